What follows belongs to an exercise in optimizing a design on an open flow for small area; a production flow would make more cautious choices. Where RTL was checked, it was by simulation tests only, not by an equivalence proof against the original. Runs are listed by start time; runs that overlapped did not see each other's results, and the first one shown may already differ from the original design. Not every run is shown, and edits may drop behaviour that the tests do not exercise. Function not checked in run 1: the RTL went through the layout flow alone. Power is estimated from default activity; no workload was simulated. The clock port is modelled as an ideal driver; clocking choices that lean on that would not hold on a real chip.

File: flow/run.sh
#!/bin/bash
# synth_recipe.tcl (not shown) runs the flow's synth.tcl, then flattens the netlist and writes it again
# the make line also repeats each setting of config.mk as NAME=value (left out here)
make -C /OpenROAD-flow-scripts/flow DESIGN_CONFIG=/design/flow/config.mk WORK_HOME=/design/flow/orfs CLKGATE_MAP_FILE= SYNTH_SCRIPT=/design/flow/synth_recipe.tcl finish
File: flow/config.mk
export PLATFORM = sky130hd
export DESIGN_NAME = ppogatt_te
export DESIGN_NICKNAME = ppogatt_te
export VERILOG_FILES = /design/flow/design.v
export SDC_FILE = /design/flow/constraint.sdc
export NUM_CORES = 4
export LEC_CHECK = 0
export CAP_MARGIN = 20
export CORE_MARGIN = 2
export CORE_UTILIZATION = 40
export PLACE_DENSITY = 0.6
export SLEW_MARGIN = 20
File: flow/design.v
module ppogatt_te (
    input  wire         clk,
    input  wire         rst,             
    input  wire         init,            
    input  wire         tick,            
    input  wire         tx_ready_in,     
    input  wire         rx_valid,        
    input  wire [5:0]   rx_len,
    input  wire [255:0] rx_data,
    input  wire         sub_valid,       
    input  wire [5:0]   sub_len,
    input  wire [247:0] sub_data,
    output wire         sub_ready,
    output reg          sub_reject,      
    output wire         tx_valid,        
    output wire [5:0]   tx_len,
    output wire [255:0] tx_frame,
    input  wire         tx_busy,         
    output wire         deliver_valid,   
    output wire [4:0]   deliver_len,
    output wire [247:0] deliver_data,
    output wire         log_valid,       
    output wire [2:0]   log_code,
    output wire         conn_lost,       
    output wire [1:0]   link_state       
);
    localparam MTU             = 32;
    localparam MAX_PAYLOAD     = 31;
    localparam MAX_RETX        = 5;
    localparam RESET_MAX_RETRY = 5;
    localparam RTO_TICKS       = 6;
    localparam RESET_RTO_TICKS = 10;
    localparam BUSY_WAIT_TICKS = 3;
    localparam [1:0] L_DISC = 2'd0, L_AWAIT = 2'd1, L_EST = 2'd2;
    localparam [2:0] C_DATA = 3'd0, C_ACK = 3'd1, C_RESET_REQ = 3'd2,
                     C_RESET_ACK = 3'd3;
    localparam [2:0] LOG_MALFORMED = 3'd1, LOG_UNKNOWN_CMD = 3'd2,
                     LOG_BUSY_WAIT = 3'd3, LOG_RETX_CEIL = 3'd4,
                     LOG_RESET_CEIL = 3'd5;
    localparam [2:0] A_NONE = 3'd0, A_HOLD = 3'd1, A_RSTACK = 3'd2,
                     A_RSTREQ = 3'd3, A_RTIMEOUT = 3'd4, A_ACK = 3'd5,
                     A_RTO = 3'd6, A_NEWDATA = 3'd7;
    reg [1:0] link;
    reg       req_pending;
    reg [3:0] reset_age;
    reg [2:0] reset_retry;
    reg       rst_ack_pending;
    reg [255:0] rxq_data [0:3];
    reg [5:0]   rxq_len  [0:3];
    reg [1:0]   rxq_rd, rxq_wr;
    reg [2:0]   rxq_cnt;
    reg [4:0] rx_cursor;
    reg [4:0] last_delivered;
    reg       ack_pending;
    reg [247:0] txq_data [0:3];
    reg [4:0]   txq_len  [0:3];
    reg [1:0]   txq_rd, txq_wr;
    reg [2:0]   txq_cnt;
    reg         ofq_valid;
    reg [4:0]   ofq_seq;
    reg [247:0] ofq_payload;
    reg [4:0]   ofq_len;
    reg [2:0]   ofq_retx;
    reg [2:0]   ofq_age;
    reg [4:0] next_tx_seq;
    reg         hold_valid;
    reg [255:0] hold_frame;
    reg [5:0]   hold_len;
    reg [2:0]   hold_kind;
    reg [4:0]   hold_seq;
    reg [1:0]   wait_age;
    reg         ready_seen;
    reg         last_was_tx;
    wire [255:0] rx_head     = rxq_data[rxq_rd];
    wire [5:0]   rx_head_len = rxq_len[rxq_rd];
    wire [2:0]   rx_cmd      = rx_head[2:0];
    wire [4:0]   rx_seq      = rx_head[7:3];
    wire [247:0] txq_head     = txq_data[txq_rd];
    wire [4:0]   txq_head_len = txq_len[txq_rd];
    reg [2:0] tx_action;
    always @* begin
        if (hold_valid)
            tx_action = (ready_seen || wait_age == BUSY_WAIT_TICKS) ? A_HOLD : A_NONE;
        else if (rst_ack_pending)
            tx_action = A_RSTACK;
        else if (link == L_AWAIT && req_pending)
            tx_action = A_RSTREQ;
        else if (link == L_AWAIT && reset_age == RESET_RTO_TICKS)
            tx_action = A_RTIMEOUT;
        else if (link == L_EST && ack_pending)
            tx_action = A_ACK;
        else if (link == L_EST && ofq_valid && ofq_age == RTO_TICKS)
            tx_action = A_RTO;
        else if (link == L_EST && txq_cnt != 3'd0 && !ofq_valid)
            tx_action = A_NEWDATA;
        else
            tx_action = A_NONE;
    end
    wire rx_en = (rxq_cnt != 3'd0);
    wire tx_en = (tx_action != A_NONE);
    wire rx_go = rx_en && (!tx_en || last_was_tx);
    wire tx_go = tx_en && !rx_go;
    reg         send;
    reg [255:0] send_frame;
    reg [5:0]   send_len;
    reg [2:0]   send_kind;
    reg [4:0]   send_seq;
    always @* begin
        send       = 1'b0;
        send_frame = 256'd0;
        send_len   = 6'd1;
        send_kind  = C_DATA;
        send_seq   = 5'd0;
        if (tx_go) begin
            case (tx_action)
                A_HOLD: begin
                    send       = 1'b1;
                    send_frame = hold_frame;
                    send_len   = hold_len;
                    send_kind  = hold_kind;
                    send_seq   = hold_seq;
                end
                A_RSTACK: begin
                    send       = 1'b1;
                    send_frame = {248'd0, 5'd0, C_RESET_ACK};
                    send_kind  = C_RESET_ACK;
                end
                A_RSTREQ: begin
                    send       = 1'b1;
                    send_frame = {248'd0, 5'd0, C_RESET_REQ};
                    send_kind  = C_RESET_REQ;
                end
                A_ACK: begin
                    send       = 1'b1;
                    send_frame = {248'd0, last_delivered, C_ACK};
                    send_kind  = C_ACK;
                    send_seq   = last_delivered;
                end
                A_RTO: begin
                    if (ofq_retx < MAX_RETX) begin
                        send       = 1'b1;
                        send_frame = {ofq_payload, ofq_seq, C_DATA};
                        send_len   = {1'b0, ofq_len} + 6'd1;
                        send_kind  = C_DATA;
                        send_seq   = ofq_seq;
                    end
                end
                A_NEWDATA: begin
                    send       = 1'b1;
                    send_frame = {txq_head, next_tx_seq, C_DATA};
                    send_len   = {1'b0, txq_head_len} + 6'd1;
                    send_kind  = C_DATA;
                    send_seq   = next_tx_seq;
                end
                default: ;
            endcase
        end
    end
    assign tx_valid = send;
    assign tx_frame = send_frame;
    assign tx_len   = send_len;
    wire send_ok   = send && !tx_busy;
    wire send_busy = send && tx_busy;
    wire [4:0] rx_dist   = rx_seq - rx_cursor;       
    wire       rx_empty  = (rx_head_len == 6'd0);
    wire       rx_is_data = rx_go && !rx_empty && rx_cmd == C_DATA && link == L_EST;
    wire       rx_inorder = rx_is_data && rx_dist == 5'd0;
    wire       rx_dup     = rx_is_data && rx_dist[4];    
    assign deliver_valid = rx_inorder;
    assign deliver_len   = rx_head_len[4:0] - 5'd1;
    assign deliver_data  = rx_head[255:8];
    wire [4:0] retire_dist = ofq_seq - rx_seq;
    wire       retire_hit  = ofq_valid && (retire_dist == 5'd0 || retire_dist[4]);
    reg [2:0] log_c;
    reg       lost;
    always @* begin
        log_c = 3'd0;
        lost  = 1'b0;
        if (rx_go) begin
            if (rx_empty)
                log_c = LOG_MALFORMED;
            else if (rx_cmd[2])
                log_c = LOG_UNKNOWN_CMD;
        end
        if (tx_go) begin
            case (tx_action)
                A_HOLD:     if (!ready_seen) log_c = LOG_BUSY_WAIT;
                A_RTO:      if (ofq_retx >= MAX_RETX) log_c = LOG_RETX_CEIL;
                A_RTIMEOUT: if (reset_retry >= RESET_MAX_RETRY) begin
                                log_c = LOG_RESET_CEIL;
                                lost  = 1'b1;
                            end
                default: ;
            endcase
        end
    end
    assign log_valid  = (log_c != 3'd0);
    assign log_code   = log_c;
    assign conn_lost  = lost;
    assign link_state = link;
    assign sub_ready  = (txq_cnt != 3'd4);
    reg [1:0] link_n;
    reg       req_pending_n;
    reg [3:0] reset_age_n;
    reg [2:0] reset_retry_n;
    reg       rst_ack_pending_n;
    reg [1:0] rxq_rd_n, rxq_wr_n;
    reg [2:0] rxq_cnt_n;
    reg [4:0] rx_cursor_n, last_delivered_n;
    reg       ack_pending_n;
    reg [1:0] txq_rd_n, txq_wr_n;
    reg [2:0] txq_cnt_n;
    reg       ofq_valid_n;
    reg [4:0] ofq_seq_n;
    reg [2:0] ofq_retx_n, ofq_age_n;
    reg       ofq_load;
    reg [4:0] next_tx_seq_n;
    reg       hold_valid_n;
    reg       hold_load;
    reg [1:0] wait_age_n;
    reg       ready_seen_n;
    reg       rx_push, tx_push;
    task clear_seq_state;
        begin
            rx_cursor_n       = 5'd0;
            last_delivered_n  = 5'd31;
            ack_pending_n     = 1'b0;
            ofq_valid_n       = 1'b0;
            next_tx_seq_n     = 5'd0;
            hold_valid_n      = 1'b0;
            wait_age_n        = 2'd0;
            ready_seen_n      = 1'b0;
            req_pending_n     = 1'b0;
            rst_ack_pending_n = 1'b0;
            reset_age_n       = 4'd0;
            reset_retry_n     = 3'd0;
        end
    endtask
    always @* begin
        link_n            = link;
        req_pending_n     = req_pending;
        reset_age_n       = reset_age;
        reset_retry_n     = reset_retry;
        rst_ack_pending_n = rst_ack_pending;
        rxq_rd_n          = rxq_rd;
        rxq_wr_n          = rxq_wr;
        rxq_cnt_n         = rxq_cnt;
        rx_cursor_n       = rx_cursor;
        last_delivered_n  = last_delivered;
        ack_pending_n     = ack_pending;
        txq_rd_n          = txq_rd;
        txq_wr_n          = txq_wr;
        txq_cnt_n         = txq_cnt;
        ofq_valid_n       = ofq_valid;
        ofq_seq_n         = ofq_seq;
        ofq_retx_n        = ofq_retx;
        ofq_age_n         = ofq_age;
        ofq_load          = 1'b0;
        next_tx_seq_n     = next_tx_seq;
        hold_valid_n      = hold_valid;
        hold_load         = 1'b0;
        wait_age_n        = wait_age;
        ready_seen_n      = ready_seen;
        rx_push           = 1'b0;
        tx_push           = 1'b0;
        if (rx_go) begin
            rxq_rd_n  = rxq_rd + 2'd1;
            rxq_cnt_n = rxq_cnt - 3'd1;
            if (!rx_empty) begin
                case (rx_cmd)
                    C_DATA: begin
                        if (rx_inorder) begin
                            rx_cursor_n      = rx_seq + 5'd1;
                            last_delivered_n = rx_seq;
                            ack_pending_n    = 1'b1;
                        end else if (rx_dup) begin
                            ack_pending_n    = 1'b1;
                        end
                    end
                    C_ACK: begin
                        if (link == L_EST && retire_hit)
                            ofq_valid_n = 1'b0;
                    end
                    C_RESET_REQ: begin
                        clear_seq_state;
                        rst_ack_pending_n = 1'b1;
                        link_n            = L_EST;
                    end
                    C_RESET_ACK: begin
                        if (link == L_AWAIT) begin
                            link_n        = L_EST;
                            req_pending_n = 1'b0;
                            reset_age_n   = 4'd0;
                            reset_retry_n = 3'd0;
                            if (hold_valid && hold_kind == C_RESET_REQ) begin
                                hold_valid_n = 1'b0;
                                wait_age_n   = 2'd0;
                                ready_seen_n = 1'b0;
                            end
                        end
                    end
                    default: ;   
                endcase
            end
        end
        if (tx_go) begin
            case (tx_action)
                A_RSTACK:  rst_ack_pending_n = 1'b0;
                A_RSTREQ: begin
                    req_pending_n = 1'b0;
                    reset_age_n   = 4'd0;
                end
                A_RTIMEOUT: begin
                    if (reset_retry < RESET_MAX_RETRY) begin
                        reset_retry_n = reset_retry + 3'd1;
                        req_pending_n = 1'b1;
                    end else begin
                        link_n        = L_DISC;
                        reset_age_n   = 4'd0;
                        reset_retry_n = 3'd0;
                    end
                end
                A_ACK:     ack_pending_n = 1'b0;
                A_RTO: begin
                    if (ofq_retx < MAX_RETX) begin
                        ofq_retx_n = ofq_retx + 3'd1;
                    end else begin
                        clear_seq_state;
                        link_n        = L_AWAIT;
                        req_pending_n = 1'b1;
                    end
                end
                A_NEWDATA: begin
                    txq_rd_n      = txq_rd + 2'd1;
                    txq_cnt_n     = txq_cnt - 3'd1;
                    ofq_valid_n   = 1'b1;
                    ofq_load      = 1'b1;
                    ofq_seq_n     = next_tx_seq;
                    ofq_retx_n    = 3'd0;
                    ofq_age_n     = 3'd0;
                    next_tx_seq_n = next_tx_seq + 5'd1;
                end
                default: ;
            endcase
            if (send) begin
                wait_age_n   = 2'd0;
                ready_seen_n = 1'b0;
                if (send_ok) begin
                    if (tx_action == A_HOLD)
                        hold_valid_n = 1'b0;
                    if (send_kind == C_DATA && ofq_valid_n && ofq_seq_n == send_seq)
                        ofq_age_n = 3'd0;
                    if (send_kind == C_RESET_REQ && link_n == L_AWAIT)
                        reset_age_n = 4'd0;
                end else begin
                    hold_valid_n = 1'b1;
                    hold_load    = 1'b1;
                end
            end
        end
        if (init) begin
            clear_seq_state;
            rxq_rd_n      = 2'd0;
            rxq_wr_n      = 2'd0;
            rxq_cnt_n     = 3'd0;
            txq_rd_n      = 2'd0;
            txq_wr_n      = 2'd0;
            txq_cnt_n     = 3'd0;
            link_n        = L_AWAIT;
            req_pending_n = 1'b1;
        end
        if (tick) begin
            if (ofq_valid_n && ofq_age_n != RTO_TICKS)
                ofq_age_n = ofq_age_n + 3'd1;
            if (link_n == L_AWAIT && !req_pending_n && reset_age_n != RESET_RTO_TICKS)
                reset_age_n = reset_age_n + 4'd1;
            if (hold_valid_n && wait_age_n != BUSY_WAIT_TICKS)
                wait_age_n = wait_age_n + 2'd1;
        end
        if (tx_ready_in && hold_valid_n)
            ready_seen_n = 1'b1;
        if (rx_valid && rx_len <= MTU && rxq_cnt != 3'd4) begin
            rx_push   = 1'b1;
            rxq_wr_n  = rxq_wr_n + 2'd1;
            rxq_cnt_n = rxq_cnt_n + 3'd1;
        end
        if (sub_valid && sub_len <= MAX_PAYLOAD && sub_ready) begin
            tx_push   = 1'b1;
            txq_wr_n  = txq_wr_n + 2'd1;
            txq_cnt_n = txq_cnt_n + 3'd1;
        end
    end
    wire [1:0] rxq_wslot = init ? 2'd0 : rxq_wr;
    wire [1:0] txq_wslot = init ? 2'd0 : txq_wr;
    always @(posedge clk) begin
        if (rst) begin
            link            <= L_DISC;
            req_pending     <= 1'b0;
            reset_age       <= 4'd0;
            reset_retry     <= 3'd0;
            rst_ack_pending <= 1'b0;
            rxq_rd          <= 2'd0;
            rxq_wr          <= 2'd0;
            rxq_cnt         <= 3'd0;
            rx_cursor       <= 5'd0;
            last_delivered  <= 5'd31;
            ack_pending     <= 1'b0;
            txq_rd          <= 2'd0;
            txq_wr          <= 2'd0;
            txq_cnt         <= 3'd0;
            ofq_valid       <= 1'b0;
            ofq_seq         <= 5'd0;
            ofq_retx        <= 3'd0;
            ofq_age         <= 3'd0;
            next_tx_seq     <= 5'd0;
            hold_valid      <= 1'b0;
            wait_age        <= 2'd0;
            ready_seen      <= 1'b0;
            last_was_tx     <= 1'b0;
            sub_reject      <= 1'b0;
        end else begin
            link            <= link_n;
            req_pending     <= req_pending_n;
            reset_age       <= reset_age_n;
            reset_retry     <= reset_retry_n;
            rst_ack_pending <= rst_ack_pending_n;
            rxq_rd          <= rxq_rd_n;
            rxq_wr          <= rxq_wr_n;
            rxq_cnt         <= rxq_cnt_n;
            rx_cursor       <= rx_cursor_n;
            last_delivered  <= last_delivered_n;
            ack_pending     <= ack_pending_n;
            txq_rd          <= txq_rd_n;
            txq_wr          <= txq_wr_n;
            txq_cnt         <= txq_cnt_n;
            ofq_valid       <= ofq_valid_n;
            ofq_seq         <= ofq_seq_n;
            ofq_retx        <= ofq_retx_n;
            ofq_age         <= ofq_age_n;
            next_tx_seq     <= next_tx_seq_n;
            hold_valid      <= hold_valid_n;
            wait_age        <= wait_age_n;
            ready_seen      <= ready_seen_n;
            if (rx_go)
                last_was_tx <= 1'b0;
            else if (tx_go)
                last_was_tx <= 1'b1;
            sub_reject      <= sub_valid && sub_len > MAX_PAYLOAD;
        end
    end
    always @(posedge clk) begin
        if (!rst && rx_push) begin
            rxq_data[rxq_wslot] <= rx_data;
            rxq_len[rxq_wslot]  <= rx_len;
        end
        if (!rst && tx_push) begin
            txq_data[txq_wslot] <= sub_data;
            txq_len[txq_wslot]  <= sub_len[4:0];
        end
        if (ofq_load) begin
            ofq_payload <= txq_head;
            ofq_len     <= txq_head_len;
        end
        if (hold_load) begin
            hold_frame <= send_frame;
            hold_len   <= send_len;
            hold_kind  <= send_kind;
            hold_seq   <= send_seq;
        end
    end
endmodule
File: flow/constraint.sdc
create_clock -name core_clock -period 10.0 [get_ports {clk}]
set_input_delay 2.0000 -clock core_clock [delete_from_list [all_inputs] [get_ports {clk}]]
set_output_delay 2.0000 -clock core_clock [all_outputs]
set_load 0.01 [all_outputs]
==> results of run 1 <==
## how the worst min path moves through the flow
stage,startpoint,endpoint,slack [ns],cells past startpoint
floorplan,last_delivered[1],last_delivered[1],0.43,2
global route,ofq_retx[2],ofq_retx[2],0.54,2
global placement,reset_retry[2],reset_retry[2],0.48,2
finish,ofq_age[1],ofq_age[1],0.50,2
detailed placement,ofq_age[1],ofq_age[1],0.48,2
CTS,ofq_age[1],ofq_age[1],0.49,2
## state kept, by name, summed over array words and instances (netlist names), 4 cells and up, named ones only
name	count
hold_frame	256
ofq_payload	248
txq_len	20
rx_cursor	5
rxq_data	1024
hold_len	6
hold_seq	5
reset_age	4
rxq_len	24
last_delivered	5
next_tx_seq	5
ofq_seq	5
ofq_len	5
txq_data	992
## metal layers
layer	global-route usage, %	up-vias	part of all wire, %
li1	-	21900	-
met2	31.8	2031	47
met1	26.6	27000	40
met4	6.19	92	3.0
met5	0	-	0.22
met3	6.95	521	9.6
## through the flow
stage                     power [µW]  utilization [%]
after global placement         14300             46.1
after floorplan                13500                -
after CTS                      24700             49.8
after detailed placement       14400             46.1
final                          24400             49.9
after global routing           25200             49.8
## cells in the final DEF (no fill, tap or decap), types with 59 or more instances in the layout
cell | synthesis | layout
mux4_2 | 515 | 515
nand2_1 | 308 | 308
clkinv_1 | 0 | 61
nor2_1 | 89 | 89
clkdlybuf4s50_1 | 0 | 1049
a22oi_1 | 261 | 260
clkbuf_16 | 0 | 306
dfxtp_1 | 63 | 59
clkbuf_1 | 167 | 67
a21oi_1 | 292 | 292
edfxtp_1 | 2583 | 2583
## cells by family (layout without fill, tap and decap cells)
group,Yosys count,count (layout),synth area share (%)
flops,2646,2646,79.6
compound gates,649,649,4.18
simple gates,539,539,2.49
mux,527,527,11.8
buf+inv,292,1659,1.15
fa+ha+maj,37,37,0.467
xor+xnor,36,36,0.318
other cells,0,29,0
## power groups by stage
stage / sequential [µW] / combinational (µW) / clock (µW)
CTS: 12400 / 1750 / 10600
detailed placement: 12600 / 1750 / 0
floorplan: 12600 / 809 / 0
global placement: 12600 / 1730 / 0
global route: 12400 / 1830 / 11000
finish: 12400 / 1720 / 10300
## cell type report
type	instances	area, µm²
fill	19900	123000
sequential	2646	78800
multi-input combinational	1788	19200
timing repair buffer	1113	11300
clock buffer	373	7910
tap	3312	4140
clock inverter	129	1200
inverter	44	173
antenna	29	72.6
## worst min-delay path: cells and delay by family (launching register included)
family / cells / cell delay, ns
flops: 1 / 0.32
compound gates: 1 / 0.06
simple gates: 1 / 0.07
==> flow_results.org, run 1 <==
** Outcome
- The run finished with no timing, DRC or antenna violations.

** Setup path
- The critical path crosses 10 cells after its start point.
- Data required time at the worst endpoint :: roughly 8.0 ns
- Slowest CP cell :: buf_4
- The worst setup path is of the flip-flop to output port kind.
- STA classifies the critical path startpoint as a flip-flop.
- Cell count of the worst reg-to-reg path :: 15
- The largest single stage delay on the critical path is between 0.6 and 0.7 ns.
- Critical Path Fanout Max :: ~140
- Critical path cell sequence :: inv_1 -> ha_1 -> nor2b_1 -> o21a_2 -> nor4_4 -> buf_4 -> buf_12 -> a22oi_1 -> a21oi_1 -> clkdlybuf4s50_1
- Buf+Inv Stages, Crit Path :: 4
- The worst register-to-register path ends at ofq_age[0].
- Origin of the critical flop-to-flop path :: link[1]
- Worst setup path start :: txq_cnt[0]
- End point of the critical path :: tx_frame[172]
- For flop-to-flop paths, the worst setup slack is approximately 4.8 ns.
- Grouping stages by cell kind, the critical path spends the most delay in buffers and inverters.
- Type of destination of the critical path :: output port
- Critical Path AT :: a little over 5 ns

** Yosys
- The synthesized design contains 2583 enable-type register cells.
- By area the synthesized netlist is led by edfxtp_1 (78%), mux4_2 (12%), a22oi_1 (2.0%), a21oi_1 (1.5%), dfxtp_1 (1.3%).
- For this run, the number of Yosys warnings is 1.
- The biggest area contributor in the post-synthesis netlist is edfxtp_1.
- Counting flops and latches in the post-synthesis netlist gives about 2600.
- After synthesis, the largest area contributor takes up about 78% of total cell area.
- Synthesized cell area :: ~99000 µm²
- Sequential cells were found to cover 79.6% of the synthesized design area.
- Average size of a mapped cell :: 21.0 µm²
- Asr flop ratio synth :: 0%
- Total nets after synthesis :: 5287
- Synthesis instantiated 89 different standard cells from the library.
- The most used flip-flop cell after synthesis is edfxtp_1.
- Among all cell types in the netlist, the one instantiated most often is edfxtp_1.
- Number of instances in the synthesized netlist :: 4726
- Synth top cells by count :: edfxtp_1 (2583), mux4_2 (515), nand2_1 (308)

** Global routing
- First-pass GRT wire length :: around 370000 µm
- Tot GR Track Use :: slightly above 20%
- The number of antenna violations at the first check in global routing was 99.
- Maximum number of pins on one net before global-route repair :: between 150 and 200
- Total global routing overflow :: 0
- The via count of the first global-routing pass is between 50000 and 60000.

** Clock network
- CTS placed an instance of clkbuf_16 at the clock tree root.
- TritonCTS clock tree :: done
- The tree built by TritonCTS fans out to between 2000 and 3000 sinks.
- Number of post-CTS setup repair buffers :: 0
- After clock tree synthesis, the clock-pin slew on the worst setup and hold paths is around 0.06 ns.
- Max Root-Sink Buffers :: 4
- In this run the number of H-tree levels came out at 5.
- Cts repair resizes :: 0
- Number of buffers added to fix hold violations after cts :: 0
- Latest clock arrival within the worst-skew pair :: 0.94 ns
- CTS Buf Count :: a little under 300

** Die
- The core region is roughly 250000 µm².
- The floorplan has 182 rows.
- The floorplan step set the die width to about 500 µm.
- Initial core utilization :: between 40% and 50%
- I/O pin total :: 1050
- From bottom edge to top edge, the die measures roughly 500 µm.
- The die covers around 250000 µm².

** Place
- Prior to clock tree synthesis, the placed netlist has a worst setup slack of 3.85 ns.
- The placed instances occupy a cell area of between 100000 and 150000 µm².
- HPWL after detailed placement :: 165000 µm
- Cell count after placement :: 8903
- Input and output buffers added on the ports amount to 1049.
- Gpl congestion :: around 0.84

** Hold path
- The tightest min-delay check is of the flip-flop to flip-flop type.

** Pwr
- Summed over all cells, the static leakage comes to 0.0371 µW.
- Sequential cells account for around half of the total power.
- Cell Int Power :: between 15000 and 20000 µW
- Portion of total power attributed to combinational logic :: under 10%
- Of the total power, the share spent switching nets is about a fifth.
- Maximum VDD drop :: 152 µV
- Power spread over the standard cell area amounts to 199 nW/µm².
- The clock network burns between 40 and 50% of the power.
- Switching Power :: slightly above 5000 µW

** Route
- The first TritonRoute pass finished after 6 iterations.
- Wires add up to 262000 µm.
- Final antenna-violating net count :: 0
- The detailed router placed around 50000 vias in this run.
- For this block, the initial DRC count from the detailed router was roughly 4900.
- Average detailed-routed wire length per instance :: between 20 and 30 µm
- Via/cell ratio :: ~5.5
- Drc violations :: 0

** STA
- Crit path time final :: between 7 and 8 ns
- Summed over all failing endpoints, the final setup total negative slack is 0 ns.
- Clock skew on the completed layout was measured at between 0.1 and 0.15 ns.
- Hold is met by ~0.50 ns.
- Count of endpoints failing setup in the final report :: 0
- Slew HR :: 15.6%
- Worst slew pin tran :: ~1.3 ns
- Setup repair after global routing missed its margin :: false
- For this run, the top clock speed supported by timing is about 140 MHz.
- The worst path uses a little under three quarters of the clock period.
- Final Hold Fails :: 0
- Max-slew violations :: 0
- Setup slack closes at 2.89 ns.

** Finish
- Share of layout cells above drive strength 1 :: 16.4%
- For this run, the number of standard cells in the final layout without fillers is approximately 9400.
- Layout area overhead :: 23.9%
- The net count of the finished layout is approximately 6500.
- After routing the design area is ~120000 µm².

** Flow run
- Number of maximum-capacitance constraint violations :: 0
==> run 2: changes to the inputs <==
==> flow/design.v (replaced) <==
module ppogatt_te (
    input  wire         clk,
    input  wire         rst,             
    input  wire         init,            
    input  wire         tick,            
    input  wire         tx_ready_in,     
    input  wire         rx_valid,        
    input  wire [5:0]   rx_len,
    input  wire [255:0] rx_data,
    input  wire         sub_valid,       
    input  wire [5:0]   sub_len,
    input  wire [247:0] sub_data,
    output wire         sub_ready,
    output reg          sub_reject,      
    output wire         tx_valid,        
    output wire [5:0]   tx_len,
    output wire [255:0] tx_frame,
    input  wire         tx_busy,         
    output wire         deliver_valid,   
    output wire [4:0]   deliver_len,
    output wire [247:0] deliver_data,
    output wire         log_valid,       
    output wire [2:0]   log_code,
    output wire         conn_lost,       
    output wire [1:0]   link_state       
);
    localparam MAX_RETX        = 5;
    localparam RESET_MAX_RETRY = 5;
    localparam RTO_TICKS       = 6;
    localparam RESET_RTO_TICKS = 10;
    localparam BUSY_WAIT_TICKS = 3;
    localparam [1:0] L_DISC = 2'd0, L_AWAIT = 2'd1, L_EST = 2'd2;
    localparam [1:0] K_DATA = 2'd0, K_ACK = 2'd1, K_RESET_REQ = 2'd2,
                     K_RESET_ACK = 2'd3;
    localparam [2:0] LOG_MALFORMED = 3'd1, LOG_UNKNOWN_CMD = 3'd2,
                     LOG_BUSY_WAIT = 3'd3, LOG_RETX_CEIL = 3'd4,
                     LOG_RESET_CEIL = 3'd5;
    localparam [2:0] A_NONE = 3'd0, A_HOLD = 3'd1, A_RSTACK = 3'd2,
                     A_RSTREQ = 3'd3, A_RTIMEOUT = 3'd4, A_ACK = 3'd5,
                     A_RTO = 3'd6, A_NEWDATA = 3'd7;
    localparam RW = 259;     
    localparam TW = 253;     
    reg [1:0] link;
    reg       req_pending;
    reg [3:0] reset_age;
    reg [2:0] reset_retry;
    reg       rst_ack_pending;
    reg [RW-1:0] rxq [0:3];
    reg [1:0]    rxq_rd;
    reg [2:0]    rxq_cnt;
    reg [4:0] last_delivered;
    reg       ack_pending;
    reg [TW-1:0] txq [0:4];
    reg [4:0]    txq_rd;         
    reg [4:0]    txq_wr;         
    reg [2:0]    txq_cnt;
    reg       ofq_valid;
    reg [2:0] ofq_retx;
    reg [2:0] ofq_age;
    reg [4:0] next_tx_seq;
    reg       hold_valid;
    reg [1:0] hold_kind;
    reg [4:0] hold_seq;
    reg [1:0] wait_age;
    reg       ready_seen;
    reg       last_was_tx;
    wire [1:0] rxq_wr = rxq_rd + rxq_cnt[1:0];
    reg [RW-1:0] rx_head;
    integer k;
    always @* begin
        rx_head = {RW{1'b0}};
        for (k = 0; k < 4; k = k + 1)
            rx_head = rx_head | (rxq[k] & {RW{rxq_rd == k}});
    end
    wire [247:0] rx_payload = rx_head[258:11];
    wire         rx_isd     = rx_head[10];
    wire [4:0]   rx_seq     = rx_head[9:5];
    wire [4:0]   rx_lenf    = rx_head[4:0];
    wire         rx_empty   = !rx_isd && rx_lenf[3];
    wire [2:0]   rx_cmd     = rx_lenf[2:0];    
    wire [4:0] ofq_seq = next_tx_seq - 5'd1;
    wire [4:0] txq_out = {txq_rd[0], txq_rd[4:1]};
    wire       use_out = ofq_valid || hold_valid;
    wire [4:0] txq_sel = use_out ? txq_out : txq_rd;
    reg [TW-1:0] tx_slot;
    always @* begin
        tx_slot = {TW{1'b0}};
        for (k = 0; k < 5; k = k + 1)
            tx_slot = tx_slot | (txq[k] & {TW{txq_sel[k]}});
    end
    reg [2:0] tx_action;
    always @* begin
        if (hold_valid)
            tx_action = (ready_seen || wait_age == BUSY_WAIT_TICKS) ? A_HOLD : A_NONE;
        else if (rst_ack_pending)
            tx_action = A_RSTACK;
        else if (link == L_AWAIT && req_pending)
            tx_action = A_RSTREQ;
        else if (link == L_AWAIT && reset_age == RESET_RTO_TICKS)
            tx_action = A_RTIMEOUT;
        else if (link == L_EST && ack_pending)
            tx_action = A_ACK;
        else if (link == L_EST && ofq_valid && ofq_age == RTO_TICKS)
            tx_action = A_RTO;
        else if (link == L_EST && txq_cnt != 3'd0 && !ofq_valid)
            tx_action = A_NEWDATA;
        else
            tx_action = A_NONE;
    end
    wire rx_en = (rxq_cnt != 3'd0);
    wire tx_en = (tx_action != A_NONE);
    wire rx_go = rx_en && (!tx_en || last_was_tx);
    wire tx_go = tx_en && !rx_go;
    reg       send;
    reg [1:0] send_kind;
    reg [4:0] send_seq;
    always @* begin
        send      = 1'b0;
        send_kind = K_DATA;
        send_seq  = 5'd0;
        if (tx_go) begin
            case (tx_action)
                A_HOLD: begin
                    send      = 1'b1;
                    send_kind = hold_kind;
                    send_seq  = hold_seq;
                end
                A_RSTACK: begin
                    send      = 1'b1;
                    send_kind = K_RESET_ACK;
                end
                A_RSTREQ: begin
                    send      = 1'b1;
                    send_kind = K_RESET_REQ;
                end
                A_ACK: begin
                    send      = 1'b1;
                    send_kind = K_ACK;
                    send_seq  = last_delivered;
                end
                A_RTO: begin
                    if (ofq_retx < MAX_RETX) begin
                        send      = 1'b1;
                        send_seq  = ofq_seq;
                    end
                end
                A_NEWDATA: begin
                    send      = 1'b1;
                    send_seq  = next_tx_seq;
                end
                default: ;
            endcase
        end
    end
    wire send_data = (send_kind == K_DATA);
    assign tx_valid = send;
    assign tx_frame = {tx_slot[252:5], send_seq, 1'b0, send_kind};
    assign tx_len   = send_data ? ({1'b0, tx_slot[4:0]} + 6'd1) : 6'd1;
    wire send_ok = send && !tx_busy;
    wire [4:0] rx_dist    = rx_seq - last_delivered - 5'd1;
    wire       rx_is_data = rx_go && rx_isd && link == L_EST;
    wire       rx_inorder = rx_is_data && rx_dist == 5'd0;
    wire       rx_dup     = rx_is_data && rx_dist[4];
    assign deliver_valid = rx_inorder;
    assign deliver_len   = rx_lenf;
    assign deliver_data  = rx_payload;
    wire [4:0] retire_dist = ofq_seq - rx_seq;
    wire       retire_hit  = ofq_valid && (retire_dist == 5'd0 || retire_dist[4]);
    reg [2:0] log_c;
    reg       lost;
    always @* begin
        log_c = 3'd0;
        lost  = 1'b0;
        if (rx_go) begin
            if (rx_empty)
                log_c = LOG_MALFORMED;
            else if (!rx_isd && rx_cmd[2])
                log_c = LOG_UNKNOWN_CMD;
        end
        if (tx_go) begin
            case (tx_action)
                A_HOLD:     if (!ready_seen) log_c = LOG_BUSY_WAIT;
                A_RTO:      if (ofq_retx >= MAX_RETX) log_c = LOG_RETX_CEIL;
                A_RTIMEOUT: if (reset_retry >= RESET_MAX_RETRY) begin
                                log_c = LOG_RESET_CEIL;
                                lost  = 1'b1;
                            end
                default: ;
            endcase
        end
    end
    assign log_valid  = (log_c != 3'd0);
    assign log_code   = log_c;
    assign conn_lost  = lost;
    assign link_state = link;
    assign sub_ready  = (txq_cnt != 3'd4);
    reg [1:0] link_n;
    reg       req_pending_n;
    reg [3:0] reset_age_n;
    reg [2:0] reset_retry_n;
    reg       rst_ack_pending_n;
    reg [1:0] rxq_rd_n, rxq_wbase;
    reg [2:0] rxq_cnt_n;
    reg [4:0] last_delivered_n;
    reg       ack_pending_n;
    reg [4:0] txq_rd_n, txq_wbase, txq_wr_n;
    reg [2:0] txq_cnt_n;
    reg       ofq_valid_n;
    reg [2:0] ofq_retx_n, ofq_age_n;
    reg [4:0] next_tx_seq_n;
    reg       hold_valid_n;
    reg       hold_load;
    reg [1:0] wait_age_n;
    reg       ready_seen_n;
    reg       rx_push, tx_push;
    task clear_seq_state;
        begin
            last_delivered_n  = 5'd31;
            ack_pending_n     = 1'b0;
            ofq_valid_n       = 1'b0;
            next_tx_seq_n     = 5'd0;
            hold_valid_n      = 1'b0;
            wait_age_n        = 2'd0;
            ready_seen_n      = 1'b0;
            req_pending_n     = 1'b0;
            rst_ack_pending_n = 1'b0;
            reset_age_n       = 4'd0;
            reset_retry_n     = 3'd0;
        end
    endtask
    always @* begin
        link_n            = link;
        req_pending_n     = req_pending;
        reset_age_n       = reset_age;
        reset_retry_n     = reset_retry;
        rst_ack_pending_n = rst_ack_pending;
        rxq_rd_n          = rxq_rd;
        rxq_cnt_n         = rxq_cnt;
        last_delivered_n  = last_delivered;
        ack_pending_n     = ack_pending;
        txq_rd_n          = txq_rd;
        txq_cnt_n         = txq_cnt;
        ofq_valid_n       = ofq_valid;
        ofq_retx_n        = ofq_retx;
        ofq_age_n         = ofq_age;
        next_tx_seq_n     = next_tx_seq;
        hold_valid_n      = hold_valid;
        hold_load         = 1'b0;
        wait_age_n        = wait_age;
        ready_seen_n      = ready_seen;
        rx_push           = 1'b0;
        tx_push           = 1'b0;
        rxq_wbase         = rxq_wr;
        txq_wbase         = txq_wr;
        if (rx_go) begin
            rxq_rd_n  = rxq_rd + 2'd1;
            rxq_cnt_n = rxq_cnt - 3'd1;
            if (rx_isd) begin
                if (rx_inorder) begin
                    last_delivered_n = rx_seq;
                    ack_pending_n    = 1'b1;
                end else if (rx_dup) begin
                    ack_pending_n    = 1'b1;
                end
            end else if (!rx_empty) begin
                case (rx_cmd)
                    3'd1: begin  
                        if (link == L_EST && retire_hit)
                            ofq_valid_n = 1'b0;
                    end
                    3'd2: begin  
                        clear_seq_state;
                        rst_ack_pending_n = 1'b1;
                        link_n            = L_EST;
                    end
                    3'd3: begin  
                        if (link == L_AWAIT) begin
                            link_n        = L_EST;
                            req_pending_n = 1'b0;
                            reset_age_n   = 4'd0;
                            reset_retry_n = 3'd0;
                            if (hold_valid && hold_kind == K_RESET_REQ) begin
                                hold_valid_n = 1'b0;
                                wait_age_n   = 2'd0;
                                ready_seen_n = 1'b0;
                            end
                        end
                    end
                    default: ;
                endcase
            end
        end
        if (tx_go) begin
            case (tx_action)
                A_RSTACK:  rst_ack_pending_n = 1'b0;
                A_RSTREQ: begin
                    req_pending_n = 1'b0;
                    reset_age_n   = 4'd0;
                end
                A_RTIMEOUT: begin
                    if (reset_retry < RESET_MAX_RETRY) begin
                        reset_retry_n = reset_retry + 3'd1;
                        req_pending_n = 1'b1;
                    end else begin
                        link_n        = L_DISC;
                        reset_age_n   = 4'd0;
                        reset_retry_n = 3'd0;
                    end
                end
                A_ACK:     ack_pending_n = 1'b0;
                A_RTO: begin
                    if (ofq_retx < MAX_RETX) begin
                        ofq_retx_n = ofq_retx + 3'd1;
                    end else begin
                        clear_seq_state;
                        link_n        = L_AWAIT;
                        req_pending_n = 1'b1;
                    end
                end
                A_NEWDATA: begin
                    txq_rd_n      = {txq_rd[3:0], txq_rd[4]};
                    txq_cnt_n     = txq_cnt - 3'd1;
                    ofq_valid_n   = 1'b1;
                    ofq_retx_n    = 3'd0;
                    ofq_age_n     = 3'd0;
                    next_tx_seq_n = next_tx_seq + 5'd1;
                end
                default: ;
            endcase
            if (send) begin
                wait_age_n   = 2'd0;
                ready_seen_n = 1'b0;
                if (send_ok) begin
                    if (tx_action == A_HOLD)
                        hold_valid_n = 1'b0;
                    if (send_data && ofq_valid_n)
                        ofq_age_n = 3'd0;
                    if (send_kind == K_RESET_REQ && link_n == L_AWAIT)
                        reset_age_n = 4'd0;
                end else begin
                    hold_valid_n = 1'b1;
                    hold_load    = 1'b1;
                end
            end
        end
        if (init) begin
            clear_seq_state;
            rxq_rd_n      = 2'd0;
            rxq_cnt_n     = 3'd0;
            rxq_wbase     = 2'd0;
            txq_cnt_n     = 3'd0;
            txq_wbase     = txq_rd_n;
            link_n        = L_AWAIT;
            req_pending_n = 1'b1;
        end
        if (tick) begin
            if (ofq_valid_n && ofq_age_n != RTO_TICKS)
                ofq_age_n = ofq_age_n + 3'd1;
            if (link_n == L_AWAIT && !req_pending_n && reset_age_n != RESET_RTO_TICKS)
                reset_age_n = reset_age_n + 4'd1;
            if (hold_valid_n && wait_age_n != BUSY_WAIT_TICKS)
                wait_age_n = wait_age_n + 2'd1;
        end
        if (tx_ready_in && hold_valid_n)
            ready_seen_n = 1'b1;
        if (rx_valid && rx_len <= 6'd32 && rxq_cnt != 3'd4) begin
            rx_push   = 1'b1;
            rxq_cnt_n = rxq_cnt_n + 3'd1;
        end
        txq_wr_n = txq_wbase;
        if (sub_valid && sub_len <= 6'd31 && sub_ready) begin
            tx_push   = 1'b1;
            txq_cnt_n = txq_cnt_n + 3'd1;
            txq_wr_n  = {txq_wbase[3:0], txq_wbase[4]};
        end
    end
    wire       in_empty = (rx_len == 6'd0);
    wire       in_isd   = !in_empty && rx_data[2:0] == 3'd0;
    wire [5:0] in_lenm1 = rx_len - 6'd1;
    wire [4:0] in_lenf  = in_isd ? in_lenm1[4:0] : {1'b0, in_empty, rx_data[2:0]};
    wire [RW-1:0] rx_entry = {rx_data[255:8], in_isd, rx_data[7:3], in_lenf};
    wire [TW-1:0] tx_entry = {sub_data, sub_len[4:0]};
    always @(posedge clk) begin
        if (rst) begin
            link            <= L_DISC;
            req_pending     <= 1'b0;
            reset_age       <= 4'd0;
            reset_retry     <= 3'd0;
            rst_ack_pending <= 1'b0;
            rxq_rd          <= 2'd0;
            rxq_cnt         <= 3'd0;
            last_delivered  <= 5'd31;
            ack_pending     <= 1'b0;
            txq_rd          <= 5'b00001;
            txq_wr          <= 5'b00001;
            txq_cnt         <= 3'd0;
            ofq_valid       <= 1'b0;
            ofq_retx        <= 3'd0;
            ofq_age         <= 3'd0;
            next_tx_seq     <= 5'd0;
            hold_valid      <= 1'b0;
            wait_age        <= 2'd0;
            ready_seen      <= 1'b0;
            last_was_tx     <= 1'b0;
            sub_reject      <= 1'b0;
        end else begin
            link            <= link_n;
            req_pending     <= req_pending_n;
            reset_age       <= reset_age_n;
            reset_retry     <= reset_retry_n;
            rst_ack_pending <= rst_ack_pending_n;
            rxq_rd          <= rxq_rd_n;
            rxq_cnt         <= rxq_cnt_n;
            last_delivered  <= last_delivered_n;
            ack_pending     <= ack_pending_n;
            txq_rd          <= txq_rd_n;
            txq_wr          <= txq_wr_n;
            txq_cnt         <= txq_cnt_n;
            ofq_valid       <= ofq_valid_n;
            ofq_retx        <= ofq_retx_n;
            ofq_age         <= ofq_age_n;
            next_tx_seq     <= next_tx_seq_n;
            hold_valid      <= hold_valid_n;
            wait_age        <= wait_age_n;
            ready_seen      <= ready_seen_n;
            if (rx_go)
                last_was_tx <= 1'b0;
            else if (tx_go)
                last_was_tx <= 1'b1;
            sub_reject      <= sub_valid && sub_len > 6'd31;
        end
    end
    always @(posedge clk) begin
        for (k = 0; k < 4; k = k + 1)
            if (!rst && rx_push && rxq_wbase == k)
                rxq[k] <= rx_entry;
        for (k = 0; k < 5; k = k + 1)
            if (!rst && tx_push && txq_wbase[k])
                txq[k] <= tx_entry;
        if (hold_load) begin
            hold_kind <= send_kind;
            hold_seq  <= send_seq;
        end
    end
endmodule
==> run 2 against run 1 <==
Compared with the run above: hold slack better by 0.021 ns; sequential share of layout area is 1.9 points higher; wire length is 7.1% lower; clock power shrank 17%; register-to-register slack gained 0.02 ns; utilization increased by 0.42 points; setup slack worse by 0.14 ns; critical path type unchanged; largest cell class unchanged; largest power group unchanged; highest routed layer unchanged.
==> flow_results.org, run 2 <==
** Finish
- Most used cells in the layout excluding fill and tap cells :: edfxtp_1 (2308), clkdlybuf4s50_1 (1048), a22oi_1 (766), nand2_1 (546), a222oi_1 (255) (was edfxtp_1 (2583), clkdlybuf4s50_1 (1049), mux4_2 (515), nand2_1 (308), clkbuf_16 (306))
- Register ranked first by flip-flop count :: txq (was rxq_data)
- Number of filler cells placed in the layout :: 17200 (was 19900)
- Layout area overhead :: 25.3% (was 23.9%)
- Largest registers: txq: 1265 flops, rxq: 1036 flops (was rxq_data: 1024 flops, txq_data: 992 flops, hold_frame: 256 flops).
- The fraction of final layout cells with drive strength greater than 1 is 6.98% (was 16.4%).
- Storage cell area :: 70400 µm² (was 78800 µm²)
- The number of cells in the finished layout apart from fillers was 8783 (was 9434).
- Net count, final :: 6290 (was 6451)
- Number of flip-flops in the largest register :: 1265 (was 1024)
- The most frequent standard cell in the layout excluding fill and tap cells is edfxtp_1 (unchanged).
- Multi-input combinational cell area :: 13500 µm² (was 19200 µm²)
- The core utilization of the finished layout is 50.3% (was 49.9%).

** Yosys
- The cell count after synthesis is 4669 (was 4726).
- Synth top cells by count: edfxtp_1 (2308), a22oi_1 (766), nand2_1 (546) (was edfxtp_1 (2583), mux4_2 (515), nand2_1 (308)).
- The proportion of netlist area held by the largest area contributor was 81.6% (was 78.3%).
- The portion of the post-synthesis area used by sequential elements is 82.9% (was 79.6%).
- The post-synthesis average cell area is 18.2 µm² (was 21.0 µm²).
- The number of distinct library cells after synthesis came to 80 (was 89).
- Synthesized cell area :: 84900 µm² (was 99100 µm²)
- Number of synthesis warnings :: 3 (was 1)
- Asr flop ratio synth :: 0% (unchanged)
- Most numerous cell in the Yosys netlist :: edfxtp_1 (unchanged)
- Post-synth EDFFs :: 2308 (was 2583)
- Total nets after synthesis :: 5225 (was 5287)
- Most used DFF post-synth :: edfxtp_1 (unchanged)
- The post-synthesis cell type with the largest combined area is edfxtp_1 (unchanged).
- Largest cells by area after synthesis :: edfxtp_1 (82%), a22oi_1 (6.8%), a222oi_1 (3.0%), nand2_1 (2.4%), dfxtp_1 (1.2%) (was edfxtp_1 (78%), mux4_2 (12%), a22oi_1 (2.0%), a21oi_1 (1.5%), dfxtp_1 (1.3%))
- The number of synthesized register bits was 2361 (was 2646).

** Die
- Initial core utilization :: 40.1% (was 40.2%)
- I/O pin total :: 1050 (unchanged)
- The total die area is 216000 µm² (was 252000 µm²).
- Number of cell rows :: 169 (was 182)
- The overall die width came to 465 µm (was 502 µm).
- The height of the die came to 465 µm (was 502 µm).
- Floorplan Core Area :: 211000 µm² (was 246000 µm²)

** Route
- Drc violations :: 0 (unchanged)
- Total Wirelength :: 244000 µm (was 262000 µm)
- The number of detailed-routing iterations run before antenna repair is 8 (was 6).
- Via/cell ratio :: 5.60 (was 5.46)
- The count of vias placed by the detailed router came to 49100 (was 51500).
- The wire length per cell was 27.7 µm (was 27.8 µm).
- The violation count after the first detailed-routing iteration was 5869 (was 4850).
- Final antenna-violating net count :: 0 (unchanged)

** Setup path
- Critical Path AT :: 5.25 ns (was 5.11 ns)
- The beginning of the critical path is rxq_rd[0] (was txq_cnt[0]).
- The startpoint-to-endpoint class of the critical path is flip-flop to output port (unchanged).
- Critical Path Fanout Max :: 49 (was 143)
- Cell count of the worst reg-to-reg path :: 9 (was 15)
- Type of destination of the critical path :: output port (unchanged)
- The minimum setup slack among reg-to-reg paths was 4.83 ns (was 4.81 ns).
- The critical path startpoint category is a flip-flop (unchanged).
- End point of the critical path :: deliver_valid (was tx_frame[172])
- The reg-to-reg endpoint is txq[2][207] (was ofq_age[0]).
- The worst path required time is 8.00 ns (about the same).
- The worst reg2reg path startpoint was link[1] (unchanged).

** Pwr
- Pwr per Cell Area :: 205 nW/µm² (was 199 nW/µm²)
- The total design power was 21800 µW (was 24400 µW).
- The leakage power figure came to 0.0342 µW (was 0.0371 µW).
- The worst IR drop on VDD was 217 µV (was 152 µV).

** Place
- The count of input and output buffers was 1048 (was 1049).
- The final weighted congestion in routability-driven placement was 0.842 (was 0.837).
- Cell count after placement :: 8319 (was 8903)
- Place WS :: 3.68 ns (was 3.85 ns)
- The HPWL after detailed placement came to 149000 µm (was 165000 µm).

** Global routing
- Via count of the first global-routing pass :: 47400 (was 51500)
- Maximum number of pins on one net before global-route repair :: 157 (was 153)
- Number of antenna violations at the first check in global routing :: 101 (was 99)
- First-pass GRT wire length :: 345000 µm (was 372000 µm)
- The global router's overall resource usage was 21.7% (was 20.2%).
- The residual overflow from global routing is 0 (unchanged).

** STA
- Clock skew after layout :: 0.0917 ns (was 0.107 ns)
- Final cycle utilization of the critical path :: 72.5% (was 71.1%)
- The final-report hold violation count came to 0 (unchanged).
- Setup repair after global routing missed its margin :: false (unchanged)
- The summed negative setup slack over all endpoints was 0 ns (unchanged).
- The clock period minus worst slack is 7.25 ns (was 7.11 ns).
- The remaining max-slew budget at the tightest pin came to 18.2% (was 15.6%).
- The transition time at the pin with the least slew margin came to 1.23 ns (was 1.27 ns).
- The final number of max-transition violations came to 0 (unchanged).
- Count of endpoints failing setup in the final report :: 0 (unchanged)
- Max Clk Rate :: 138 MHz (was 141 MHz)
- Final worst-path setup slack :: 2.75 ns (was 2.89 ns)

** Outcome
- Run status :: finished clean (unchanged)

** Clock network
- Latest clock arrival within the worst-skew pair :: 0.90 ns (was 0.94 ns)
- The total of cells resized after clock tree synthesis is 0 (unchanged).
- Max Root-Sink Buffers :: 3 (was 4)
- The post-CTS repair timing setup buffer count came to 0 (unchanged).
- The total number of clock tree sinks came to 2361 (was 2646).
- The cell chosen for the clock root was clkbuf_16 (unchanged).
- Clock H-tree levels :: 4 (was 5)
- The number of buffers created by CTS is 234 (was 297).
- The clock tree from TritonCTS was done (unchanged).
- Number of buffers added to fix hold violations after cts :: 0 (unchanged)
- Clock slew at reported path FFs :: 0.06 ns (about the same)

** Hold path
- The kind of path behind the tightest hold check is flip-flop to flip-flop (unchanged).

** Flow run
- The max-cap check violation count is 0 (unchanged).
==> run 2: cell count changes after synthesis, moves of 10 or more <==
cell      before   now
a222oi_1       0   255
clkbuf_1     167   232
mux4_2       515     0
a21oi_1      292    40
dfxtp_1       63    53
buf_1         74    36
nor2_1        89    77
nand2_1      308   546
nand2b_1      19     4
a22oi_1      261   766
edfxtp_1    2583  2308
==> run 2: power breakdown <==
group	total (µW)	internal [µW]	switching [µW]
combinational	2090	890	1200
clock	8550	4860	3690
sequential	11200	11100	56.2
total	21800	16900	4950
==> run 2: cell families after synthesis <==
family	count (synthesis)	synth area share (%)
flip-flops	2361	82.9
AO/OA/AOI/OAI	1165	11.0
AND/OR/NAND/NOR	745	3.69
buffers and inverters	316	1.42
adder cells (fa/ha/maj)	33	0.492
XOR/XNOR	29	0.299
multiplexers	19	0.233
other	1	0.00442
==> run 2: how the worst min path moves through the flow <==
stage	to	cells after the start	from	slack, ns
final	reset_retry[2]	2	reset_retry[2]	0.52
after global routing	reset_retry[1]	2	reset_retry[1]	0.56
after CTS	reset_retry[2]	2	reset_retry[2]	0.52
after detailed placement	reset_retry[2]	2	reset_retry[2]	0.51
after global placement	reset_retry[1]	2	reset_retry[1]	0.51
after floorplan	reset_retry[2]	2	reset_retry[2]	0.48
==> run 2: cell type report <==
class | instances | share of cell area, %
Antenna cell | 33 | 0.0777
Clock buffer | 300 | 5.81
Clock inverter | 131 | 1.30
Inverter | 41 | 0.145
Multi-Input combinational cell | 1992 | 12.7
Sequential cell | 2361 | 66.2
Tap cell | 2821 | 3.32
Timing Repair Buffer | 1104 | 10.5
==> run 2: critical path, stage by stage, from the launching register on <==
cell and delay [ns]:
dfxtp_1 0.53, inv_1 0.18, ha_4 0.39, a22o_1 0.29, a221oi_1 0.43, inv_1 0.13
ha_1 0.29, a21oi_1 0.16, xnor2_1 0.11, o311ai_0 0.49, o311ai_1 0.35, nor3_4 0.39
clkdlybuf4s50_1 0.67
==> run 2: routing by layer <==
metal,vias up,routed length [µm],track usage (%)
li1,21400,-,-
met1,25000,95400,27.9
met2,2121,114000,33.5
met3,430,26300,8.70
met4,102,7490,7.54
met5,-,633,0
==> run 2: through the flow <==
step                hold slack, ns  area (µm²)
finish                       0.520      106000
global route                 0.560      106000
CTS                          0.521      106000
detailed placement           0.513       98700
global placement             0.505       98700
floorplan                    0.477       84900
==> run 3: changes to the inputs <==
--- a/flow/config.mk
+++ b/flow/config.mk
@@ -9,4 +9,6 @@
 export CORE_MARGIN = 2
 export CORE_UTILIZATION = 40
+export CTS_BUF_LIST = sky130_fd_sc_hd__clkbuf_4 sky130_fd_sc_hd__clkbuf_8
+export CTS_CLUSTER_SIZE = 20
 export PLACE_DENSITY = 0.6
 export SLEW_MARGIN = 20
==> run 3 against run 2 <==
Compared with the run above: cell count increased by 3.1%; area after synthesis stayed put; via count rose by 1.6%; maximum frequency down 1.7%; global-route usage increased by 0.19 points; wire length is 1.0% higher; combinational power about the same; non-clock buffer count unchanged; clock-buffer cell count grew 243; first-iteration DRC count fell by 7.4%.
==> flow_results.org, run 3 <==
** Clock network
- CTS Buf Count :: 397 (was 234)
- The total of cells resized after clock tree synthesis came to 0 (unchanged).
- The source-to-sink clock delay at the later pin of the worst-skew pair was 1.12 ns (was 0.90 ns).
- The cell chosen for the clock root was clkbuf_8 (was clkbuf_16).
- The total number of H-tree levels came to 5 (was 4).
- The clock input transition at the sequential cells of the worst setup and hold paths came to 0.06 ns (about the same).
- The maximum clock path buffer count was 4 (was 3).
- The clock tree from TritonCTS is done (unchanged).
- The post-CTS repair timing setup buffer count was 0 (unchanged).
- Clock net sink count :: 2361 (unchanged)
- The number of buffers added to fix hold violations after cts is 0 (unchanged).

** Yosys
- Number of instances in the synthesized netlist :: 4669 (unchanged)
- The number of distinct library cells after synthesis was 80 (unchanged).
- The share of the synthesized area in compound gates (AO/OA/AOI/OAI) is 11.0% (unchanged).
- Post-synth EDFFs :: 2308 (unchanged)
- Area share of fa/ha/maj cells after synthesis :: 0.492% (unchanged)
- The post-synthesis cell type with the largest combined area is edfxtp_1 (unchanged).
- Largest cells by area after synthesis :: edfxtp_1 (82%), a22oi_1 (6.8%), a222oi_1 (3.0%), nand2_1 (2.4%), dfxtp_1 (1.2%) (unchanged)
- The parity-gate share of the synthesized area counting xor and xnor cells was 0.299% (unchanged).
- Sequential cell area fraction in the yosys report :: 82.9% (unchanged)
- The number of synthesized register bits is 2361 (unchanged).
- The most numerous cell in the Yosys netlist is edfxtp_1 (unchanged).
- Synthesized cell area :: 84900 µm² (unchanged)
- Yosys top cell area share :: 81.6% (unchanged)
- Number of synthesis warnings :: 3 (unchanged)
- The dominant combinational cell family by area after synthesis is compound AO/OA/AOI/OAI gates (unchanged).
- Most used DFF post-synth :: edfxtp_1 (unchanged)
- Multiplexer share of the synthesized area :: 0.233% (unchanged)
- Total nets after synthesis :: 5225 (unchanged)
- Average size of a mapped cell :: 18.2 µm² (unchanged)
- Synthesized-area fraction occupied by and/or/nand/nor cells :: 3.69% (unchanged)
- Synth top cells by count :: edfxtp_1 (2308), a22oi_1 (766), nand2_1 (546) (unchanged)
- Asr flop ratio synth :: 0% (unchanged)

** Global routing
- Via count of the first global-routing pass :: 49100 (was 47400)
- The largest net degree at the start of global routing is 157 (unchanged).
- First-pass GRT wire length :: 349000 µm (was 345000 µm)
- Total global routing overflow :: 0 (unchanged)
- The global router's overall resource usage is 21.9% (was 21.7%).
- The number of antenna violations at the first check in global routing came to 109 (was 101).

** Die
- The row count came to 169 (unchanged).
- Floorplan Core Area :: 211000 µm² (unchanged)
- X dimension of the die :: 465 µm (unchanged)
- Initial core utilization :: 40.1% (unchanged)
- Die Y :: 465 µm (unchanged)
- Die Area :: 216000 µm² (unchanged)
- The number of top-level design ports was 1050 (unchanged).

** Route
- The routed wire length came to 246000 µm (was 244000 µm).
- The count of antenna-violating nets left after detailed routing came to 0 (unchanged).
- The number of detailed-routing iterations run before antenna repair was 9 (was 8).
- Drc violations :: 0 (unchanged)
- Initial DRC count :: 5433 (was 5869)
- Via/cell ratio :: 5.52 (was 5.60)
- The wire length per cell was 27.2 µm (was 27.7 µm).
- The count of vias placed by the detailed router came to 49900 (was 49100).

** STA
- Slew HR :: 20.4% (was 18.2%)
- The transition time at the pin with the least slew margin came to 1.19 ns (was 1.23 ns).
- The count of endpoints failing setup in the final report is 0 (unchanged).
- Setup repair after global routing missed its margin: false (unchanged).
- Final Hold Fails :: 0 (unchanged)
- The final number of max-transition violations is 0 (unchanged).
- The highest clock rate was 136 MHz (was 138 MHz).
- Crit path time final :: 7.38 ns (was 7.25 ns)
- Final cycle utilization of the critical path :: 73.8% (was 72.5%)
- The worst-case setup margin in the final layout was 2.62 ns (was 2.75 ns).
- The summed negative setup slack over all endpoints is 0 ns (unchanged).
- The final clock skew came to 0.147 ns (was 0.0917 ns).

** Hold path
- The kind of path behind the tightest hold check was flip-flop to flip-flop (unchanged).
- The worst-case hold path end point is reset_retry[2] (unchanged).
- Worst hold path stage count :: 2 (unchanged)
- Start point of the worst hold path :: reset_retry[2] (unchanged)

** Flow run
- The max-cap check violation count was 0 (unchanged).

** Outcome
- Run status :: finished clean (unchanged)

** Pwr
- The total design power is 21300 µW (was 21800 µW).
- Total leakage power :: 0.0344 µW (was 0.0342 µW)
- Maximum VDD drop :: 141 µV (was 217 µV)
- The power density over cell area is 200 nW/µm² (was 205 nW/µm²).

** Finish
- Net count, final :: 6453 (was 6290)
- Most used cells in the layout excluding fill and tap cells: edfxtp_1 (2308), clkdlybuf4s50_1 (1048), a22oi_1 (766), nand2_1 (546), clkbuf_8 (404) (was edfxtp_1 (2308), clkdlybuf4s50_1 (1048), a22oi_1 (766), nand2_1 (546), a222oi_1 (255)).
- The fraction of final layout cells with drive strength greater than 1 came to 11.0% (was 6.98%).
- Number of flip-flops in the largest register :: 1265 (unchanged)
- Register ranked first by flip-flop count :: txq (unchanged)
- The area of all placed cells without fillers came to 106000 µm² (about the same).
- Largest registers: txq: 1265 flops, rxq: 1036 flops (unchanged).
- Leading cell type in the layout, fill and taps excluded :: edfxtp_1 (unchanged)
- Layout area overhead :: 25.0% (was 25.3%)

** Place
- The count of input and output buffers is 1048 (unchanged).
- The post-place instance area was 98700 µm² (unchanged).
- Gpl congestion :: 0.842 (unchanged)
- HPWL after detailed placement :: 149000 µm (unchanged)
- The pre-CTS setup slack is 3.68 ns (unchanged).

** Setup path
- Worst reg2reg path endpoint :: txq[2][207] (unchanged)
- The critical path startpoint category is a flip-flop (unchanged).
- WS Path Type :: flip-flop to output port (unchanged)
- The worst path required time is 8.00 ns (about the same).
- Type of destination of the critical path :: output port (unchanged)
- Origin of the critical flop-to-flop path :: link[1] (unchanged)
- The highest fanout seen on the critical path was 49 (unchanged).
- The minimum setup slack among reg-to-reg paths is 4.77 ns (was 4.83 ns).
- The arrival time at the worst endpoint came to 5.38 ns (was 5.25 ns).
- Cell count of the worst reg-to-reg path :: 9 (unchanged)
[run 3: cell counts after synthesis]
No cell type changed its count.
[run 3: power breakdown]
group	leakage (µW)	internal [µW]	switching (µW)
Clock	0.00390	4300	3720
Combinational	0.00919	890	1200
Sequential	0.0213	11100	55.7
Total	0.0344	16300	4980
[run 3: cell type report]
type / instances / area (µm²)
fill: 17400 / 105000
sequential: 2361 / 70400
multi-input combinational: 1992 / 13500
timing repair buffer: 1104 / 11200
clock buffer: 543 / 6600
tap: 2821 / 3530
clock inverter: 154 / 751
inverter: 41 / 154
antenna: 35 / 87.6
[run 3: worst max-delay path by stage]
stage	end	startpoint
finish	deliver_valid	rxq_rd[0]
global route	deliver_valid	rxq_rd[0]
CTS	tx_len[5]	hold_valid
detailed placement	deliver_valid	rxq_rd[0]
global placement	deliver_valid	rxq_rd[0]
floorplan	rxq[1][0]	rx_len[0]
[run 3: cells by family (layout without fill, tap and decap cells)]
family          Yosys count  count (layout)
xor+xnor                 29              29
compound gates         1165            1165
mux                      19              19
fa+ha+maj                33              33
simple gates            745             745
flops                  2361            2361
buf+inv                 316            1842
other cells               1              36
[run 3: critical path: stages (launching register included)]
cell	delay, ns
dfxtp_1	0.51
inv_1	0.18
ha_4	0.39
a22o_1	0.29
a221oi_1	0.43
inv_1	0.12
ha_1	0.29
a21oi_1	0.16
xnor2_1	0.11
o311ai_0	0.48
o311ai_1	0.34
nor3_4	0.38
clkdlybuf4s50_1	0.67
[run 3: per-stage QoR]
stage / hold WS, ns / cells / utilization (%)
final: 0.521 / 9051 / 50.2
after global routing: 0.562 / 9038 / 50.2
after CTS: 0.521 / 9016 / 50.2
after detailed placement: 0.513 / 8319 / 46.7
after global placement: 0.505 / 8319 / 46.7
after floorplan: 0.477 / 4669 / -
[run 3: per-layer routing]
layer,global-route usage [%],routed length (µm),vias to the layer above
li1,-,-,21800
met1,27.7,96500,25300
met2,33.7,115000,2233
met3,9.29,26500,496
met4,8.11,7420,96
met5,0,620,-
==> run 4: changes to the inputs <==
--- a/flow/design.v
+++ b/flow/design.v
@@ -119,11 +119,10 @@
         send_kind = K_DATA;
         send_seq  = 5'd0;
-        if (tx_go) begin
+        if (hold_valid) begin
+            send      = tx_go;
+            send_kind = hold_kind;
+            send_seq  = hold_seq;
+        end else if (tx_go) begin
             case (tx_action)
-                A_HOLD: begin
-                    send      = 1'b1;
-                    send_kind = hold_kind;
-                    send_seq  = hold_seq;
-                end
                 A_RSTACK: begin
                     send      = 1'b1;
@@ -210,5 +209,4 @@
     reg [4:0] next_tx_seq_n;
     reg       hold_valid_n;
-    reg       hold_load;
     reg [1:0] wait_age_n;
     reg       ready_seen_n;
@@ -246,5 +244,4 @@
         next_tx_seq_n     = next_tx_seq;
         hold_valid_n      = hold_valid;
-        hold_load         = 1'b0;
         wait_age_n        = wait_age;
         ready_seen_n      = ready_seen;
@@ -340,5 +337,4 @@
                 end else begin
                     hold_valid_n = 1'b1;
-                    hold_load    = 1'b1;
                 end
             end
@@ -438,8 +434,6 @@
             if (!rst && tx_push && txq_wbase[k])
                 txq[k] <= tx_entry;
-        if (hold_load) begin
-            hold_kind <= send_kind;
-            hold_seq  <= send_seq;
-        end
+        hold_kind <= send_kind;
+        hold_seq  <= send_seq;
     end
 endmodule
==> flow/flow/run.sh (new file) <==
#!/bin/bash
# Standard layout, with two changes to how it is made:
#  - the port buffers that buffer_ports inserts are buf_1 cells
#  - clock tree synthesis uses larger sink clusters and inserts no dummy loads
set -uo pipefail
export BUFFER_PORTS_ARGS="-buffer_cell sky130_fd_sc_hd__buf_1"
export CTS_ARGS="-sink_clustering_enable -repair_clock_nets -dont_use_dummy_load -sink_clustering_size 26 -sink_clustering_max_diameter 100"
bash standard.sh > standard.log 2>&1
rc=$?
tail -20 standard.log
exit $rc
==> flow/standard.sh (new file) <==
#!/bin/bash
# synth_recipe.tcl (not shown) runs the flow's synth.tcl, then flattens the netlist and writes it again
# the make line also repeats each setting of config.mk as NAME=value (left out here)
make -C /OpenROAD-flow-scripts/flow DESIGN_CONFIG=/design/flow/config.mk WORK_HOME=/design/flow/orfs CLKGATE_MAP_FILE= SYNTH_SCRIPT=/design/flow/synth_recipe.tcl "${@:-finish}"
--- a/flow/config.mk
+++ b/flow/config.mk
@@ -8,7 +8,5 @@
 export CAP_MARGIN = 20
 export CORE_MARGIN = 2
-export CORE_UTILIZATION = 40
-export CTS_BUF_LIST = sky130_fd_sc_hd__clkbuf_4 sky130_fd_sc_hd__clkbuf_8
-export CTS_CLUSTER_SIZE = 20
-export PLACE_DENSITY = 0.6
+export CORE_UTILIZATION = 55
+export PLACE_DENSITY = 0.7
 export SLEW_MARGIN = 20
removed: flow/run.sh
==> run 4 against run 3 <==
Compared with the run above: die area is 27% lower; global-route usage grew 5.3 points; wire length down 9.5%; utilization is 11 points higher; non-clock buffer count up 1; final area shrank 12%; first-iteration DRC count increased by 25%; largest cell class unchanged; maximum frequency rose by 2.8%; flip-flop and latch count stayed put; clock skew shrank 0.015 ns.
==> flow_results.org, run 4 <==
** Setup path
- The highest fanout seen on the critical path was 69 (was 49).
- The standard cell with the maximum stage delay on the critical path is buf_4 (was clkdlybuf4s50_1).
- The reg-to-reg endpoint is txq[4][190] (was txq[2][207]).
- The startpoint-to-endpoint class of the critical path was flip-flop to output port (unchanged).
- The delay of the slowest cell on the worst path came to 0.86 ns (was 0.67 ns).
- The number of cells on the critical path came to 7 (was 12).
- Critical path cell sequence: nor2_1 -> mux2_8 -> buf_4 -> buf_4 -> a222oi_1 -> nand2_1 -> buf_1 (was inv_1 -> ha_4 -> a22o_1 -> a221oi_1 -> inv_1 -> ha_1 -> a21oi_1 -> xnor2_1 -> o311ai_0 -> o311ai_1 -> nor3_4 -> clkdlybuf4s50_1).
- Register-to-Register Setup Slack :: 4.77 ns (about the same)
- End point of the critical path :: tx_frame[147] (was deliver_valid)
- The dominant cell type by count on the critical path is buf_4 (was inv_1).
- The logic depth of the worst register-to-register path is 10 (was 9).
- Critical Path AT :: 5.18 ns (was 5.38 ns)
- Gate family responsible for the most delay along the worst path :: buffers and inverters (was compound AO/OA/AOI/OAI gates)
- Setup crit start kind :: flip-flop (unchanged)
- The beginning of the critical path was hold_valid (was rxq_rd[0]).
- The combined buffer and inverter count along the critical path came to 3 (unchanged).
- Type of destination of the critical path :: output port (unchanged)
- The worst path required time was 8.00 ns (about the same).
- Origin of the critical flop-to-flop path :: link[1] (unchanged)

** Route
- Final antenna-violating net count :: 0 (unchanged)
- The violation count after the first detailed-routing iteration came to 6787 (was 5433).
- The wire length per cell is 28.9 µm (was 27.2 µm).
- The vias per cell was 6.36 (was 5.52).
- Via Count :: 49000 (was 49900)
- Total Wirelength :: 223000 µm (was 246000 µm)
- Count of TritonRoute iterations in the first routing pass :: 10 (was 9)
- The residual DRC count was 0 (unchanged).

** STA
- Setup repair after global routing missed its margin: false (unchanged).
- Count of endpoints failing setup in the final report :: 0 (unchanged)
- The highest clock rate came to 139 MHz (was 136 MHz).
- Clock skew after layout :: 0.132 ns (was 0.147 ns)
- Max-slew violations :: 0 (unchanged)
- The clock period minus worst slack is 7.18 ns (was 7.38 ns).
- The final period utilization is 71.8% (was 73.8%).
- The transition time at the pin with the least slew margin is 1.21 ns (was 1.19 ns).
- Slew HR :: 19.4% (was 20.4%)
- Final Hold Fails :: 0 (unchanged)

** Pwr
- The part of the power in the clock network is 25.4% (was 37.7%).
- Maximum VDD drop :: 182 µV (was 141 µV)
- The internal power summed over all cells came to 13500 µW (was 16300 µW).
- Portion of total power attributed to combinational logic :: 11.8% (was 9.8%)
- Switching share of power :: 24.4% (was 23.4%)
- The power density over cell area is 190 nW/µm² (was 200 nW/µm²).
- The switching power was 4350 µW (was 4980 µW).
- The leakage power figure came to 0.0289 µW (was 0.0344 µW).
- Flop pwr share :: 62.8% (was 52.5%)

** Yosys
- The number of enable flip-flop cells after synthesis is 2301 (was 2308).
- Largest cells by area after synthesis: edfxtp_1 (81%), a22oi_1 (6.8%), a222oi_1 (3.0%), nand2_1 (2.5%), dfxtp_1 (1.4%) (was edfxtp_1 (82%), a22oi_1 (6.8%), a222oi_1 (3.0%), nand2_1 (2.4%), dfxtp_1 (1.2%)).
- Number of synthesis warnings :: 3 (unchanged)
- Synth top cells by count: edfxtp_1 (2301), a22oi_1 (764), nand2_1 (558) (was edfxtp_1 (2308), a22oi_1 (766), nand2_1 (546)).
- The most numerous cell in the Yosys netlist is edfxtp_1 (unchanged).
- The number of nets in the synthesized netlist is 5219 (was 5225).
- Asr flop ratio synth :: 0% (unchanged)
- Average size of a mapped cell :: 18.2 µm² (about the same)
- The portion of the post-synthesis area used by sequential elements was 82.9% (about the same).
- The number of distinct library cells after synthesis came to 82 (was 80).
- Number of storage elements in the synthesis netlist :: 2361 (unchanged)
- The proportion of netlist area held by the largest area contributor came to 81.4% (was 81.6%).
- Biggest area consumer among synthesized cells :: edfxtp_1 (unchanged)
- The area of the mapped netlist is 84800 µm² (was 84900 µm²).
- The cell count after synthesis came to 4663 (was 4669).
- The most used flip-flop cell after synthesis is edfxtp_1 (unchanged).

** Global routing
- Tot GR Track Use :: 27.3% (was 21.9%)
- The global-route track usage on met3 is 7.55% (was 9.29%).
- First-pass GRT wire length :: 317000 µm (was 349000 µm)
- The via count of the first global-routing pass is 46200 (was 49100).
- Maximum number of pins on one net before global-route repair :: 168 (was 157)
- The number of antenna violations at the first check in global routing was 99 (was 109).
- Met1 global-route usage :: 35.7% (was 27.7%)
- The residual overflow from global routing came to 0 (unchanged).
- Busiest layer in global routing :: met2 (unchanged)
- The met2 global-route usage came to 43.0% (was 33.7%).

** Clock network
- The post-CTS repair timing setup buffer count came to 0 (unchanged).
- CTS Buf Count :: 101 (was 397)
- The total number of H-tree levels is 3 (was 5).
- Latest clock arrival within the worst-skew pair :: 0.77 ns (was 1.12 ns)
- TritonCTS clock tree :: done (unchanged)
- CTS root buffer :: clkbuf_16 (was clkbuf_8)
- The clock input transition at the sequential cells of the worst setup and hold paths is 0.11 ns (was 0.06 ns).
- Clock net sink count :: 2361 (unchanged)
- Number of buffers added to fix hold violations after cts :: 0 (unchanged)
- Cts repair resizes :: 0 (unchanged)
- The maximum clock path buffer count was 3 (was 4).

** Place
- HPWL after detailed placement :: 139000 µm (was 149000 µm)
- The count of input and output buffers is 1048 (unchanged).
- Gpl congestion :: 0.893 (was 0.842)
- Area post-placement :: 91100 µm² (was 98700 µm²)
- The cell count after placement came to 7535 (was 8319).

** Finish
- Share of layout cells above drive strength 1 :: 3.63% (was 11.0%)
- Net count, final :: 6152 (was 6453)
- Summed area of non-filler cells in the final layout :: 93800 µm² (was 106000 µm²)
- Number of flip-flops in the largest register :: 1265 (unchanged)
- The synthesis-to-finish area growth was 10.6% (was 25.0%).
- Largest registers :: txq: 1265 flops, rxq: 1036 flops (unchanged)
- The register with the most flip-flops is txq (unchanged).
- Count of non-filler cells in the finished layout :: 7710 (was 9051)
- Most used cells in the layout excluding fill and tap cells: edfxtp_1 (2301), buf_1 (1047), a22oi_1 (764), nand2_1 (558), a222oi_1 (255) (was edfxtp_1 (2308), clkdlybuf4s50_1 (1048), a22oi_1 (766), nand2_1 (546), clkbuf_8 (404)).
- The most frequent standard cell in the layout excluding fill and tap cells was edfxtp_1 (unchanged).

** Flow run
- The max-cap check violation count is 0 (unchanged).

** Die
- The height of the die came to 397 µm (was 465 µm).
- The total die area is 157000 µm² (was 216000 µm²).
- The number of top-level design ports came to 1050 (unchanged).
- Number of cell rows :: 144 (was 169)
- X dimension of the die :: 397 µm (was 465 µm)
- Floorplan Core Area :: 154000 µm² (was 211000 µm²)
- The initial core utilization is 55.2% (was 40.1%).

** Hold path
- Class of the tightest hold or removal check :: flip-flop to flip-flop (unchanged)

** Outcome
- Run status: finished clean (unchanged).
[run 4: per-layer routing]
metal  up-vias  wire, µm
li1      21000         -
met1     24900     80800
met2      2670    109000
met3       415     24100
met4        54      8800
met5         -       357
[run 4: metrics by stage]
step | utilization [%] | setup TNS, ns | hold WS, ns | setup slack [ns] | total power (µW)
4_1_cts | 60.9 | 0 | 0.481 | 2.84 | 17900
3_5_place_dp | 59.3 | 0 | 0.457 | 3.69 | 13500
5_1_grt | 61.0 | 0 | 0.498 | 2.70 | 18400
2_1_floorplan | - | -2476.95 | 0.443 | -3.14 | 12600
3_3_place_gp | 59.3 | 0 | 0.443 | 3.76 | 13500
6_report | 61.1 | 0 | 0.480 | 2.82 | 17800
[run 4: cell families (layout without fill, tap and decap cells)]
group	Yosys count	in the layout	share of synthesized area [%]
DFF	2361	2361	82.9
AOI/OAI and AO/OA	1174	1174	11.1
and+or+nand+nor	732	732	3.58
buffers and inverters	317	1248	1.41
adders and majority gates	32	32	0.481
xor gates and xnor gates	26	26	0.268
muxes	20	20	0.243
other	1	73	0.00442
[run 4: worst register-to-register path: cells and delay by family (launching register included)]
family,cells,cell delay [ns]
buffers and inverters,3,1.41
AND/OR/NAND/NOR,3,1.30
multiplexers,1,0.28
flip-flops,1,0.56
AO/OA/AOI/OAI,3,1.27
[run 4: power by group through the flow]
stage / Combinational (µW) / Clock, µW / Sequential [µW]
2_1_floorplan: 1070 / 0 / 11500
3_3_place_gp: 2070 / 0 / 11400
3_5_place_dp: 2090 / 0 / 11400
4_1_cts: 2100 / 4610 / 11200
5_1_grt: 2250 / 4910 / 11200
6_report: 2100 / 4530 / 11200
[run 4: layout make-up]
type	instances	area (µm²)
tap	2044	2560
antenna	72	180
inverter	42	158
timing repair buffer	1105	4570
clock buffer	101	2530
sequential	2361	70300
multi-input combinational	1985	13600
fill	11100	59800
[run 4: worst min path at each step]
stage                       from           end  slack (ns)  cells past startpoint
floorplan           reset_age[3]  reset_age[3]        0.44                      2
global placement     hold_seq[2]   hold_seq[2]        0.44                      1
detailed placement   hold_seq[2]   hold_seq[2]        0.46                      1
CTS                  hold_seq[2]   hold_seq[2]        0.48                      1
global route        reset_age[3]  reset_age[3]        0.50                      2
finish               hold_seq[2]   hold_seq[2]        0.48                      1
==> run 5: changes to the inputs <==
--- a/flow/flow/run.sh
+++ b/flow/flow/run.sh
@@ -5,5 +5,5 @@
 set -uo pipefail
 export BUFFER_PORTS_ARGS="-buffer_cell sky130_fd_sc_hd__buf_1"
-export CTS_ARGS="-sink_clustering_enable -repair_clock_nets -dont_use_dummy_load -sink_clustering_size 26 -sink_clustering_max_diameter 100"
+export CTS_ARGS="-sink_clustering_enable -repair_clock_nets -dont_use_dummy_load -sink_clustering_size 32 -sink_clustering_max_diameter 100"
 bash standard.sh > standard.log 2>&1
 rc=$?
--- a/flow/config.mk
+++ b/flow/config.mk
@@ -6,7 +6,7 @@
 export NUM_CORES = 4
 export LEC_CHECK = 0
-export CAP_MARGIN = 20
+export CAP_MARGIN = 10
 export CORE_MARGIN = 2
 export CORE_UTILIZATION = 55
 export PLACE_DENSITY = 0.7
-export SLEW_MARGIN = 20
+export SLEW_MARGIN = 10
==> run 5 against run 4 <==
Compared with the run above: still clean; maximum frequency increased by 1.1%; register-to-register slack got worse by 0.23 ns; utilization decreased by 0.29 points; flip-flop and latch count unchanged; synthesized cell count unchanged; die area unchanged; largest cell class unchanged; largest power group unchanged; highest routed layer unchanged.
==> flow_results.org, run 5 <==
** Outcome
- Run status: finished clean (unchanged).

** Clock network
- Number of post-CTS setup repair buffers :: 0 (unchanged)
- CTS Buf Count :: 85 (was 101)
- Max Root-Sink Buffers :: 3 (unchanged)
- Clock net sink count :: 2361 (unchanged)
- The clock tree from TritonCTS is done (unchanged).
- The number of buffers added to fix hold violations after cts is 0 (unchanged).
- Clock H-tree levels :: 3 (unchanged)
- Cts repair resizes :: 0 (unchanged)
- The source-to-sink clock delay at the later pin of the worst-skew pair is 0.78 ns (was 0.77 ns).
- CTS root buffer :: clkbuf_16 (unchanged)
- The clock input transition at the sequential cells of the worst setup and hold paths is 0.12 ns (was 0.11 ns).

** Global routing
- The residual overflow from global routing was 0 (unchanged).
- Tot GR Track Use :: 27.2% (was 27.3%)
- Maximum number of pins on one net before global-route repair :: 168 (unchanged)
- Via count of the first global-routing pass :: 46100 (was 46200)
- The number of antenna violations at the first check in global routing was 92 (was 99).
- First-pass GRT wire length :: 316000 µm (was 317000 µm)

** Die
- Die Y :: 397 µm (unchanged)
- Number of cell rows :: 144 (unchanged)
- The overall die width is 397 µm (unchanged).
- The number of top-level design ports came to 1050 (unchanged).
- The total die area was 157000 µm² (unchanged).
- The initial core utilization was 55.2% (unchanged).
- Floorplan Core Area :: 154000 µm² (unchanged)

** Yosys
- The number of warning messages in the yosys log is 3 (unchanged).
- Yosys top cell area share :: 81.4% (unchanged)
- Biggest area consumer among synthesized cells :: edfxtp_1 (unchanged)
- Synth top cells by count :: edfxtp_1 (2301), a22oi_1 (764), nand2_1 (558) (unchanged)
- Largest cells by area after synthesis: edfxtp_1 (81%), a22oi_1 (6.8%), a222oi_1 (3.0%), nand2_1 (2.5%), dfxtp_1 (1.4%) (unchanged).
- The number of nets in the synthesized netlist was 5219 (unchanged).
- The portion of the post-synthesis area used by sequential elements is 82.9% (unchanged).
- The area of the mapped netlist is 84800 µm² (unchanged).
- Number of storage elements in the synthesis netlist :: 2361 (unchanged)
- The most numerous cell in the Yosys netlist was edfxtp_1 (unchanged).
- Post-synth EDFFs :: 2301 (unchanged)
- The share of synthesized flip-flops with an asynchronous set or reset was 0% (unchanged).
- The number of distinct library cells after synthesis is 82 (unchanged).
- The post-synthesis average cell area was 18.2 µm² (unchanged).
- The most used flip-flop cell after synthesis is edfxtp_1 (unchanged).
- The cell count after synthesis is 4663 (unchanged).

** Setup path
- Critical path cell sequence: nor2_1 -> mux2_8 -> buf_4 -> buf_4 -> a222oi_1 -> nand2_1 -> buf_1 (unchanged).
- Largest stage delay on the critical path :: 0.84 ns (was 0.86 ns)
- The standard cell with the maximum stage delay on the critical path was buf_4 (unchanged).
- Type of destination of the critical path :: output port (unchanged)
- The arrival time at the worst endpoint was 5.10 ns (was 5.18 ns).
- The dominant cell type by count on the critical path was buf_4 (unchanged).
- The worst path required time came to 8.00 ns (about the same).
- The highest fanout seen on the critical path came to 69 (unchanged).
- The critical path startpoint category is a flip-flop (unchanged).
- WS Path Type :: flip-flop to output port (unchanged)

** Pwr
- Maximum VDD drop :: 180 µV (was 182 µV)
- Overall power consumption :: 17500 µW (was 17800 µW)
- The power density over cell area was 188 nW/µm² (was 190 nW/µm²).
- The leakage power figure was 0.0287 µW (was 0.0289 µW).

** Place
- The HPWL after detailed placement came to 139000 µm (unchanged).
- Gpl congestion :: 0.893 (unchanged)
- The count of input and output buffers came to 1048 (unchanged).
- Area post-placement :: 91100 µm² (unchanged)
- The cell count after placement is 7535 (unchanged).

** Route
- Count of TritonRoute iterations in the first routing pass :: 8 (was 10)
- Initial DRC count :: 6689 (was 6787)
- The wire length per cell is 28.9 µm (about the same).
- The residual DRC count is 0 (unchanged).
- Via/cell ratio :: 6.36 (about the same)
- Via Count :: 48900 (was 49000)
- Final antenna-violating net count :: 0 (unchanged)
- The routed wire length came to 222000 µm (was 223000 µm).

** Flow run
- Number of maximum-capacitance constraint violations :: 0 (unchanged)

** STA
- Max Clk Rate :: 141 MHz (was 139 MHz)
- Clock skew after layout :: 0.129 ns (was 0.132 ns)
- Setup repair after global routing missed its margin :: false (unchanged)
- Final Hold Fails :: 0 (unchanged)
- The count of endpoints failing setup in the final report was 0 (unchanged).
- Hold WS :: 0.485 ns (was 0.480 ns)
- The remaining max-slew budget at the tightest pin was 18.3% (was 19.4%).
- The final period utilization was 71.0% (was 71.8%).
- Max-slew violations :: 0 (unchanged)
- Worst slew pin tran :: 1.23 ns (was 1.21 ns)
- Crit path time final :: 7.10 ns (was 7.18 ns)

** Finish
- Net count, final :: 6134 (was 6152)
- Most used cells in the layout excluding fill and tap cells :: edfxtp_1 (2301), buf_1 (1047), a22oi_1 (764), nand2_1 (558), a222oi_1 (255) (unchanged)
- The synthesis-to-finish area growth is 10.1% (was 10.6%).
- Largest registers: txq: 1265 flops, rxq: 1036 flops (unchanged).
- End-of-flow core utilization :: 60.8% (was 61.1%)
- The area occupied by multi-input gates was 13600 µm² (unchanged).
- The final-layout fill cell count is 11200 (was 11100).
- Summed area of non-filler cells in the final layout :: 93400 µm² (was 93800 µm²)
- Count of non-filler cells in the finished layout :: 7685 (was 7710)
- Leading cell type in the layout, fill and taps excluded :: edfxtp_1 (unchanged)
- The number of flip-flops under the largest register name came to 1265 (unchanged).
- Register ranked first by flip-flop count :: txq (unchanged)
- Share of layout cells above drive strength 1 :: 3.32% (was 3.63%)
- Storage cell area :: 70300 µm² (unchanged)

** Hold path
- The kind of path behind the tightest hold check was flip-flop to flip-flop (unchanged).
## run 5: critical path, delay by kind of cell (launching register included)
family	cells	cell delay, ns
buf+inv	3	1.96
simple gates	2	0.84
compound gates	1	0.22
flops	1	0.53
mux	1	0.61
## run 5: logic make-up after synthesis
group | after synthesis | share of synthesized area [%]
multiplexers | 20 | 0.243
AO/OA/AOI/OAI | 1174 | 11.1
buffers and inverters | 317 | 1.41
flip-flops | 2361 | 82.9
AND/OR/NAND/NOR | 732 | 3.58
other | 1 | 0.00442
adder cells (fa/ha/maj) | 32 | 0.481
XOR/XNOR | 26 | 0.268
## run 5: path summary, 6_finish.rpt
check | startpoint | to | slack (ns) | cells after the start
max | hold_valid | tx_frame[147] | 2.90 | 7
min | hold_seq[2] | hold_seq[2] | 0.48 | 1
max reg2reg | link[1] | txq[4][211] | 4.54 | 9
min reg2reg | hold_seq[2] | hold_seq[2] | 0.48 | 1
## run 5: area by class of cell
class	count	area share, %
Sequential cell	2361	75.3
Timing Repair Buffer	1103	4.86
Tap cell	2044	2.74
Clock buffer	85	2.28
Multi-Input combinational cell	1985	14.5
Antenna cell	65	0.174
Inverter	42	0.169
## run 5: metal layers
metal  vias to the layer above  routed length (µm)  track usage [%]
li1                      20900                   -                -
met1                     24900               80900             35.3
met2                      2606              107000             43.0
met3                       443               23500             7.68
met4                        58                9980             12.1
met5                         -                 397                0
## run 5: report_power, final
group          internal (µW)  leakage (µW)  total (µW)  switching [µW]
clock network           1540       0.00105        4210            2670
logic                    551       0.00631        2100            1550
registers              11100        0.0213       11200            70.0
## run 5: metrics by stage
stage                     setup slack, ns  TNS (ns)
after floorplan                     -3.14  -2476.95
final                                2.90         0
after detailed placement             3.69         0
after global placement               3.76         0
after global routing                 2.72         0
after CTS                            2.90         0
==> run 6: changes to the inputs <==
--- a/flow/design.v
+++ b/flow/design.v
@@ -427,11 +427,21 @@
         end
     end
+    reg [3:0] rx_load, rx_keep;
+    reg [4:0] tx_load, tx_keep;
+    always @* begin
+        for (k = 0; k < 4; k = k + 1) begin
+            rx_load[k] = !rst && rx_push && rxq_wbase == k;
+            rx_keep[k] = !init && !(rxq_wr == k && rxq_cnt != 3'd4);
+        end
+        for (k = 0; k < 5; k = k + 1) begin
+            tx_load[k] = !rst && tx_push && txq_wbase[k];
+            tx_keep[k] = !init && !(txq_wr[k] && sub_ready);
+        end
+    end
     always @(posedge clk) begin
         for (k = 0; k < 4; k = k + 1)
-            if (!rst && rx_push && rxq_wbase == k)
-                rxq[k] <= rx_entry;
+            rxq[k] <= (rx_entry & {RW{rx_load[k]}}) | (rxq[k] & {RW{rx_keep[k]}});
         for (k = 0; k < 5; k = k + 1)
-            if (!rst && tx_push && txq_wbase[k])
-                txq[k] <= tx_entry;
+            txq[k] <= (tx_entry & {TW{tx_load[k]}}) | (txq[k] & {TW{tx_keep[k]}});
         hold_kind <= send_kind;
         hold_seq  <= send_seq;
--- a/flow/flow/run.sh
+++ b/flow/flow/run.sh
@@ -5,5 +5,5 @@
 set -uo pipefail
 export BUFFER_PORTS_ARGS="-buffer_cell sky130_fd_sc_hd__buf_1"
-export CTS_ARGS="-sink_clustering_enable -repair_clock_nets -dont_use_dummy_load -sink_clustering_size 32 -sink_clustering_max_diameter 100"
+export CTS_ARGS="-sink_clustering_enable -repair_clock_nets -dont_use_dummy_load -sink_clustering_size 26 -sink_clustering_max_diameter 100"
 bash standard.sh > standard.log 2>&1
 rc=$?
--- a/flow/config.mk
+++ b/flow/config.mk
@@ -6,7 +6,7 @@
 export NUM_CORES = 4
 export LEC_CHECK = 0
-export CAP_MARGIN = 10
+export CAP_MARGIN = 20
 export CORE_MARGIN = 2
 export CORE_UTILIZATION = 55
 export PLACE_DENSITY = 0.7
-export SLEW_MARGIN = 10
+export SLEW_MARGIN = 20
==> run 6 against run 5 <==
Compared with the run above: still clean on timing, DRC and antenna; via count up 43%; power down 6.3%; utilization down 0.66 points; final area down 2.2%; critical path type unchanged.
==> flow_results.org, run 6 <==
** Finish
- The final-layout fill cell count was 12800 (was 11200).
- Count of non-filler cells in the finished layout :: 10100 (was 7685)
- Number of flip-flops in the largest register :: 1265 (unchanged)
- Layout area overhead :: 8.59% (was 10.1%)
- End-of-flow core utilization :: 60.1% (was 60.8%)
- Leading cell type in the layout, fill and taps excluded :: dfxtp_1 (was edfxtp_1)
- Net count, final :: 8506 (was 6134)
- The fraction of final layout cells with drive strength greater than 1 is 2.92% (was 3.32%).
- Summed area of non-filler cells in the final layout :: 91300 µm² (was 93400 µm²)
- Largest registers: txq: 1265 flops, rxq: 1036 flops (unchanged).
- Most used cells in the layout excluding fill and tap cells: dfxtp_1 (2361), a22o_1 (2291), buf_1 (1046), a22oi_1 (767), nand2_1 (561) (was edfxtp_1 (2301), buf_1 (1047), a22oi_1 (764), nand2_1 (558), a222oi_1 (255)).
- Register ranked first by flip-flop count :: txq (unchanged)

** Yosys
- The most used flip-flop cell after synthesis is dfxtp_1 (was edfxtp_1).
- The number of warning messages in the yosys log is 3 (unchanged).
- Synth top cells by count :: dfxtp_1 (2361), a22o_1 (2291), a22oi_1 (767) (was edfxtp_1 (2301), a22oi_1 (764), nand2_1 (558))
- The most numerous cell in the Yosys netlist is dfxtp_1 (was edfxtp_1).
- The portion of the post-synthesis area used by sequential elements came to 56.2% (was 82.9%).
- Total nets after synthesis :: 8055 (was 5219)
- Largest cells by area after synthesis: dfxtp_1 (56%), a22o_1 (24%), a22oi_1 (6.8%), a222oi_1 (3.0%), clkbuf_1 (2.8%) (was edfxtp_1 (81%), a22oi_1 (6.8%), a222oi_1 (3.0%), nand2_1 (2.5%), dfxtp_1 (1.4%)).
- Asr flop ratio synth :: 0% (unchanged)
- Average size of a mapped cell :: 11.2 µm² (was 18.2 µm²)
- Post-synth EDFFs :: 0 (was 2301)
- Number of storage elements in the synthesis netlist :: 2361 (unchanged)
- Synthesized cell area :: 84100 µm² (was 84800 µm²)
- The number of distinct library cells after synthesis came to 77 (was 82).
- Biggest area consumer among synthesized cells :: dfxtp_1 (was edfxtp_1)
- Number of instances in the synthesized netlist :: 7499 (was 4663)
- The proportion of netlist area held by the largest area contributor was 56.2% (was 81.4%).

** STA
- Slew HR :: 7.49% (was 18.3%)
- The final clock skew was 0.0602 ns (was 0.129 ns).
- The final period utilization is 71.0% (about the same).
- Count of endpoints failing setup in the final report :: 0 (unchanged)
- Final Hold Fails :: 0 (unchanged)
- The summed negative setup slack over all endpoints came to 0 ns (unchanged).
- The highest clock rate was 141 MHz (about the same).
- Setup repair after global routing missed its margin :: false (unchanged)
- Crit path time final :: 7.10 ns (about the same)
- Max-slew violations :: 0 (unchanged)
- The transition time at the pin with the least slew margin came to 1.39 ns (was 1.23 ns).

** Route
- The vias per cell came to 6.94 (was 6.36).
- The residual DRC count came to 0 (unchanged).
- Count of TritonRoute iterations in the first routing pass :: 10 (was 8)
- The violation count after the first detailed-routing iteration came to 9580 (was 6689).
- Total Wirelength :: 283000 µm (was 222000 µm)
- Final antenna-violating net count :: 0 (unchanged)
- The count of vias placed by the detailed router came to 69900 (was 48900).
- Average detailed-routed wire length per instance :: 28.0 µm (was 28.9 µm)

** Setup path
- The highest fanout seen on the critical path came to 71 (was 69).
- Setup crit start kind :: flip-flop (unchanged)
- The arrival time at the worst endpoint is 5.10 ns (about the same).
- Type of destination of the critical path :: output port (unchanged)
- The startpoint-to-endpoint class of the critical path is flip-flop to output port (unchanged).
- Data required time at the worst endpoint :: 8.00 ns (about the same)

** Hold path
- The kind of path behind the tightest hold check is flip-flop to flip-flop (unchanged).

** Die
- Initial core utilization :: 55.4% (was 55.2%)
- Die Area :: 156000 µm² (was 157000 µm²)
- The row count was 143 (was 144).
- I/O pin total :: 1050 (unchanged)
- Die Y :: 395 µm (was 397 µm)
- Floorplan Core Area :: 152000 µm² (was 154000 µm²)
- The overall die width was 395 µm (was 397 µm).

** Clock network
- CTS Buf Count :: 101 (was 85)
- Latest clock arrival within the worst-skew pair :: 0.75 ns (was 0.78 ns)
- The total number of H-tree levels came to 3 (unchanged).
- Number of post-CTS setup repair buffers :: 0 (unchanged)
- Number of buffers added to fix hold violations after cts :: 0 (unchanged)
- Clock net sink count :: 2361 (unchanged)
- The maximum clock path buffer count was 3 (unchanged).
- The total of cells resized after clock tree synthesis is 0 (unchanged).
- The clock input transition at the sequential cells of the worst setup and hold paths is 0.11 ns (was 0.12 ns).
- The cell chosen for the clock root is clkbuf_16 (unchanged).
- TritonCTS clock tree :: done (unchanged)

** Pwr
- Total leakage power :: 0.0353 µW (was 0.0287 µW)
- The total design power came to 16400 µW (was 17500 µW).
- The worst IR drop on VDD is 144 µV (was 180 µV).
- The power density over cell area was 180 nW/µm² (was 188 nW/µm²).

** Global routing
- Tot GR Track Use :: 33.8% (was 27.2%)
- Number of antenna violations at the first check in global routing :: 121 (was 92)
- Via count of the first global-routing pass :: 65100 (was 46100)
- Maximum number of pins on one net before global-route repair :: 187 (was 168)
- First-pass GRT wire length :: 420000 µm (was 316000 µm)
- Total global routing overflow :: 0 (unchanged)

** Place
- Cell count after placement :: 9874 (was 7535)
- The count of input and output buffers came to 1048 (unchanged).
- Gpl congestion :: 0.884 (was 0.893)
- The HPWL after detailed placement is 165000 µm (was 139000 µm).
- The post-place instance area was 88500 µm² (was 91100 µm²).

** Flow run
- The max-cap check violation count was 0 (unchanged).

** Outcome
- Run status: finished clean (unchanged).
run 6: cell count changes after synthesis, sizes merged, moves of 7 or more:
cell,before,now
dfxtp,60,2361
edfxtp,2301,0
a22o,2,2291
clkbuf,243,629
buf,32,157
o21ai,22,43
a21oi,34,47
nor3,19,29
a31oi,13,5
or3,3,11
nor2,74,67
o22ai,7,0
run 6: cell type report:
cell class / count / area, µm² / area share [%]
Antenna cell: 95 / 238 / 0.260
Multi-Input combinational cell: 4307 / 33800 / 37.0
Inverter: 45 / 169 / 0.185
Timing Repair Buffer: 1134 / 4790 / 5.25
Tap cell: 2030 / 2540 / 2.78
Sequential cell: 2361 / 47300 / 51.8
Clock buffer: 101 / 2530 / 2.77
run 6: metal layers:
metal	up-vias	track usage (%)	share of wire [%]
li1	30400	-	-
met1	35200	46.4	41
met2	3748	49.6	44
met3	545	7.10	9.8
met4	62	18.5	5.0
met5	-	0	0.15
run 6: stage by stage:
step           hold WS [ns]  setup slack (ns)
4_1_cts               0.470              2.91
3_5_place_dp          0.445              3.73
6_report              0.468              2.90
3_3_place_gp          0.437              3.79
5_1_grt               0.481              2.69
2_1_floorplan         0.425              5.05
run 6: path summary, 6_finish.rpt:
path	slack [ns]	startpoint	end	cells after the start
worst max-delay path	2.90	rxq_rd[1]	deliver_valid	12
worst min-delay path	0.47	rxq[2][3]	rxq[2][3]	2
worst max register to register	4.69	rxq_rd[0]	reset_age[0]	15
worst min register to register	0.47	rxq[2][3]	rxq[2][3]	2
run 6: cell families after synthesis:
kind of cell / share of synthesized area (%)
AO/OA/AOI/OAI: 35.2
flip-flops: 56.2
buffers and inverters: 3.96
AND/OR/NAND/NOR: 3.65
adder cells (fa/ha/maj): 0.485
XOR/XNOR: 0.302
multiplexers: 0.174
other: 0.00446
run 6: power by group:
group | switching (µW) | leakage [µW] | total, µW | internal [µW]
Clock | 2880 | 0.00125 | 4690 | 1810
Combinational | 1390 | 0.0149 | 1860 | 472
Sequential | 167 | 0.0191 | 9860 | 9690
run 6: worst max-delay path, stage by stage (launching register included):
cell	delay [ns]
dfxtp_1	0.41
inv_1	0.20
ha_4	0.56
buf_4	0.84
a22oi_1	0.15
nand2_1	0.17
inv_1	0.09
fa_1	0.46
nor2_1	0.15
a21oi_1	0.08
a2111o_1	0.44
nor4b_2	0.32
buf_1	0.37
==> run 7: changes to the inputs <==
--- a/flow/flow/run.sh
+++ b/flow/flow/run.sh
@@ -5,5 +5,5 @@
 set -uo pipefail
 export BUFFER_PORTS_ARGS="-buffer_cell sky130_fd_sc_hd__buf_1"
-export CTS_ARGS="-sink_clustering_enable -repair_clock_nets -dont_use_dummy_load -sink_clustering_size 26 -sink_clustering_max_diameter 100"
+export CTS_ARGS="-sink_clustering_enable -repair_clock_nets -dont_use_dummy_load -sink_clustering_size 28 -sink_clustering_max_diameter 100"
 bash standard.sh > standard.log 2>&1
 rc=$?
--- a/flow/config.mk
+++ b/flow/config.mk
@@ -8,5 +8,5 @@
 export CAP_MARGIN = 20
 export CORE_MARGIN = 2
-export CORE_UTILIZATION = 55
-export PLACE_DENSITY = 0.7
+export CORE_UTILIZATION = 65
+export PLACE_DENSITY = 0.8
 export SLEW_MARGIN = 20
==> run 7 against run 6 <==
Compared with the run above: still clean on timing, DRC and antenna; sequential power about the same; first-iteration DRC count up 16%; utilization up 11 points; synthesized cell count unchanged; setup slack worse by 0.044 ns; non-clock buffer count down 14; largest power group unchanged; highest routed layer unchanged.
==> flow_results.org, run 7 <==
** Setup path
- Type of destination of the critical path :: output port (unchanged)
- The arrival time at the worst endpoint is 5.15 ns (was 5.10 ns).
- The highest fanout seen on the critical path came to 99 (was 71).
- The standard cell with the maximum stage delay on the critical path is buf_4 (unchanged).
- The worst path required time came to 8.00 ns (about the same).
- Largest stage delay on the critical path :: 0.98 ns (was 0.84 ns)
- Worst reg2reg path endpoint :: reset_age[0] (unchanged)
- The logic depth of the worst register-to-register path is 16 (was 15).
- Gate family responsible for the most delay along the worst path :: simple AND/OR/NAND/NOR gates (was buffers and inverters)
- The startpoint-to-endpoint class of the critical path is flip-flop to output port (unchanged).
- The critical path startpoint category was a flip-flop (unchanged).
- Origin of the critical flop-to-flop path :: rxq_rd[1] (was rxq_rd[0])
- Register-to-Register Setup Slack :: 4.47 ns (was 4.69 ns)
- Buf+Inv Stages, Crit Path :: 2 (was 4)
- Critical path cell sequence :: nor2_1 -> mux2_8 -> buf_4 -> nand2_1 -> and3_1 -> a211oi_1 -> nor4b_1 -> buf_1 (was inv_1 -> ha_4 -> buf_4 -> a22oi_1 -> nand2_1 -> inv_1 -> fa_1 -> nor2_1 -> a21oi_1 -> a2111o_1 -> nor4b_2 -> buf_1)

** Yosys
- The share of synthesized flip-flops with an asynchronous set or reset was 0% (unchanged).
- The dominant combinational cell family by area after synthesis is compound AO/OA/AOI/OAI gates (unchanged).
- Number of storage elements in the synthesis netlist :: 2361 (unchanged)
- The area of the mapped netlist is 84100 µm² (unchanged).
- Multiplexer share of the synthesized area :: 0.174% (unchanged)
- Synth top cells by count: dfxtp_1 (2361), a22o_1 (2291), a22oi_1 (767) (unchanged).
- Most numerous cell in the Yosys netlist :: dfxtp_1 (unchanged)
- Count of distinct cell types in the synthesized netlist :: 77 (unchanged)
- Yosys top cell area share :: 56.2% (unchanged)
- Area share of fa/ha/maj cells after synthesis :: 0.485% (unchanged)
- The portion of the post-synthesis area used by sequential elements came to 56.2% (unchanged).
- Largest cells by area after synthesis :: dfxtp_1 (56%), a22o_1 (24%), a22oi_1 (6.8%), a222oi_1 (3.0%), clkbuf_1 (2.8%) (unchanged)
- The post-synthesis average cell area was 11.2 µm² (unchanged).
- The number of enable flip-flop cells after synthesis was 0 (unchanged).
- The number of warning messages in the yosys log was 3 (unchanged).
- Most used DFF post-synth :: dfxtp_1 (unchanged)
- The number of nets in the synthesized netlist is 8055 (unchanged).
- Synthesized-area fraction occupied by and/or/nand/nor cells :: 3.65% (unchanged)
- The share of the synthesized area in compound gates (AO/OA/AOI/OAI) came to 35.2% (unchanged).
- Share of the synthesized netlist area taken by xor and xnor gates :: 0.302% (unchanged)
- Biggest area consumer among synthesized cells :: dfxtp_1 (unchanged)
- Number of instances in the synthesized netlist :: 7499 (unchanged)

** STA
- Final worst-path setup slack :: 2.85 ns (was 2.90 ns)
- The final clock skew was 0.0502 ns (was 0.0602 ns).
- The clock period minus worst slack was 7.15 ns (was 7.10 ns).
- Slew HR :: 17.7% (was 7.49%)
- The final number of max-transition violations came to 0 (unchanged).
- The transition time at the pin with the least slew margin was 1.23 ns (was 1.39 ns).
- The final hold slack was 0.469 ns (was 0.468 ns).
- Final cycle utilization of the critical path :: 71.5% (was 71.0%)
- Final Hold Fails :: 0 (unchanged)
- The summed negative setup slack over all endpoints came to 0 ns (unchanged).
- The count of endpoints failing setup in the final report came to 0 (unchanged).
- The highest clock rate is 140 MHz (was 141 MHz).
- Setup repair after global routing missed its margin: false (unchanged).

** Global routing
- The residual overflow from global routing came to 0 (unchanged).
- Tot GR Track Use :: 39.5% (was 33.8%)
- The via count of the first global-routing pass is 65700 (was 65100).
- Maximum number of pins on one net before global-route repair :: 196 (was 187)
- Number of antenna violations at the first check in global routing :: 138 (was 121)
- First-pass GRT wire length :: 414000 µm (was 420000 µm)

** Route
- Total Wirelength :: 279000 µm (was 283000 µm)
- Count of TritonRoute iterations in the first routing pass :: 11 (was 10)
- The residual DRC count was 0 (unchanged).
- Via Count :: 71300 (was 69900)
- Via/cell ratio :: 7.30 (was 6.94)
- Initial DRC count :: 11100 (was 9580)
- The count of antenna-violating nets left after detailed routing is 0 (unchanged).
- The wire length per cell is 28.6 µm (was 28.0 µm).

** Outcome
- Run status: finished clean (unchanged).

** Die
- The initial core utilization was 65.7% (was 55.4%).
- Floorplan Core Area :: 128000 µm² (was 152000 µm²)
- The overall die width was 364 µm (was 395 µm).
- The total die area was 132000 µm² (was 156000 µm²).
- Die Y :: 364 µm (was 395 µm)
- Number of cell rows :: 131 (was 143)
- The number of top-level design ports came to 1050 (unchanged).

** Place
- Gpl congestion :: 0.925 (was 0.884)
- Area post-placement :: 88100 µm² (was 88500 µm²)
- Place WS :: 3.71 ns (was 3.73 ns)
- Port Buffers :: 1048 (unchanged)
- HPWL after detailed placement :: 164000 µm (was 165000 µm)

** Pwr
- The leakage power figure is 0.0351 µW (was 0.0353 µW).
- The part of the power in combinational logic is 11.3% (was 11.4%).
- Part of the power in the clock network :: 27.8% (was 28.6%)
- The part of the power in registers is 60.9% (was 60.1%).
- Cell Int Power :: 11900 µW (was 12000 µW)
- The switching fraction of total power came to 26.9% (was 27.0%).
- Maximum VDD drop :: 196 µV (was 144 µV)
- Switching Power :: 4370 µW (was 4440 µW)
- Pwr per Cell Area :: 179 nW/µm² (was 180 nW/µm²)

** Clock network
- TritonCTS clock tree :: done (unchanged)
- The maximum clock path buffer count came to 3 (unchanged).
- Clock H-tree levels :: 3 (unchanged)
- The clock input transition at the sequential cells of the worst setup and hold paths was 0.11 ns (about the same).
- The post-CTS repair timing setup buffer count came to 0 (unchanged).
- The number of buffers added to fix hold violations after cts was 0 (unchanged).
- The source-to-sink clock delay at the later pin of the worst-skew pair was 0.75 ns (about the same).
- CTS root buffer :: clkbuf_16 (unchanged)
- The number of buffers created by CTS was 94 (was 101).
- The total number of clock tree sinks was 2361 (unchanged).
- The total of cells resized after clock tree synthesis is 0 (unchanged).

** Hold path
- The kind of path behind the tightest hold check is flip-flop to flip-flop (unchanged).
- Start point of the worst hold path :: hold_seq[4] (was rxq[2][3])
- Worst hold path stage count :: 1 (was 2)
- The worst-case hold path end point is hold_seq[4] (was rxq[2][3]).

** Flow run
- The max-cap check violation count was 0 (unchanged).

** Finish
- Net count, final :: 8485 (was 8506)
- Number of filler cells placed in the layout :: 9590 (was 12800)
- Largest registers: txq: 1265 flops, rxq: 1036 flops (unchanged).
- Register ranked first by flip-flop count :: txq (unchanged)
- Layout area overhead :: 7.90% (was 8.59%)
- Most used cells in the layout excluding fill and tap cells :: dfxtp_1 (2361), a22o_1 (2291), buf_1 (1046), a22oi_1 (767), nand2_1 (561) (unchanged)
- Summed area of non-filler cells in the final layout :: 90700 µm² (was 91300 µm²)
- The fraction of final layout cells with drive strength greater than 1 came to 2.66% (was 2.92%).
- Leading cell type in the layout, fill and taps excluded :: dfxtp_1 (unchanged)
- Number of flip-flops in the largest register :: 1265 (unchanged)
run 7: cell counts after synthesis:
No cell type changed its count.
run 7: layout make-up:
type | count | area, µm² | share of cell area, %
flip-flops and latches | 2361 | 47300 | 52.1
well taps | 1729 | 2160 | 2.38
clock buffers | 94 | 2350 | 2.59
inverters | 45 | 169 | 0.186
repair buffers | 1120 | 4700 | 5.18
multi-input cells | 4307 | 33800 | 37.2
diodes | 120 | 300 | 0.331
run 7: worst max path at each step:
| stage | startpoint | to | slack [ns] | cells past startpoint |
|---|---|---|---|---|
| after global routing | hold_valid | tx_len[5] | 2.67 | 8 |
| after CTS | hold_valid | tx_len[5] | 2.92 | 8 |
| final | hold_valid | tx_len[5] | 2.85 | 8 |
| after floorplan | rxq_rd[1] | deliver_valid | 5.05 | 13 |
| after detailed placement | hold_valid | tx_len[5] | 3.71 | 8 |
| after global placement | hold_valid | tx_len[5] | 3.77 | 8 |
run 7: routing by layer:
layer	wire length (µm)	track usage (%)
met4	20200	27.3
met3	31900	10.8
met1	104000	50.6
met2	123000	58.0
met5	432	0
run 7: cell families after synthesis:
logic type	Yosys count
flip-flops	2361
other	1
adder cells (fa/ha/maj)	32
AO/OA/AOI/OAI	3489
XOR/XNOR	29
buffers and inverters	831
AND/OR/NAND/NOR	742
multiplexers	14
run 7: power by group through the flow:
stage	registers, µW	clock network (µW)	logic (µW)
2_1_floorplan	10000	0	1060
3_3_place_gp	10100	0	1750
3_5_place_dp	10100	0	1780
4_1_cts	9860	4530	1790
5_1_grt	9900	4820	1920
6_report	9880	4520	1830
run 7: per-stage QoR:
| step | utilization (%) | instances | total power [µW] |
|---|---|---|---|
| 2_1_floorplan | - | 7499 | 11100 |
| 3_3_place_gp | 68.8 | 9561 | 11800 |
| 3_5_place_dp | 68.8 | 9562 | 11900 |
| 4_1_cts | 70.6 | 9656 | 16200 |
| 5_1_grt | 70.8 | 9746 | 16600 |
| 6_report | 70.9 | 9776 | 16200 |

## separate check: timing with driven ports
The flow's constraints put no driver on any port. The routed layouts listed below were extracted and timed again, unchanged, in two steps. Step 1 sets driving cells, clkbuf_16 on the clock port and buf_2 on the other inputs (assumed; they add their load-dependent delay and slew). Step 2 times the ports against the registers' clock, not the clock port: input delays grow and output delays shrink by t, the midpoint of the rising clock arrivals with the driver on. a / b / c = ideal / step 1 / step 2; a / b = the first two.
| run | t (ns) | setup WS [ns] | pins driven straight from the clock port |
|---|---|---|---|
| run 1 | 0.978 | 2.885 / 2.795 / 3.773 | 1 |
| run 2 | 0.940 | 2.747 / 2.655 / 3.595 | 1 |
| run 3 | 1.125 | 2.622 / 2.534 / 3.659 | 1 |
| run 4 | 0.788 | 2.823 / 2.737 / 3.525 | 1 |
| run 5 | 0.799 | 2.900 / 2.815 / 3.614 | 1 |
| run 6 | 0.811 | 2.898 / 2.804 / 3.615 | 1 |
| run 7 | 0.801 | 2.855 / 2.775 / 3.576 | 1 |
After both steps setup and hold are still met in every run listed.
